Context: an optimization exercise on an open-source flow, tuned for small area, a short achievable clock period and few clock cycles per item. The choices shown serve that exercise and are no tape-out recipe. At most, simulation tests tie the RTL to the original design; equivalence was not proved. Runs are listed by start time; runs that overlapped did not see each other's results, and the first one shown may already differ from the original design. The series may have gaps, and a smaller design here may also do less where the tests do not look. The RTL of runs 3 and 4 was laid out without a check of its function.

<file path="flow/config.mk">
export PLATFORM = sky130hd
export DESIGN_NAME = vm_alu
export DESIGN_NICKNAME = vm_alu
export VERILOG_FILES = /design/flow/design.v
export SDC_FILE = /design/flow/constraint.sdc
export NUM_CORES = 4
export LEC_CHECK = 0
export CAP_MARGIN = 20
export CORE_MARGIN = 2
export CORE_UTILIZATION = 40
export SLEW_MARGIN = 20
</file>
<file path="flow/constraint.sdc">
create_clock -name core_clock -period 8.0 [get_ports {clk}]
set_input_delay 1.6000 -clock core_clock [delete_from_list [all_inputs] [get_ports {clk}]]
set_output_delay 1.6000 -clock core_clock [all_outputs]
set_load 0.01 [all_outputs]
</file>
<file path="flow/design.v">
module vm_alu (
    input  wire        clk,
    input  wire        rst,
    input  wire        in_valid,
    output wire        in_ready,
    input  wire [7:0]  in_op,
    input  wire [63:0] in_a,
    input  wire [63:0] in_b,
    output reg         out_valid,
    output reg  [63:0] out_result,
    output reg         out_err
);
    localparam [7:0] OP_ADD_B = 8'h40, OP_ADD_I = 8'h41;
    localparam [7:0] OP_SUB_B = 8'h44, OP_SUB_I = 8'h45;
    localparam [7:0] OP_MUL_B = 8'h48, OP_MUL_I = 8'h49;
    localparam [7:0] OP_DIV_B = 8'h4C, OP_DIV_I = 8'h4D;
    localparam [7:0] OP_EQ_B  = 8'h60, OP_EQ_I  = 8'h61, OP_EQ_F  = 8'h62;
    localparam [7:0] OP_NE_B  = 8'h64, OP_NE_I  = 8'h65, OP_NE_F  = 8'h66;
    localparam [7:0] OP_GT_B  = 8'h68, OP_GT_I  = 8'h69, OP_GT_F  = 8'h6A;
    localparam [7:0] OP_LT_B  = 8'h6C, OP_LT_I  = 8'h6D, OP_LT_F  = 8'h6E;
    localparam [7:0] OP_AND   = 8'h70, OP_OR    = 8'h71, OP_NOT   = 8'h72, OP_XOR = 8'h73;
    localparam [1:0] S_IDLE = 2'd0, S_MUL = 2'd1, S_DIV = 2'd2;
    reg  [1:0]  state;
    reg  [6:0]  count;       
    reg         byte_op;     
    reg         negate;      
    reg  [63:0] acc;         
    reg  [63:0] x;           
    reg  [63:0] y;           
    assign in_ready = (state == S_IDLE);
    wire accept = in_valid && in_ready;
    wire [7:0]  ab = in_a[7:0];
    wire [7:0]  bb = in_b[7:0];
    wire signed [63:0] as = in_a;
    wire signed [63:0] bs = in_b;
    wire a_nan     = (in_a[62:52] == 11'h7FF) && (in_a[51:0] != 52'd0);
    wire b_nan     = (in_b[62:52] == 11'h7FF) && (in_b[51:0] != 52'd0);
    wire unordered = a_nan || b_nan;
    wire both_zero = (in_a[62:0] == 63'd0) && (in_b[62:0] == 63'd0);
    wire mag_lt    = in_a[62:0] < in_b[62:0];
    wire mag_gt    = in_b[62:0] < in_a[62:0];
    wire f_eq      = !unordered && ((in_a == in_b) || both_zero);
    wire f_lt      = !unordered && !both_zero &&
                     ((in_a[63] != in_b[63]) ? in_a[63] : (in_a[63] ? mag_gt : mag_lt));
    wire f_gt      = !unordered && !both_zero &&
                     ((in_a[63] != in_b[63]) ? in_b[63] : (in_a[63] ? mag_lt : mag_gt));
    function [63:0] truth(input t);
        truth = t ? 64'h00000000000000FF : 64'h0;
    endfunction
    reg [63:0] simple_result;
    always @(*) begin
        case (in_op)
            OP_ADD_B: simple_result = {56'd0, ab + bb};
            OP_ADD_I: simple_result = in_a + in_b;
            OP_SUB_B: simple_result = {56'd0, ab - bb};
            OP_SUB_I: simple_result = in_a - in_b;
            OP_EQ_B:  simple_result = truth(ab == bb);
            OP_EQ_I:  simple_result = truth(in_a == in_b);
            OP_EQ_F:  simple_result = truth(f_eq);
            OP_NE_B:  simple_result = truth(ab != bb);
            OP_NE_I:  simple_result = truth(in_a != in_b);
            OP_NE_F:  simple_result = truth(!f_eq);
            OP_GT_B:  simple_result = truth(ab > bb);
            OP_GT_I:  simple_result = truth(as > bs);
            OP_GT_F:  simple_result = truth(f_gt);
            OP_LT_B:  simple_result = truth(ab < bb);
            OP_LT_I:  simple_result = truth(as < bs);
            OP_LT_F:  simple_result = truth(f_lt);
            OP_AND:   simple_result = {56'd0, ab & bb};
            OP_OR:    simple_result = {56'd0, ab | bb};
            OP_NOT:   simple_result = {56'd0, ~bb};
            OP_XOR:   simple_result = {56'd0, ab ^ bb};
            default:  simple_result = 64'd0;
        endcase
    end
    wire is_mul  = (in_op == OP_MUL_B) || (in_op == OP_MUL_I);
    wire is_div  = (in_op == OP_DIV_B) || (in_op == OP_DIV_I);
    wire is_byte = !in_op[0];
    wire div0    = is_byte ? (bb == 8'd0) : (in_b == 64'd0);
    wire [63:0] a_mag = in_a[63] ? -in_a : in_a;
    wire [63:0] b_mag = in_b[63] ? -in_b : in_b;
    wire [63:0] mul_acc_next = y[0] ? acc + x : acc;
    wire [64:0] rem_shift = {acc, x[63]};
    wire [64:0] rem_diff  = rem_shift - {1'b0, y};
    wire        fits      = !rem_diff[64];
    wire [63:0] rem_next  = fits ? rem_diff[63:0] : rem_shift[63:0];
    wire [63:0] quo_next  = {x[62:0], fits};
    wire last = (count == 7'd0);
    always @(posedge clk) begin
        if (rst) begin
            state     <= S_IDLE;
            out_valid <= 1'b0;
            out_err   <= 1'b0;
            count     <= 7'd0;
        end else begin
            out_valid <= 1'b0;
            case (state)
                S_IDLE: begin
                    if (accept) begin
                        byte_op <= is_byte;
                        count   <= is_byte ? 7'd7 : 7'd63;
                        if (is_mul) begin
                            state <= S_MUL;
                            acc   <= 64'd0;
                            x     <= is_byte ? {56'd0, ab} : in_a;
                            y     <= is_byte ? {56'd0, bb} : in_b;
                        end else if (is_div && !div0) begin
                            state  <= S_DIV;
                            acc    <= 64'd0;
                            x      <= is_byte ? {ab, 56'd0} : a_mag;
                            y      <= is_byte ? {56'd0, bb} : b_mag;
                            negate <= !is_byte && (in_a[63] ^ in_b[63]);
                        end else if (is_div) begin
                            out_valid  <= 1'b1;
                            out_result <= 64'd0;
                            out_err    <= 1'b1;
                        end else begin
                            out_valid  <= 1'b1;
                            out_result <= simple_result;
                            out_err    <= 1'b0;
                        end
                    end
                end
                S_MUL: begin
                    acc   <= mul_acc_next;
                    x     <= {x[62:0], 1'b0};
                    y     <= {1'b0, y[63:1]};
                    count <= count - 7'd1;
                    if (last) begin
                        state      <= S_IDLE;
                        out_valid  <= 1'b1;
                        out_err    <= 1'b0;
                        out_result <= byte_op ? {56'd0, mul_acc_next[7:0]} : mul_acc_next;
                    end
                end
                S_DIV: begin
                    acc   <= rem_next;
                    x     <= quo_next;
                    count <= count - 7'd1;
                    if (last) begin
                        state      <= S_IDLE;
                        out_valid  <= 1'b1;
                        out_err    <= 1'b0;
                        out_result <= byte_op ? {56'd0, quo_next[7:0]} :
                                      (negate ? -quo_next : quo_next);
                    end
                end
                default: state <= S_IDLE;
            endcase
        end
    end
endmodule
</file>
<file path="flow/run.sh">
#!/bin/bash
# synth_recipe.tcl (not shown) runs the flow's synth.tcl, then flattens the netlist and writes it again
# the make line also repeats each setting of config.mk as NAME=value (left out here)
make -C /OpenROAD-flow-scripts/flow DESIGN_CONFIG=/design/flow/config.mk WORK_HOME=/design/flow/orfs CLKGATE_MAP_FILE= SYNTH_SCRIPT=/design/flow/synth_recipe.tcl finish
</file>
==> results.py, run 1 <==
metrics = {
    "timing": {
        "drv_slew": 0,
        "skew_ps": 41.8,
        "fin_crit_sh": 0.810,
        "slew_headroom": 0.178,
        "fin_ws_ps": 1520,
        "setup_tns_ps": 0,
        "max_freq_mhz": 154,
        "period_needed_ps": 6480,
        "finalSetupViolations": 0,
        "tightest_slew_ps": 1220,
        "finalHoldViolations": 0,
        "rsz0062_at_grt": "false",
    },
    "cts": {
        "cts_max_path_buffers": 3,
        "cts_tree": "built",
        "clk_pin_slew_worst_paths_ps": 60,
        "cts_resized": 0,
        "numClockSinks": 269,
        "cts_htree_levels": 2,
        "post_cts_buffers": 0,
        "cts_hold_buf": 0,
        "cts_made_buffers": 38,
        "cts_root_buf": "clkbuf_16",
        "worstSkewPairLatency_ps": 600,
    },
    "global_route": {
        "grt-ovfl-total": 0,
        "grt_usage": 0.352,
        "grt_pass1_wl_microns": 228000,
        "grt_pass1_vias": 32800,
        "antenna_found_initial": 10,
        "grt_max_degree": 129,
    },
    "drt": {
        "dr.pass1.iters": 7,
        "vias_per_cell": 6.42,
        "via_count": 36500,
        "routedWlPerCell_microns": 28.0,
        "ant_nets": 0,
        "routed_wl_microns": 159000,
        "drc": 0,
        "drt_iter0_markers": 5422,
    },
    "critical_path": {
        "start_kind": "input port",
        "crit_type": "input port to register",
        "required_ps": 8340,
        "crit_arrival_ps": 6820,
        "cp-end-kind": "register",
        "path_max_fanout": 7,
    },
    "die": {
        "initial_core_util": 0.403,
        "rows": 107,
        "coreArea_sq_mm": 0.0850,
        "fp.dieW_microns": 297,
        "dieArea_sq_mm": 0.0879,
        "ioPinCount": 206,
        "die_h_microns": 297,
    },
    "synthesis": {
        "ys_warn_count": 1,
        "netlist_area_sq_mm": 0.0342,
        "syn_nets": 4925,
        "synth_edf_count": 258,
        "synth_seq_cells": 269,
        "netlist_instances": 4448,
        "synth_ff_type": "edfxtp_1",
        "syn_avg_cell_area_sq_um": 7.70,
        "synthArstFlopShare": 0,
        "seq_area_frac_synth": 0.233,
        "yosysUniqueCellTypes": 116,
    },
    "placement": {
        "io_buffer_count": 205,
        "dp_slack_ps": 1010,
        "place_hpwl_microns": 126000,
        "post_dp_cell_area_sq_mm": 0.0373,
        "dp.cells": 5613,
        "routabilityCongestion": 1.05,
    },
    "finish": {
        "final_common_cell": "a21oi_1",
        "fin_cells": 5686,
        "final_area_sq_mm": 0.0387,
        "final_cell_mix": "472 x a21oi_1, 415 x nand2_1, 333 x o21ai_0, 333 x nor2_1, 332 x ha_1",
        "fin_nets": 4986,
        "fillCellCount": 8621,
        "seq_area_sq_mm": 0.00797,
        "layout-drive-gt1-share": 0.0472,
        "multi_input_area_sq_mm": 0.0242,
        "areaGrowthSynthToFinish_pct": 13.0,
    },
    "hold_path": {
        "min-delay-path-class": "register to register",
    },
    "job": {
        "maxCapViolations": 0,
    },
    "status": {
        "status": "finished clean",
    },
}
cell families (layout without fill, tap and decap cells):
group,after synthesis,after routing,share of synthesized area
compound gates,1585,1585,0.293
xor+xnor,351,351,0.0904
fa+ha+maj,338,338,0.124
buf+inv,555,645,0.0620
flops,269,269,0.233
mux,46,46,0.0139
other cells,0,4,0
simple gates,1304,1304,0.184
critical path, stage by stage:
cell and delay (ps):
clkdlybuf4s50_1 860, inv_1 210, ha_1 450, a21oi_1 130, or3_1 450, a31oi_1 510, a31oi_1 280, or3_1 490
nand3_2 170, a31oi_1 120, o221ai_1 430, a41oi_1 200, xnor2_1 240, a221o_1 380, a221o_1 270
flip-flops by register name, summed over array words and instances (netlist names):
name	count
acc	64
byte_op	1
count	7
negate	1
out_err	1
out_result	64
out_valid	1
state	2
x	64
y	64
cell type report:
| cell class | count | area share |
|---|---|---|
| Multi-Input combinational cell | 3624 | 0.627 |
| Sequential cell | 269 | 0.206 |
| Timing Repair Buffer | 252 | 0.0628 |
| Tap cell | 1144 | 0.0370 |
| Inverter | 324 | 0.0315 |
| Clock buffer | 42 | 0.0252 |
| Clock inverter | 27 | 0.0104 |
| Antenna cell | 4 | 0.000259 |
per-layer routing:
metal | wire length [microns] | track usage
met1 | 70600 | 0.526
met2 | 64200 | 0.497
met3 | 19000 | 0.0752
met4 | 5510 | 0.108
met5 | 42 | 0
Yosys cell counts (36+ instances only):
master | number | area [sq um]
clkbuf_1 | 185 | 694
nand4_1 | 77 | 482
o31ai_1 | 72 | 541
nor2b_1 | 43 | 269
nand2_1 | 416 | 1560
edfxtp_1 | 258 | 7750
nand3_1 | 95 | 475
or3_1 | 38 | 238
nor3_1 | 87 | 435
xor2_1 | 64 | 561
a21oi_1 | 472 | 2360
ha_1 | 334 | 4180
inv_1 | 318 | 1190
nand2b_1 | 36 | 225
o21bai_1 | 62 | 465
a21o_1 | 85 | 638
a211oi_1 | 39 | 293
xnor2_1 | 286 | 2500
o21ai_0 | 333 | 1670
o21ai_1 | 38 | 190
a31oi_1 | 57 | 357
nor2_1 | 336 | 1260
o211ai_1 | 36 | 270
nor4_1 | 41 | 257
o22ai_1 | 115 | 719
stage by stage:
stage / hold WS [ps] / utilization
floorplan: 448 / -
detailed placement: 467 / 0.438
global placement: 468 / 0.438
CTS: 476 / 0.455
finish: 473 / 0.455
global route: 492 / 0.455
path summary, 6_finish.rpt:
kind              startpoint        endpoint  slack [ps]  cells after the start
setup / recovery     in_a[1]  out_result[57]        1520                     15
setup reg to reg       x[63]  out_result[40]        1870                     23
hold reg to reg      out_err         out_err         470                      2
hold / removal       out_err         out_err         470                      2
Testbench counts, summed over its fixed seeds: cycles 253,240, ops 12,000.
Power of run 1 is not shown: the default activity estimate is doubtful for this run.
==> run 2, diff against run 1 <==
==> flow/design.v (replaced) <==
module vm_alu (
    input  wire        clk,
    input  wire        rst,
    input  wire        in_valid,
    output wire        in_ready,
    input  wire [7:0]  in_op,
    input  wire [63:0] in_a,
    input  wire [63:0] in_b,
    output reg         out_valid,
    output reg  [63:0] out_result,
    output reg         out_err
);
    localparam [2:0] S_IDLE = 3'd0, S_MUL = 3'd1, S_NEGA = 3'd2, S_NEGB = 3'd3,
                     S_ALIGN = 3'd4, S_DIV = 3'd5, S_NEGQ = 3'd6;
    reg  [2:0]  state;
    reg  [5:0]  count;       
    reg         byte_op;     
    reg         first;       
    reg         mneg;        
    reg         sb;          
    reg         negq;        
    reg  [63:0] x;           
    reg  [63:0] y;           
    assign in_ready = (state == S_IDLE);
    wire accept = in_valid && in_ready;
    wire        sub_mode = in_op[2] | in_op[5];
    wire [63:0] bx       = in_b ^ {64{sub_mode}};
    wire [64:0] sum      = {1'b0, in_a} + {1'b0, bx} + {64'd0, sub_mode};
    wire [63:0] s        = sum[63:0];
    wire        c64      = sum[64];                     
    wire        c63      = s[63] ^ in_a[63] ^ bx[63];   
    wire        c8       = s[8] ^ in_a[8] ^ bx[8];      
    wire [63:0] d_ab = in_a ^ in_b;
    wire        eq8  = ~|d_ab[7:0];
    wire        eq63 = eq8 & ~|d_ab[62:8];
    wire        eq64 = eq63 & ~d_ab[63];
    wire lt_b = !c8;
    wire gt_b = !lt_b && !eq8;
    wire lt_i = (in_a[63] ^ in_b[63]) ? in_a[63] : !c64;
    wire gt_i = !lt_i && !eq64;
    wire a_nan     = (&in_a[62:52]) && (|in_a[51:0]);
    wire b_nan     = (&in_b[62:52]) && (|in_b[51:0]);
    wire unordered = a_nan || b_nan;
    wire both_zero = ~|in_a[62:0] && ~|in_b[62:0];
    wire mag_lt    = !c63;
    wire mag_gt    = c63 && !eq63;
    wire f_eq      = !unordered && (eq64 || both_zero);
    wire f_lt      = !unordered && !both_zero &&
                     ((in_a[63] != in_b[63]) ? in_a[63] : (in_a[63] ? mag_gt : mag_lt));
    wire f_gt      = !unordered && !both_zero &&
                     ((in_a[63] != in_b[63]) ? in_b[63] : (in_a[63] ? mag_lt : mag_gt));
    reg         cmp;
    always @(*) begin
        case (in_op[3:0])
            4'h0: cmp = eq8;
            4'h1: cmp = eq64;
            4'h2: cmp = f_eq;
            4'h4: cmp = !eq8;
            4'h5: cmp = !eq64;
            4'h6: cmp = !f_eq;
            4'h8: cmp = gt_b;
            4'h9: cmp = gt_i;
            4'hA: cmp = f_gt;
            4'hC: cmp = lt_b;
            4'hD: cmp = lt_i;
            4'hE: cmp = f_lt;
            default: cmp = 1'b0;
        endcase
    end
    wire [7:0] ab = in_a[7:0];
    wire [7:0] bb = in_b[7:0];
    reg [63:0] simple_result;
    always @(*) begin
        case (in_op)
            8'h40, 8'h44: simple_result = {56'd0, s[7:0]};
            8'h41, 8'h45: simple_result = s;
            8'h60, 8'h61, 8'h62, 8'h64, 8'h65, 8'h66,
            8'h68, 8'h69, 8'h6A, 8'h6C, 8'h6D, 8'h6E:
                          simple_result = {56'd0, {8{cmp}}};
            8'h70:        simple_result = {56'd0, ab & bb};
            8'h71:        simple_result = {56'd0, ab | bb};
            8'h72:        simple_result = {56'd0, ~bb};
            8'h73:        simple_result = {56'd0, ab ^ bb};
            default:      simple_result = 64'd0;
        endcase
    end
    wire is_mul  = (in_op == 8'h48) || (in_op == 8'h49);
    wire is_div  = (in_op == 8'h4C) || (in_op == 8'h4D);
    wire is_int  = in_op[0];
    wire [63:0] xin = is_int ? in_a : {56'd0, ab};
    wire [63:0] yin = is_int ? in_b : {56'd0, bb};
    wire        div0 = ~|yin;
    reg  [15:1] upper_sign;      
    reg  [3:0]  top_digit;
    integer j;
    always @(*) begin
        upper_sign[15] = (yin[63:60] == {4{yin[63]}});
        for (j = 14; j >= 1; j = j - 1)
            upper_sign[j] = upper_sign[j+1] && (yin[4*j +: 4] == {4{yin[63]}});
        top_digit = 4'd0;
        for (j = 1; j <= 15; j = j + 1)
            if (!upper_sign[j]) top_digit = j;
    end
    wire st_mul = (state == S_MUL);
    wire st_div = (state == S_DIV);
    wire [3:0] dig = st_mul ? y[4*count[3:0] +: 4] : 4'd0;
    wire fn = first && mneg;    
    wire [63:0] v  = (state == S_NEGA) ? x : (state == S_NEGQ) ? out_result : y;
    wire [64:0] r0 = st_mul ? {1'b0, out_result[59:0], {4{fn}}} :
                     st_div ? {1'b0, x} : 65'd0;
    wire [64:0] r1 = st_mul ? {1'b0, x & {64{dig[0]}}} : ~{1'b0, v};
    wire [64:0] r2 = {1'b0, x[62:0] & {63{dig[1]}}, 1'b0};
    wire [64:0] r3 = {1'b0, x[61:0] & {62{dig[2]}}, 2'b0};
    wire [64:0] r4 = {1'b0, x[60:0] & {61{dig[3]}}, 3'b0};
    wire        cin = st_mul ? fn : 1'b1;
    wire [64:0] s1 = r0 ^ r1 ^ r2;
    wire [64:0] c1 = (r0 & r1) | (r0 & r2) | (r1 & r2);
    wire [64:0] t1 = {c1[63:0], 1'b0};
    wire [64:0] s2 = s1 ^ t1 ^ r3;
    wire [64:0] c2 = (s1 & t1) | (s1 & r3) | (t1 & r3);
    wire [64:0] t2 = {c2[63:0], 1'b0};
    wire [64:0] s3 = s2 ^ t2 ^ r4;
    wire [64:0] c3 = (s2 & t2) | (s2 & r4) | (t2 & r4);
    wire [64:0] it = s3 + {c3[63:0], cin};
    wire fits = !it[64];    
    function [6:0] bitlen(input [63:0] w);
        integer k;
        begin
            bitlen = 7'd0;
            for (k = 0; k < 64; k = k + 1)
                if (w[k]) bitlen = k + 1;
        end
    endfunction
    wire [6:0] la = bitlen(x);
    wire [6:0] lb = bitlen(y);
    wire [6:0] dl = la - lb;
    wire       q_zero = dl[6];    
    wire last = (count == 6'd0);
    always @(posedge clk) begin
        if (rst) begin
            state     <= S_IDLE;
            out_valid <= 1'b0;
            out_err   <= 1'b0;
            count     <= 6'd0;
        end else begin
            out_valid <= 1'b0;
            case (state)
                S_IDLE: begin
                    if (accept) begin
                        x       <= xin;
                        y       <= yin;
                        byte_op <= !is_int;
                        if (is_mul) begin
                            state      <= S_MUL;
                            count      <= {2'b0, top_digit};
                            first      <= 1'b1;
                            mneg       <= yin[63];
                            out_result <= yin[63] ? ~xin : 64'd0;
                        end else if (is_div && !div0) begin
                            sb    <= is_int && in_b[63];
                            negq  <= is_int && (in_a[63] ^ in_b[63]);
                            state <= (is_int && in_a[63]) ? S_NEGA :
                                     (is_int && in_b[63]) ? S_NEGB : S_ALIGN;
                        end else if (is_div) begin
                            out_valid  <= 1'b1;
                            out_result <= 64'd0;
                            out_err    <= 1'b1;
                        end else begin
                            out_valid  <= 1'b1;
                            out_result <= simple_result;
                            out_err    <= 1'b0;
                        end
                    end
                end
                S_MUL: begin
                    out_result <= it[63:0];
                    first      <= 1'b0;
                    count      <= count - 6'd1;
                    if (last) begin
                        state      <= S_IDLE;
                        out_valid  <= 1'b1;
                        out_err    <= 1'b0;
                        if (byte_op) out_result <= {56'd0, it[7:0]};
                    end
                end
                S_NEGA: begin
                    x     <= it[63:0];
                    state <= sb ? S_NEGB : S_ALIGN;
                end
                S_NEGB: begin
                    y     <= it[63:0];
                    state <= S_ALIGN;
                end
                S_ALIGN: begin
                    out_result <= 64'd0;
                    if (q_zero) begin
                        state     <= S_IDLE;
                        out_valid <= 1'b1;
                        out_err   <= 1'b0;
                    end else begin
                        y     <= y << dl[5:0];
                        count <= dl[5:0];
                        state <= S_DIV;
                    end
                end
                S_DIV: begin
                    if (fits) x <= it[63:0];
                    y          <= {1'b0, y[63:1]};
                    out_result <= {out_result[62:0], fits};
                    count      <= count - 6'd1;
                    if (last) begin
                        if (negq) begin
                            state <= S_NEGQ;
                        end else begin
                            state     <= S_IDLE;
                            out_valid <= 1'b1;
                            out_err   <= 1'b0;
                        end
                    end
                end
                S_NEGQ: begin
                    out_result <= it[63:0];
                    state      <= S_IDLE;
                    out_valid  <= 1'b1;
                    out_err    <= 1'b0;
                end
                default: state <= S_IDLE;
            endcase
        end
    end
endmodule
==> results.py, run 2 <==
metrics = {
    "critical_path": {
        "crit_arrival_ps": 8060,
        "crit_type": "register to register",
        "reg2reg_from": "count[0]",
        "reg2reg_slack_ps": 200,
        "cp-end-kind": "register",
        "r2r_cells": 25,
        "slowest_delay_ps": 590,
        "required_ps": 8260,
        "critPathSlowestCell": "mux4_2",
        "path_max_fanout": 32,
        "rr_endpoint": "x[43]",
        "start_kind": "register",
    },
    "cts": {
        "numClockSinks": 208,
        "cts_root_buf": "clkbuf_16",
        "clk_pin_slew_worst_paths_ps": 60,
        "cts_hold_buf": 0,
        "cts_max_path_buffers": 3,
        "cts_made_buffers": 25,
        "cts_htree_levels": 1,
        "worstSkewPairLatency_ps": 590,
        "cts_tree": "built",
    },
    "drt": {
        "ant_nets": 0,
        "drc": 0,
        "dr.pass1.iters": 8,
        "vias_per_cell": 6.70,
        "via_count": 37300,
        "drt_iter0_markers": 5710,
        "routed_wl_microns": 181000,
        "routedWlPerCell_microns": 32.6,
    },
    "status": {
        "status": "finished clean",
    },
    "timing": {
        "finalSetupViolations": 0,
        "max_freq_mhz": 128,
        "skew_ps": 32.1,
        "drv_slew": 0,
        "period_needed_ps": 7800,
        "tightest_slew_ps": 1280,
        "slew_headroom": 0.146,
        "fin_ws_ps": 201,
        "fin_crit_sh": 0.975,
        "finalHoldViolations": 0,
    },
    "die": {
        "fp.dieW_microns": 298,
        "dieArea_sq_mm": 0.0887,
        "coreArea_sq_mm": 0.0854,
        "die_h_microns": 298,
        "rows": 107,
        "initial_core_util": 0.404,
        "ioPinCount": 206,
    },
    "synthesis": {
        "synth_edf_count": 197,
        "synth_compound_area_frac": 0.251,
        "netlist_instances": 4326,
        "synth_seq_cells": 208,
        "yosysTopAreaCell": "edfxtp_1",
        "ys_top_cells_by_count": "602 x nand2_1, 334 x a21oi_1, 326 x clkbuf_1, 283 x nor2_1, 255 x inv_1",
        "synthAdderAreaFrac": 0.165,
        "netlist_area_sq_mm": 0.0345,
        "synth-xor-area-share": 0.0666,
        "synth_comb_area_leader": "compound AO/OA/AOI/OAI gates",
        "synthArstFlopShare": 0,
        "seq_area_frac_synth": 0.178,
        "synthTopCellsByArea": "edfxtp_1 17%, fa_1 11%, nand2_1 6.5%, ha_1 5.6%, a21oi_1 4.8%",
        "ys_warn_count": 1,
        "yosysUniqueCellTypes": 101,
        "yosys.cell_count.top_type": "nand2_1",
        "synth_ff_type": "edfxtp_1",
        "syn_nets": 4807,
        "yosys-mux-area-fraction": 0.0994,
        "synth_top_area_frac": 0.171,
        "yosys.area_share.simple": 0.170,
        "syn_avg_cell_area_sq_um": 7.98,
    },
    "finish": {
        "fin_cells": 5566,
        "layout-drive-gt1-share": 0.113,
        "largestRegisters": "out_result: 64 flops, x: 64 flops, y: 64 flops",
        "fin_nets": 4885,
        "areaGrowthSynthToFinish_pct": 14.4,
        "final_cell_mix": "601 x nand2_1, 331 x a21oi_1, 274 x nor2_1, 255 x inv_1, 232 x o21ai_0",
        "final_common_cell": "nand2_1",
        "fillCellCount": 8707,
    },
    "placement": {
        "io_buffer_count": 205,
        "routabilityCongestion": 1.07,
        "place_hpwl_microns": 141000,
        "dp.cells": 5517,
        "dp_slack_ps": 179,
    },
    "global_route": {
        "grt-ovfl-total": 0,
        "grt_usage": 0.392,
        "grt_max_degree": 99,
        "grt_pass1_vias": 35000,
        "antenna_found_initial": 7,
        "grt_pass1_wl_microns": 255000,
    },
    "job": {
        "maxCapViolations": 0,
    },
    "hold_path": {
        "worstHoldEndpoint": "count[5]",
        "hold_start": "count[5]",
        "min-delay-path-class": "register to register",
        "hold_depth": 2,
    },
}
run 2: cell types whose count changed in the layout (fill, tap and decap cells not counted), sizes merged, moves of 64 or more:
cell / previous run / this run
nand2: 417 / 603
ha: 334 / 154
o21ai: 372 / 306
o22ai: 115 / 41
buf: 48 / 212
inv: 324 / 260
fa: 4 / 188
mux2: 12 / 110
a21oi: 474 / 334
xnor2: 286 / 153
a22oi: 31 / 144
run 2: stage by stage:
| stage | instance area [sq um] | hold WS (ps) | TNS (ps) | util |
|---|---|---|---|---|
| 3_3_place_gp | 38500 | 468 | 0 | 0.451 |
| 2_1_floorplan | 34500 | 450 | 0 | - |
| 5_1_grt | 39500 | 519 | -72.3 | 0.463 |
| 6_report | 39500 | 495 | 0 | 0.463 |
| 3_5_place_dp | 38500 | 485 | 0 | 0.451 |
| 4_1_cts | 39400 | 494 | 0 | 0.461 |
run 2: kinds of logic after synthesis:
kind of cell,Yosys count
buffers and inverters,629
XOR/XNOR,261
multiplexers,253
adder cells (fa/ha/maj),342
AO/OA/AOI/OAI,1328
flip-flops,208
AND/OR/NAND/NOR,1305
run 2: critical path: cells and delay by family (launching register included):
kind | cells | cell delay (ps)
and+or+nand+nor | 2 | 370
muxes | 2 | 1100
buffers and inverters | 6 | 1170
AOI/OAI and AO/OA | 10 | 2440
DFF | 1 | 430
xor gates and xnor gates | 1 | 170
adders and majority gates | 4 | 1770
run 2: worst max path at each step:
| stage | startpoint | to | slack (ps) |
|---|---|---|---|
| finish | count[0] | x[43] | 200 |
| detailed placement | count[1] | x[37] | 180 |
| global placement | count[1] | x[38] | 290 |
| floorplan | count[0] | x[0] | 110 |
| global route | count[0] | x[43] | -8 |
| CTS | count[1] | x[37] | 170 |
run 2: layout make-up:
class	instances	area, sq um	area share
Multi-Input combinational cell	3491	26200	0.664
Timing Repair Buffer	417	3820	0.0967
Antenna cell	1	2.50	0.0000633
Clock buffer	27	633	0.0160
Tap cell	1144	1430	0.0362
Inverter	261	980	0.0248
Clock inverter	17	249	0.00630
Sequential cell	208	6140	0.155
run 2: layer usage:
layer  global-route usage  up-vias  share of wire
met5                    0        -        0.00015
met3                0.125      403           0.14
met1                0.535    18300           0.40
met4                0.156        4          0.047
li1                     -    15900              -
met2                0.573     2692           0.41
run 2: timing repair:
item,CTS,global route
setup buffers,0,1
resized for setup,0,9
endpoints found under the setup margin,0,78
Testbench counts for the RTL of run 2, summed over its fixed seeds: cycles 72,274, ops 12,000.
Power of run 2 is not shown: the default activity estimate is doubtful for this run.
==> run 3, diff against run 2 <==
==> flow/design.v (replaced) <==
module vm_alu (
    input  wire        clk,
    input  wire        rst,
    input  wire        in_valid,
    output wire        in_ready,
    input  wire [7:0]  in_op,
    input  wire [63:0] in_a,
    input  wire [63:0] in_b,
    output reg         out_valid,
    output reg  [63:0] out_result,
    output reg         out_err
);
    function [64:0] add64(input [63:0] a, input [63:0] b, input cin);
        reg [63:0] g, p, p0;
        integer l, i;
        begin
            p0 = a ^ b;
            g  = a & b;
            p  = p0;
            g[0] = g[0] | (p0[0] & cin);
            for (l = 0; l < 6; l = l + 1)
                for (i = 0; i < 64; i = i + 1)
                    if (((i + 1) % (1 << (l + 1))) == 0) begin
                        g[i] = g[i] | (p[i] & g[i - (1 << l)]);
                        p[i] = p[i] & p[i - (1 << l)];
                    end
            for (l = 4; l >= 0; l = l - 1)
                for (i = 0; i < 64; i = i + 1)
                    if (((i + 1) % (1 << (l + 1))) == (1 << l) && i >= (1 << (l + 1))) begin
                        g[i] = g[i] | (p[i] & g[i - (1 << l)]);
                        p[i] = p[i] & p[i - (1 << l)];
                    end
            add64 = {g[63], p0 ^ {g[62:0], cin}};
        end
    endfunction
    function [63:0] booth(input [63:0] x, input one, input two, input neg);
        booth = ((x & {64{one}}) | ({x[62:0], 1'b0} & {64{two}})) ^ {64{neg}};
    endfunction
    reg         s_idle, s_mul, s_negb, s_align, s_div, s_negq;
    reg         pend;        
    reg  [7:0]  op;          
    reg         op_mul, op_div;
    reg         op_sub;      
    reg         neg_a;       
    reg  [63:0] x;           
    reg  [63:0] y;           
    reg  [5:0]  count;       
    reg         negq;        
    reg  [5:0]  bd;          
    reg         mlast_byte;  
    wire is_int = op[0];
    wire last   = (count == 6'd0);
    function [5:0] msb(input [63:0] w);
        reg [31:0] w5;
        reg [15:0] w4;
        reg [7:0]  w3;
        reg [3:0]  w2;
        reg [1:0]  w1;
        begin
            msb[5] = |w[63:32];
            w5     = msb[5] ? w[63:32] : w[31:0];
            msb[4] = |w5[31:16];
            w4     = msb[4] ? w5[31:16] : w5[15:0];
            msb[3] = |w4[15:8];
            w3     = msb[3] ? w4[15:8] : w4[7:0];
            msb[2] = |w3[7:4];
            w2     = msb[2] ? w3[7:4] : w3[3:0];
            msb[1] = |w2[3:2];
            w1     = msb[1] ? w2[3:2] : w2[1:0];
            msb[0] = w1[1];
        end
    endfunction
    reg  [63:0] x_clear;         
    reg  [63:0] xc_t;
    integer k2, lv;
    always @(*) begin
        x_clear = ~x;
        for (lv = 1; lv < 64; lv = lv * 2) begin
            xc_t = x_clear;
            for (k2 = 0; k2 < 64; k2 = k2 + 1)
                if (k2 + lv < 64) x_clear[k2] = xc_t[k2] & xc_t[k2 + lv];
        end
    end
    wire       q_zero = |(y & x_clear);
    wire [5:0] dl     = msb(x) - msb(y);    
    wire       far    = |dl[5:3];   
    wire [2:0] sh     = far ? 3'd7 : dl[2:0];
    wire st_idle  = s_idle;
    wire st_mul   = s_mul;
    wire st_div   = s_div;
    wire st_negb  = s_negb;
    wire st_negq  = s_negq;
    wire st_align = s_align;
    assign in_ready = (st_idle && !(pend && (op_mul || op_div))) ||
                      (st_mul && last) || (st_div && last && !negq) || st_negq ||
                      (st_align && q_zero);
    wire accept = in_valid && in_ready;
    wire start     = pend;    
    wire start_mul = start && op_mul;
    wire start_div = start && op_div;
    wire div0      = is_int ? ~|y : ~|y[7:0];
    wire [63:0] ppl = booth(x, bd[2], bd[1], bd[0]);
    wire [63:0] pph = {booth(x, bd[5], bd[4], bd[3]), 2'b0};
    wire [63:0] r0  = {out_result[59:0], 1'b0, bd[3], 1'b0, bd[0]};
    wire [63:0] ms  = r0 ^ ppl ^ pph;
    wire [63:0] mc  = (r0 & ppl) | (r0 & pph) | (ppl & pph);
    wire        inv_y = op_sub || st_div || st_negb;
    wire        zero_p = neg_a || st_negb || st_negq;
    wire [63:0] pa  = st_mul ? ms : (zero_p ? 64'd0 : x);
    wire [63:0] pb  = st_mul ? {mc[62:0], 1'b0} :
                      neg_a  ? ~x :
                      st_negq ? ~out_result : (y ^ {64{inv_y}});
    wire        cin = !st_mul && (inv_y || neg_a || st_negq);
    wire [64:0] sum = add64(pa, pb, cin);
    wire [63:0] s   = sum[63:0];
    wire        fits = sum[64];    
    wire        c64 = sum[64];                   
    wire        c63 = s[63] ^ x[63] ^ ~y[63];    
    wire        c8  = s[8] ^ x[8] ^ ~y[8];       
    wire [63:0] d_ab = x ^ y;
    wire        eq8  = ~|d_ab[7:0];
    wire        eq63 = eq8 & ~|d_ab[62:8];
    wire        eq64 = eq63 & ~d_ab[63];
    wire lt_b = !c8;
    wire gt_b = !lt_b && !eq8;
    wire lt_i = (x[63] ^ y[63]) ? x[63] : !c64;
    wire gt_i = !lt_i && !eq64;
    wire a_nan     = (&x[62:52]) && (|x[51:0]);
    wire b_nan     = (&y[62:52]) && (|y[51:0]);
    wire unordered = a_nan || b_nan;
    wire both_zero = ~|x[62:0] && ~|y[62:0];
    wire mag_lt    = !c63;
    wire mag_gt    = c63 && !eq63;
    wire f_eq      = !unordered && (eq64 || both_zero);
    wire f_lt      = !unordered && !both_zero &&
                     ((x[63] != y[63]) ? x[63] : (x[63] ? mag_gt : mag_lt));
    wire f_gt      = !unordered && !both_zero &&
                     ((x[63] != y[63]) ? y[63] : (x[63] ? mag_lt : mag_gt));
    reg         cmp;
    always @(*) begin
        case (op[3:0])
            4'h0: cmp = eq8;
            4'h1: cmp = eq64;
            4'h2: cmp = f_eq;
            4'h4: cmp = !eq8;
            4'h5: cmp = !eq64;
            4'h6: cmp = !f_eq;
            4'h8: cmp = gt_b;
            4'h9: cmp = gt_i;
            4'hA: cmp = f_gt;
            4'hC: cmp = lt_b;
            4'hD: cmp = lt_i;
            4'hE: cmp = f_lt;
            default: cmp = 1'b0;
        endcase
    end
    reg [63:0] simple_result;
    always @(*) begin
        case (op)
            8'h40, 8'h44: simple_result = {56'd0, s[7:0]};
            8'h41, 8'h45: simple_result = s;
            8'h60, 8'h61, 8'h62, 8'h64, 8'h65, 8'h66,
            8'h68, 8'h69, 8'h6A, 8'h6C, 8'h6D, 8'h6E:
                          simple_result = {56'd0, {8{cmp}}};
            8'h70:        simple_result = {56'd0, x[7:0] & y[7:0]};
            8'h71:        simple_result = {56'd0, x[7:0] | y[7:0]};
            8'h72:        simple_result = {56'd0, ~y[7:0]};
            8'h73:        simple_result = {56'd0, x[7:0] ^ y[7:0]};
            default:      simple_result = 64'd0;    
        endcase
    end
    reg  [14:0] upper_eq;        
    reg  [14:0] ue_t;
    reg  [3:0]  top_int;
    integer j, lj;
    always @(*) begin
        for (j = 0; j <= 14; j = j + 1)
            upper_eq[j] = (y[4*j+7 -: 5] == {5{y[4*j+7]}});
        for (lj = 1; lj < 15; lj = lj * 2) begin
            ue_t = upper_eq;
            for (j = 0; j <= 14; j = j + 1)
                if (j + lj <= 14) upper_eq[j] = ue_t[j] & ue_t[j + lj];
        end
        top_int[3] = !upper_eq[7];
        top_int[2] = !upper_eq[{top_int[3], 3'b011}];
        top_int[1] = !upper_eq[{top_int[3:2], 2'b01}];
        top_int[0] = !upper_eq[{top_int[3:1], 1'b0}];
    end
    wire [3:0]  top_byte = (y[7:3] == {5{y[7]}}) ? 4'd0 : 4'd1;
    wire [3:0]  top_digit = is_int ? top_int : top_byte;
    wire [64:0] y_ext = {y, 1'b0};    
    wire [3:0]  dsel = start ? top_digit : count[3:0] - 4'd1;
    wire [4:0]  dbits = y_ext[4*dsel +: 5];
    function [2:0] benc(input [2:0] b);    
        benc = {b[1] ^ b[0], (b[2] & ~b[1] & ~b[0]) | (~b[2] & b[1] & b[0]), b[2]};
    endfunction
    always @(posedge clk) begin
        if (rst) begin
            {s_idle, s_mul, s_negb, s_align, s_div, s_negq} <= 6'b100000;
            pend      <= 1'b0;
            out_valid <= 1'b0;
            out_err   <= 1'b0;
        end else begin
            pend      <= accept;
            out_valid <= 1'b0;
            out_err   <= 1'b0;
            if (s_idle) begin
                if (pend) begin
                    if (op_mul) begin
                        s_idle <= 1'b0;
                        s_mul  <= 1'b1;
                    end else if (op_div && !div0) begin
                        s_idle  <= 1'b0;
                        s_negb  <= is_int && y[63];
                        s_align <= !(is_int && y[63]);
                    end else begin
                        out_valid <= 1'b1;
                        out_err   <= op_div;
                    end
                end
            end
            if (s_mul && last) begin
                s_mul     <= 1'b0;
                s_idle    <= 1'b1;
                out_valid <= 1'b1;
            end
            if (s_negb) begin
                s_negb  <= 1'b0;
                s_align <= 1'b1;
            end
            if (s_align) begin
                if (q_zero) begin
                    s_align   <= 1'b0;
                    s_idle    <= 1'b1;
                    out_valid <= 1'b1;
                end else if (!far) begin
                    s_align <= 1'b0;
                    s_div   <= 1'b1;
                end
            end
            if (s_div && last) begin
                s_div <= 1'b0;
                if (negq) begin
                    s_negq <= 1'b1;
                end else begin
                    s_idle    <= 1'b1;
                    out_valid <= 1'b1;
                end
            end
            if (s_negq) begin
                s_negq    <= 1'b0;
                s_idle    <= 1'b1;
                out_valid <= 1'b1;
            end
        end
    end
    always @(posedge clk) begin
        if (s_idle) begin
            out_result <= simple_result;    
            count      <= op_mul ? {2'b0, top_digit} : 6'd0;
            bd         <= {benc(dbits[4:2]), benc(dbits[2:0])};
            mlast_byte <= !is_int;
            negq       <= is_int && (x[63] ^ y[63]);
            if (start_div) begin
                x <= neg_a ? s : (is_int ? x : {56'd0, x[7:0]});
                y <= is_int ? y : {56'd0, y[7:0]};
            end
        end
        if (s_mul) begin
            out_result <= (mlast_byte && last) ? {56'd0, s[7:0]} : s;
            count      <= count - 6'd1;
            bd         <= {benc(dbits[4:2]), benc(dbits[2:0])};
        end
        if (s_negb) begin
            y          <= s;
            out_result <= s;
        end
        if (s_align) begin
            out_result <= 64'd0;
            y          <= y << sh;
            count      <= count + {3'd0, sh};
        end
        if (s_div) begin
            if (fits) x <= s;
            y          <= {1'b0, y[63:1]};
            out_result <= {out_result[62:0], fits};
            count      <= count - 6'd1;
        end
        if (s_negq) begin
            out_result <= s;
        end
        op_sub <= accept && (in_op[2] | in_op[5]);
        neg_a  <= accept && (in_op == 8'h4D) && in_a[63];
        if (accept) begin
            op     <= in_op;
            op_mul <= (in_op == 8'h48) || (in_op == 8'h49);
            op_div <= (in_op == 8'h4C) || (in_op == 8'h4D);
            x      <= in_a;
            y      <= in_b;
        end
    end
endmodule
--- a/flow/config.mk
+++ b/flow/config.mk
@@ -7,2 +7,3 @@
 export LEC_CHECK = 0
+export ABC_AREA = 1
 export CAP_MARGIN = 20
@@ -10,2 +11,3 @@
 export CORE_UTILIZATION = 40
+export SETUP_SLACK_MARGIN = 2.5
 export SLEW_MARGIN = 20
==> results.py, run 3 <==
metrics = {
    "synthesis": {
        "synthArstFlopShare": 0,
        "yosysTopAreaCell": "nand2_1",
        "netlist_area_sq_mm": 0.0287,
        "syn_nets": 4774,
        "synth_seq_cells": 227,
        "syn_avg_cell_area_sq_um": 6.47,
        "ys_warn_count": 1,
        "synth_ff_type": "edfxtp_1",
        "yosysUniqueCellTypes": 64,
        "synthTopCellsByArea": "nand2_1 17%, edfxtp_1 16%, o22ai_1 6.8%, fa_1 6.6%, nand3_1 6.3%",
        "ys_top_cells_by_count": "1,265 x nand2_1, 427 x inv_1, 361 x nand3_1, 311 x o22ai_1, 282 x o21ai_0",
        "yosys.cell_count.top_type": "nand2_1",
        "synth_top_area_frac": 0.166,
        "seq_area_frac_synth": 0.211,
        "netlist_instances": 4434,
        "synth_edf_count": 152,
    },
    "die": {
        "fp.dieW_microns": 272,
        "dieArea_sq_mm": 0.0739,
        "rows": 98,
        "ioPinCount": 206,
        "die_h_microns": 272,
        "coreArea_sq_mm": 0.0712,
        "initial_core_util": 0.403,
    },
    "timing": {
        "finalHoldViolations": 0,
        "max_freq_mhz": 163,
        "drv_slew": 0,
        "skew_ps": 31.5,
        "finalSetupViolations": 0,
        "period_needed_ps": 6130,
        "setup_tns_ps": 0,
        "fin_crit_sh": 0.766,
        "slew_headroom": 0.176,
        "tightest_slew_ps": 1230,
        "rsz0062_at_grt": "true",
    },
    "finish": {
        "final_cell_mix": "1,118 x nand2_1, 389 x inv_1, 324 x nand3_1, 299 x o22ai_1, 261 x buf_4",
        "areaGrowthSynthToFinish_pct": 33.1,
        "final_common_cell": "nand2_1",
        "largestRegisters": "out_result: 64 flops, x: 64 flops, y: 64 flops",
        "fillCellCount": 6931,
        "fin_nets": 5088,
        "layout-drive-gt1-share": 0.206,
    },
    "cts": {
        "cts_htree_levels": 2,
        "cts_tree": "built",
        "clk_pin_slew_worst_paths_ps": 60,
        "cts_hold_buf": 0,
        "cts_made_buffers": 34,
        "numClockSinks": 227,
        "worstSkewPairLatency_ps": 590,
        "cts_max_path_buffers": 3,
        "cts_root_buf": "clkbuf_16",
    },
    "critical_path": {
        "reg2reg_slack_ps": 1870,
        "critPathSlowestCell": "edfxtp_1",
        "slowest_delay_ps": 470,
        "cp-end-kind": "register",
        "crit_arrival_ps": 6440,
        "required_ps": 8300,
        "crit_type": "register to register",
        "path_max_fanout": 7,
        "start_kind": "register",
    },
    "status": {
        "status": "finished clean",
    },
    "global_route": {
        "grt_max_degree": 77,
        "grt_usage": 0.449,
        "grt-ovfl-total": 0,
        "grt_pass1_vias": 34200,
        "antenna_found_initial": 8,
        "grt_pass1_wl_microns": 242000,
    },
    "placement": {
        "place_hpwl_microns": 121000,
        "io_buffer_count": 205,
        "routabilityCongestion": 1.10,
    },
    "drt": {
        "dr.pass1.iters": 8,
        "ant_nets": 0,
        "drc": 0,
        "via_count": 37000,
        "vias_per_cell": 6.45,
        "routed_wl_microns": 173000,
        "drt_iter0_markers": 5785,
        "routedWlPerCell_microns": 30.1,
    },
    "hold_path": {
        "min-delay-path-class": "register to register",
    },
    "job": {
        "maxCapViolations": 0,
    },
}
-- run 3: path summary, 6_finish.rpt --
check / cells after the start / startpoint / end
worst max-delay path: 40 / y[54] / count[2]
worst min-delay path: 0 / s_idle / negq
worst max register to register: 40 / y[54] / count[2]
worst min register to register: 0 / s_idle / negq
-- run 3: cell families (layout without fill, tap and decap cells) --
logic type	Yosys count	count (layout)	share of synthesized area
muxes	3	3	0.00105
and+or+nand+nor	2054	2069	0.303
buffers and inverters	774	1099	0.110
other	0	2	0
adders and majority gates	201	201	0.112
DFF	227	227	0.211
AOI/OAI and AO/OA	982	982	0.203
xor gates and xnor gates	193	193	0.0592
-- run 3: per-layer routing --
metal / share of wire / track usage
met4: 0.074 / 0.259
met5: 0.00014 / 0
met3: 0.14 / 0.148
met1: 0.38 / 0.592
met2: 0.40 / 0.639
-- run 3: repair_timing --
item | in CTS | in global routing
pin swaps | 197 | 134
resized for setup | 511 | 205
setup endpoints to repair | 158 | 153
setup buffers | 150 | 45
gates cloned | 41 | 2
-- run 3: cell type report --
class / instances / area (sq um) / area share
multi-input cells: 3448 / 21900 / 0.574
flip-flops and latches: 227 / 6100 / 0.160
repair buffers: 560 / 5880 / 0.154
inverters: 475 / 1940 / 0.0509
well taps: 950 / 1190 / 0.0311
clock buffers: 46 / 936 / 0.0245
clock inverters: 16 / 200 / 0.00524
repair inverters: 2 / 15.0 / 0.000393
diodes: 2 / 5.00 / 0.000131
-- run 3: through the flow --
stage          instance area [sq um]  instances  setup WS (ps)  hold WS (ps)   util
5_1_grt                        38200       5725           1620           583  0.536
6_report                       38200       5726           1870           565  0.536
3_5_place_dp                   31900       5424            527           547  0.448
4_1_cts                        36900       5677           2140           557  0.519
3_3_place_gp                   31900       5424            515           542  0.448
2_1_floorplan                  29000       4434           2210           476      -
-- run 3: worst max-delay path: cells and delay by family (launching register included) --
kind,cells,cell delay [ps]
fa+ha+maj,5,1220
compound gates,5,710
simple gates,23,2540
buf+inv,6,730
flops,1,470
xor+xnor,1,160
Power of run 3 is not shown: the default activity estimate is doubtful for this run.
==> run 4, diff against run 3 <==
--- a/flow/config.mk
+++ b/flow/config.mk
@@ -11,3 +11,3 @@
 export CORE_UTILIZATION = 40
-export SETUP_SLACK_MARGIN = 2.5
+export SETUP_SLACK_MARGIN = 1.5
 export SLEW_MARGIN = 20
==> results.py, run 4 <==
metrics = {
    "critical_path": {
        "crit_top_cell": "nor2_1",
        "crit_type": "register to primary output",
        "worst-path-stages": 16,
        "reg2reg_slack_ps": 1720,
        "path_max_fanout": 11,
        "startpoint": "x[54]",
        "start_kind": "register",
        "required_ps": 6400,
        "reg2reg_from": "x[24]",
        "path_delay_family": "simple AND/OR/NAND/NOR gates",
        "path_buf_inv": 3,
        "slowest_delay_ps": 570,
        "critPathSlowestCell": "nor3_1",
        "crit_arrival_ps": 4800,
        "cp-end-kind": "primary output",
        "path_cells": "inv_1 -> nand3_1 -> nor2_1 -> nand2_1 -> nor2_1 -> nand2_1 -> nor2_1 -> inv_1 -> nor2_1 -> a211oi_1 -> nand4_1 -> nor3_1 -> nand3_2 -> nand2_2 -> nand2_1 -> clkdlybuf4s50_1",
        "r2r_cells": 34,
        "crit_end": "in_ready",
        "rr_endpoint": "out_result[7]",
    },
    "synthesis": {
        "synthTopCellsByArea": "nand2_1 17%, edfxtp_1 16%, o22ai_1 6.8%, fa_1 6.6%, nand3_1 6.3%",
        "synthArstFlopShare": 0,
        "syn_avg_cell_area_sq_um": 6.47,
        "synth_compound_area_frac": 0.203,
        "yosysUniqueCellTypes": 64,
        "yosys-mux-area-fraction": 0.00105,
        "seq_area_frac_synth": 0.211,
        "synthAdderAreaFrac": 0.112,
        "ys_top_cells_by_count": "1,265 x nand2_1, 427 x inv_1, 361 x nand3_1, 311 x o22ai_1, 282 x o21ai_0",
        "yosys.cell_count.top_type": "nand2_1",
        "yosysTopAreaCell": "nand2_1",
        "synth_seq_cells": 227,
        "ys_warn_count": 1,
        "synth_ff_type": "edfxtp_1",
        "synth_top_area_frac": 0.166,
        "syn_nets": 4774,
        "synth_comb_area_leader": "simple AND/OR/NAND/NOR gates",
        "synth-xor-area-share": 0.0592,
        "netlist_instances": 4434,
        "synth_edf_count": 152,
        "netlist_area_sq_mm": 0.0287,
        "yosys.area_share.simple": 0.303,
    },
    "placement": {
        "io_buffer_count": 205,
        "place_hpwl_microns": 115000,
        "routabilityCongestion": 1.13,
    },
    "die": {
        "rows": 98,
        "ioPinCount": 206,
        "fp.dieW_microns": 272,
        "initial_core_util": 0.403,
        "coreArea_sq_mm": 0.0712,
        "dieArea_sq_mm": 0.0739,
        "die_h_microns": 272,
    },
    "timing": {
        "setup_tns_ps": 0,
        "fin_crit_sh": 0.800,
        "skew_ps": 24.6,
        "holdWs_ps": 532,
        "period_needed_ps": 6400,
        "finalHoldViolations": 0,
        "tightest_slew_ps": 1230,
        "finalSetupViolations": 0,
        "rsz0062_at_grt": "false",
        "drv_slew": 0,
        "max_freq_mhz": 156,
        "slew_headroom": 0.176,
    },
    "finish": {
        "seq_area_sq_mm": 0.00609,
        "largestRegisters": "out_result: 64 flops, x: 64 flops, y: 64 flops",
        "layout-drive-gt1-share": 0.0964,
        "areaGrowthSynthToFinish_pct": 17.9,
        "fin_nets": 4891,
        "fillCellCount": 7423,
        "final_common_cell": "nand2_1",
        "multi_input_area_sq_mm": 0.0201,
        "final_cell_mix": "1,242 x nand2_1, 410 x inv_1, 357 x nand3_1, 311 x o22ai_1, 276 x o21ai_0",
    },
    "drt": {
        "routedWlPerCell_microns": 28.1,
        "ant_nets": 0,
        "drc": 0,
        "dr.pass1.iters": 8,
        "drt_iter0_markers": 5166,
        "routed_wl_microns": 155000,
        "via_count": 34800,
        "vias_per_cell": 6.29,
    },
    "status": {
        "status": "finished clean",
    },
    "global_route": {
        "grt_pass1_wl_microns": 220000,
        "grt_usage": 0.402,
        "grt_max_degree": 153,
        "grt-ovfl-total": 0,
        "antenna_found_initial": 10,
        "grt_pass1_vias": 32400,
    },
    "cts": {
        "cts_htree_levels": 1,
        "cts_made_buffers": 31,
        "cts_max_path_buffers": 3,
        "worstSkewPairLatency_ps": 650,
        "cts_tree": "built",
        "cts_hold_buf": 0,
        "cts_root_buf": "clkbuf_16",
        "numClockSinks": 227,
        "clk_pin_slew_worst_paths_ps": 70,
    },
    "job": {
        "maxCapViolations": 0,
    },
    "hold_path": {
        "min-delay-path-class": "register to register",
    },
}
[run 4: cell counts after synthesis]
Identical to the previous run, type by type.
[run 4: per-stage QoR]
stage               setup WS (ps)   util  cells  instance area (sq um)
floorplan                    1970      -   4434                  28700
global placement              900  0.443   5405                  31600
detailed placement            849  0.443   5405                  31600
CTS                          1500  0.462   5478                  32900
global route                 1410  0.474   5526                  33800
finish                       1600  0.475   5530                  33800
[run 4: worst min path at each step]
stage	start	endpoint	slack [ps]	cells after the start
after floorplan	op_div	out_err	480	2
after global placement	op_div	out_err	530	2
after detailed placement	negq	s_negq	520	2
after CTS	negq	s_negq	530	2
after global routing	s_idle	mlast_byte	580	0
final	negq	s_negq	530	2
[run 4: final cells by class]
class / instances / area share
flip-flops and latches: 227 / 0.180
diodes: 4 / 0.000296
inverters: 475 / 0.0553
repair buffers: 372 / 0.103
clock buffers: 37 / 0.0255
multi-input cells: 3443 / 0.594
repair inverters: 1 / 0.000259
clock inverters: 21 / 0.00640
well taps: 950 / 0.0352
[run 4: worst reg2reg max path, delay by kind of cell (launching register included)]
kind,cells,cell delay [ps]
simple gates,14,1190
compound gates,11,1880
flops,1,580
xor+xnor,3,770
fa+ha+maj,3,1090
buf+inv,3,500
[run 4: logic make-up after synthesis]
logic type | after synthesis
xor gates and xnor gates | 193
muxes | 3
DFF | 227
adders and majority gates | 201
and+or+nand+nor | 2054
AOI/OAI and AO/OA | 982
buffers and inverters | 774
[run 4: what timing repair did]
item | 4_1_cts | 5_1_grt
setup buffers | 13 | 39
gates cloned | 2 | 9
gates resized for setup | 53 | 136
endpoints found under the setup margin | 79 | 79
pin swaps | 3 | 39
[run 4: metal layers]
layer  wire [microns]  global-route usage
met1            61000               0.541
met2            62800               0.576
met3            21500               0.126
met4             9870               0.203
met5              141                   0
Power of run 4 is not shown: the default activity estimate is doubtful for this run.
==> run 5, diff against run 4 <==
--- a/flow/design.v
+++ b/flow/design.v
@@ -38,16 +38,5 @@
     endfunction
-    reg         s_idle, s_mul, s_negb, s_align, s_div, s_negq;
-    reg         pend;        
-    reg  [7:0]  op;          
-    reg         op_mul, op_div;
-    reg         op_sub;      
-    reg         neg_a;       
-    reg  [63:0] x;           
-    reg  [63:0] y;           
-    reg  [5:0]  count;       
-    reg         negq;        
-    reg  [5:0]  bd;          
-    reg         mlast_byte;  
-    wire is_int = op[0];
-    wire last   = (count == 6'd0);
+    function [2:0] benc(input [2:0] b);
+        benc = {b[1] ^ b[0], (b[2] & ~b[1] & ~b[0]) | (~b[2] & b[1] & b[0]), b[2]};
+    endfunction
     function [5:0] msb(input [63:0] w);
@@ -72,43 +61,64 @@
     endfunction
-    reg  [63:0] x_clear;         
-    reg  [63:0] xc_t;
-    integer k2, lv;
-    always @(*) begin
-        x_clear = ~x;
-        for (lv = 1; lv < 64; lv = lv * 2) begin
-            xc_t = x_clear;
-            for (k2 = 0; k2 < 64; k2 = k2 + 1)
-                if (k2 + lv < 64) x_clear[k2] = xc_t[k2] & xc_t[k2 + lv];
-        end
-    end
-    wire       q_zero = |(y & x_clear);
-    wire [5:0] dl     = msb(x) - msb(y);    
-    wire       far    = |dl[5:3];   
+    function [3:0] top_digit(input [63:0] w);
+        reg [14:0] ue, ue_t;    
+        integer j, lj;
+        begin
+            for (j = 0; j <= 14; j = j + 1)
+                ue[j] = (w[4*j+7 -: 5] == {5{w[4*j+7]}});
+            for (lj = 1; lj < 15; lj = lj * 2) begin
+                ue_t = ue;
+                for (j = 0; j <= 14; j = j + 1)
+                    if (j + lj <= 14) ue[j] = ue_t[j] & ue_t[j + lj];
+            end
+            top_digit[3] = !ue[7];
+            top_digit[2] = !ue[{top_digit[3], 3'b011}];
+            top_digit[1] = !ue[{top_digit[3:2], 2'b01}];
+            top_digit[0] = !ue[{top_digit[3:1], 1'b0}];
+        end
+    endfunction
+    reg         s_idle, s_mul, s_nega, s_negb, s_align, s_div, s_negq;
+    reg         pend;        
+    reg  [7:0]  op;          
+    reg         op_sub;      
+    reg  [63:0] x;           
+    reg  [63:0] y;           
+    reg  [5:0]  count;       
+    reg         sb;          
+    reg         negq;        
+    reg  [5:0]  bd;          
+    reg         mfirst;      
+    reg         mbyte;       
+    wire last = (count == 6'd0);
+    wire [6:0] dlx    = {1'b0, msb(x)} - {1'b0, msb(y)};
+    wire       q_zero = dlx[6];
+    wire [5:0] dl     = dlx[5:0];
+    wire       far    = |dl[5:3];           
     wire [2:0] sh     = far ? 3'd7 : dl[2:0];
-    wire st_idle  = s_idle;
-    wire st_mul   = s_mul;
-    wire st_div   = s_div;
-    wire st_negb  = s_negb;
-    wire st_negq  = s_negq;
-    wire st_align = s_align;
-    assign in_ready = (st_idle && !(pend && (op_mul || op_div))) ||
-                      (st_mul && last) || (st_div && last && !negq) || st_negq ||
-                      (st_align && q_zero);
+    assign in_ready = s_idle || (s_mul && last) || (s_div && last && !negq) ||
+                      s_negq || (s_align && q_zero);
     wire accept = in_valid && in_ready;
-    wire start     = pend;    
-    wire start_mul = start && op_mul;
-    wire start_div = start && op_div;
-    wire div0      = is_int ? ~|y : ~|y[7:0];
+    wire in_int  = in_op[0];
+    wire in_mul  = (in_op == 8'h48) || (in_op == 8'h49);
+    wire in_bdiv = (in_op == 8'h4C);
+    wire in_div  = in_bdiv || (in_op == 8'h4D);
+    wire in_div0 = in_int ? ~|in_b : ~|in_b[7:0];
+    wire in_iter = in_mul || (in_div && !in_div0);
+    wire in_na   = in_div && in_int && in_a[63];
+    wire in_nb   = in_div && in_int && in_b[63];
+    wire [3:0] in_top  = in_int ? top_digit(in_b) :
+                         ((in_b[7:3] == {5{in_b[7]}}) ? 4'd0 : 4'd1);
+    wire [64:0] in_bx  = {in_b, 1'b0};    
+    wire [4:0]  in_dig = in_bx[4*in_top +: 5];
     wire [63:0] ppl = booth(x, bd[2], bd[1], bd[0]);
     wire [63:0] pph = {booth(x, bd[5], bd[4], bd[3]), 2'b0};
-    wire [63:0] r0  = {out_result[59:0], 1'b0, bd[3], 1'b0, bd[0]};
+    wire [63:0] r0  = {out_result[59:0] & {60{!mfirst}}, 1'b0, bd[3], 1'b0, bd[0]};
     wire [63:0] ms  = r0 ^ ppl ^ pph;
     wire [63:0] mc  = (r0 & ppl) | (r0 & pph) | (ppl & pph);
-    wire        inv_y = op_sub || st_div || st_negb;
-    wire        zero_p = neg_a || st_negb || st_negq;
-    wire [63:0] pa  = st_mul ? ms : (zero_p ? 64'd0 : x);
-    wire [63:0] pb  = st_mul ? {mc[62:0], 1'b0} :
-                      neg_a  ? ~x :
-                      st_negq ? ~out_result : (y ^ {64{inv_y}});
-    wire        cin = !st_mul && (inv_y || neg_a || st_negq);
+    wire        inv_y  = op_sub || s_div || s_negb;
+    wire        zero_p = s_nega || s_negb || s_negq;
+    wire [63:0] pa  = s_mul ? ms : (zero_p ? 64'd0 : x);
+    wire [63:0] pb  = s_mul  ? {mc[62:0], 1'b0} :
+                      s_nega ? ~x :
+                      s_negq ? ~out_result : (y ^ {64{inv_y}});
+    wire        cin = !s_mul && (inv_y || s_nega || s_negq);
     wire [64:0] sum = add64(pa, pb, cin);
@@ -171,30 +181,7 @@
     end
-    reg  [14:0] upper_eq;        
-    reg  [14:0] ue_t;
-    reg  [3:0]  top_int;
-    integer j, lj;
-    always @(*) begin
-        for (j = 0; j <= 14; j = j + 1)
-            upper_eq[j] = (y[4*j+7 -: 5] == {5{y[4*j+7]}});
-        for (lj = 1; lj < 15; lj = lj * 2) begin
-            ue_t = upper_eq;
-            for (j = 0; j <= 14; j = j + 1)
-                if (j + lj <= 14) upper_eq[j] = ue_t[j] & ue_t[j + lj];
-        end
-        top_int[3] = !upper_eq[7];
-        top_int[2] = !upper_eq[{top_int[3], 3'b011}];
-        top_int[1] = !upper_eq[{top_int[3:2], 2'b01}];
-        top_int[0] = !upper_eq[{top_int[3:1], 1'b0}];
-    end
-    wire [3:0]  top_byte = (y[7:3] == {5{y[7]}}) ? 4'd0 : 4'd1;
-    wire [3:0]  top_digit = is_int ? top_int : top_byte;
-    wire [64:0] y_ext = {y, 1'b0};    
-    wire [3:0]  dsel = start ? top_digit : count[3:0] - 4'd1;
-    wire [4:0]  dbits = y_ext[4*dsel +: 5];
-    function [2:0] benc(input [2:0] b);    
-        benc = {b[1] ^ b[0], (b[2] & ~b[1] & ~b[0]) | (~b[2] & b[1] & b[0]), b[2]};
-    endfunction
+    wire [64:0] y_ext = {y, 1'b0};
+    wire [4:0]  dbits = y_ext[4*(count[3:0] - 4'd1) +: 5];
     always @(posedge clk) begin
         if (rst) begin
-            {s_idle, s_mul, s_negb, s_align, s_div, s_negq} <= 6'b100000;
+            {s_idle, s_mul, s_nega, s_negb, s_align, s_div, s_negq} <= 7'b1000000;
             pend      <= 1'b0;
@@ -203,20 +190,5 @@
         end else begin
-            pend      <= accept;
-            out_valid <= 1'b0;
-            out_err   <= 1'b0;
-            if (s_idle) begin
-                if (pend) begin
-                    if (op_mul) begin
-                        s_idle <= 1'b0;
-                        s_mul  <= 1'b1;
-                    end else if (op_div && !div0) begin
-                        s_idle  <= 1'b0;
-                        s_negb  <= is_int && y[63];
-                        s_align <= !(is_int && y[63]);
-                    end else begin
-                        out_valid <= 1'b1;
-                        out_err   <= op_div;
-                    end
-                end
-            end
+            out_valid <= pend;
+            out_err   <= pend && (op == 8'h4C || op == 8'h4D);
+            pend      <= accept && !in_iter;
             if (s_mul && last) begin
@@ -225,2 +197,7 @@
                 out_valid <= 1'b1;
+            end
+            if (s_nega) begin
+                s_nega  <= 1'b0;
+                s_negb  <= sb;
+                s_align <= !sb;
             end
@@ -254,2 +231,11 @@
             end
+            if (accept) begin
+                s_idle  <= !in_iter;
+                s_mul   <= in_mul;
+                s_nega  <= in_iter && in_na;
+                s_negb  <= in_iter && !in_na && in_nb;
+                s_align <= in_iter && in_div && !in_na && !in_nb;
+                s_div   <= 1'b0;
+                s_negq  <= 1'b0;
+            end
         end
@@ -257,24 +243,21 @@
     always @(posedge clk) begin
-        if (s_idle) begin
-            out_result <= simple_result;    
-            count      <= op_mul ? {2'b0, top_digit} : 6'd0;
-            bd         <= {benc(dbits[4:2]), benc(dbits[2:0])};
-            mlast_byte <= !is_int;
-            negq       <= is_int && (x[63] ^ y[63]);
-            if (start_div) begin
-                x <= neg_a ? s : (is_int ? x : {56'd0, x[7:0]});
-                y <= is_int ? y : {56'd0, y[7:0]};
-            end
-        end
         if (s_mul) begin
-            out_result <= (mlast_byte && last) ? {56'd0, s[7:0]} : s;
+            out_result <= (mbyte && last) ? {56'd0, s[7:0]} : s;
+        end else if (s_div) begin
+            out_result <= {out_result[62:0], fits};
+        end else if (s_align) begin
+            out_result <= 64'd0;
+        end else if (s_idle) begin
+            out_result <= simple_result;
+        end else begin    
+            out_result <= s;
+        end
+        if (s_mul) begin
             count      <= count - 6'd1;
             bd         <= {benc(dbits[4:2]), benc(dbits[2:0])};
-        end
-        if (s_negb) begin
-            y          <= s;
-            out_result <= s;
-        end
+            mfirst     <= 1'b0;
+        end
+        if (s_nega) x <= s;
+        if (s_negb) y <= s;
         if (s_align) begin
-            out_result <= 64'd0;
             y          <= y << sh;
@@ -285,16 +268,15 @@
             y          <= {1'b0, y[63:1]};
-            out_result <= {out_result[62:0], fits};
             count      <= count - 6'd1;
         end
-        if (s_negq) begin
-            out_result <= s;
-        end
         op_sub <= accept && (in_op[2] | in_op[5]);
-        neg_a  <= accept && (in_op == 8'h4D) && in_a[63];
         if (accept) begin
             op     <= in_op;
-            op_mul <= (in_op == 8'h48) || (in_op == 8'h49);
-            op_div <= (in_op == 8'h4C) || (in_op == 8'h4D);
-            x      <= in_a;
-            y      <= in_b;
+            x      <= {in_a[63:8] & {56{!in_bdiv}}, in_a[7:0]};
+            y      <= {in_b[63:8] & {56{!in_bdiv}}, in_b[7:0]};
+            count  <= in_mul ? {2'b0, in_top} : 6'd0;
+            bd     <= {benc(in_dig[4:2]), benc(in_dig[2:0])};
+            mfirst <= 1'b1;
+            mbyte  <= !in_int;
+            sb     <= in_nb;
+            negq   <= in_int && (in_a[63] ^ in_b[63]);
         end
--- a/flow/config.mk
+++ b/flow/config.mk
@@ -11,3 +11,3 @@
 export CORE_UTILIZATION = 40
-export SETUP_SLACK_MARGIN = 1.5
+export SETUP_SLACK_MARGIN = 2
 export SLEW_MARGIN = 20
==> results.py, run 5 <==
metrics = {
    "drt": {
        "via_count": 35900,
        "drc": 0,
        "drt_iter0_markers": 5419,
        "routedWlPerCell_microns": 29.4,
        "vias_per_cell": 6.38,
        "dr.pass1.iters": 9,
        "routed_wl_microns": 166000,
        "ant_nets": 0,
    },
    "die": {
        "coreArea_sq_mm": 0.0700,
        "ioPinCount": 206,
        "rows": 97,
        "fp.dieW_microns": 270,
        "dieArea_sq_mm": 0.0728,
        "initial_core_util": 0.403,
        "die_h_microns": 270,
    },
    "timing": {
        "setup_tns_ps": 0,
        "rsz0062_at_grt": "true",
        "max_freq_mhz": 152,
        "slew_headroom": 0.300,
        "fin_crit_sh": 0.821,
        "finalSetupViolations": 0,
        "drv_slew": 0,
        "period_needed_ps": 6570,
        "tightest_slew_ps": 1040,
        "skew_ps": 35.4,
        "finalHoldViolations": 0,
    },
    "cts": {
        "cts_tree": "built",
        "numClockSinks": 227,
        "cts_max_path_buffers": 3,
        "cts_htree_levels": 2,
        "cts_root_buf": "clkbuf_16",
        "clk_pin_slew_worst_paths_ps": 60,
        "worstSkewPairLatency_ps": 600,
        "cts_made_buffers": 34,
    },
    "global_route": {
        "grt_max_degree": 138,
        "grt_pass1_vias": 32300,
        "grt_usage": 0.418,
        "antenna_found_initial": 5,
        "grt-ovfl-total": 0,
        "grt_pass1_wl_microns": 226000,
    },
    "synthesis": {
        "netlist_instances": 4402,
        "syn_nets": 4740,
        "seq_area_frac_synth": 0.192,
        "yosysUniqueCellTypes": 64,
        "synth_edf_count": 87,
        "synthTopCellsByArea": "nand2_1 12%, dfxtp_1 9.9%, edfxtp_1 9.2%, o21ai_0 7.2%, fa_1 6.7%",
        "synth_ff_type": "dfxtp_1",
        "synth_top_area_frac": 0.115,
        "ys_warn_count": 1,
        "yosys.cell_count.top_type": "nand2_1",
        "yosysTopAreaCell": "nand2_1",
        "ys_top_cells_by_count": "869 x nand2_1, 457 x nor2_1, 440 x inv_1, 408 x o21ai_0, 285 x nand3_1",
        "syn_avg_cell_area_sq_um": 6.42,
        "netlist_area_sq_mm": 0.0282,
        "synth_seq_cells": 227,
        "synthArstFlopShare": 0,
    },
    "job": {
        "maxCapViolations": 0,
    },
    "finish": {
        "fin_cells": 5636,
        "largestRegisters": "out_result: 64 flops, x: 64 flops, y: 64 flops",
        "fin_nets": 5005,
        "layout-drive-gt1-share": 0.182,
        "areaGrowthSynthToFinish_pct": 29.4,
        "final_common_cell": "nand2_1",
        "final_cell_mix": "797 x nand2_1, 431 x nor2_1, 413 x inv_1, 246 x o21ai_0, 228 x nand3_1",
    },
    "placement": {
        "dp.cells": 5371,
        "routabilityCongestion": 1.10,
        "io_buffer_count": 205,
        "place_hpwl_microns": 119000,
    },
    "critical_path": {
        "crit_arrival_ps": 4970,
        "cp-end-kind": "primary output",
        "required_ps": 6400,
        "slowest_delay_ps": 480,
        "path_buf_inv": 5,
        "crit_type": "register to primary output",
        "path_max_fanout": 6,
        "path_delay_family": "simple AND/OR/NAND/NOR gates",
        "start_kind": "register",
        "critPathSlowestCell": "edfxtp_1",
    },
    "hold_path": {
        "min-delay-path-class": "register to register",
    },
    "status": {
        "status": "finished clean",
    },
}
## run 5: changes by cell type after synthesis, sizes merged, moves of 62 or more
| cell | change |
|---|---|
| dfxtp | +65 |
| nand2 | -397 |
| a21oi | +86 |
| nor2 | +224 |
| inv | +62 |
| o21ai | +90 |
| o22ai | -111 |
| edfxtp | -65 |
| nand3 | -78 |
| a22oi | +76 |
## run 5: cell type report
class / count / area (sq um)
repair buffers: 510 / 5170
flip-flops and latches: 227 / 5460
multi-input cells: 3373 / 21400
inverters: 520 / 2130
fillers: 7197 / 33500
clock buffers: 44 / 928
diodes: 3 / 7.51
clock inverters: 18 / 265
repair inverters: 1 / 5.00
well taps: 940 / 1180
## run 5: through the flow
| stage | instance area, sq um | hold WS (ps) | setup slack, ps | util |
|---|---|---|---|---|
| 5_1_grt | 36600 | 534 | 1280 | 0.522 |
| 3_5_place_dp | 31400 | 510 | 446 | 0.448 |
| 3_3_place_gp | 31400 | 497 | 358 | 0.448 |
| 4_1_cts | 33700 | 516 | 1520 | 0.482 |
| 2_1_floorplan | 28300 | 428 | 2250 | - |
| 6_report | 36600 | 508 | 1430 | 0.522 |
## run 5: final timing paths
check | startpoint | to | slack (ps) | cells past startpoint
min reg2reg | pend | out_err | 510 | 2
max | y[43] | in_ready | 1430 | 34
min | pend | out_err | 510 | 2
max reg2reg | y[43] | y[24] | 1850 | 43
## run 5: per-layer routing
metal	wire length, microns	up-vias	track usage
li1	-	15600	-
met1	63700	17000	0.555
met2	67900	2672	0.625
met3	22800	597	0.117
met4	11300	6	0.194
met5	36	-	0
## run 5: kinds of logic after synthesis
logic type               after synthesis  share of synthesized area
buffers and inverters                805                      0.109
AND/OR/NAND/NOR                     1775                      0.265
adder cells (fa/ha/maj)              199                      0.113
flip-flops                           227                      0.192
AO/OA/AOI/OAI                       1185                      0.255
XOR/XNOR                             209                     0.0648
multiplexers                           2                   0.000753
## run 5: what timing repair did
item	4_1_cts	5_1_grt
gates resized for setup	155	576
endpoints found under the setup margin	254	182
pin swaps	51	128
hold buffers	0	0
setup buffers	87	88
gates cloned	2	22
## run 5: worst reg2reg max path, delay by kind of cell, from the launching register on
kind / cells / cell delay, ps
and+or+nand+nor: 26 / 2630
AOI/OAI and AO/OA: 7 / 1320
buffers and inverters: 9 / 1230
DFF: 1 / 480
adders and majority gates: 1 / 240
Testbench counts for the RTL of run 5, summed over its fixed seeds: cycles 69,394, ops 12,000.
Power of run 5 is not shown: the default activity estimate is doubtful for this run.
==> run 6, diff against run 5 <==
--- a/flow/design.v
+++ b/flow/design.v
@@ -61,18 +61,4 @@
     endfunction
-    function [3:0] top_digit(input [63:0] w);
-        reg [14:0] ue, ue_t;    
-        integer j, lj;
-        begin
-            for (j = 0; j <= 14; j = j + 1)
-                ue[j] = (w[4*j+7 -: 5] == {5{w[4*j+7]}});
-            for (lj = 1; lj < 15; lj = lj * 2) begin
-                ue_t = ue;
-                for (j = 0; j <= 14; j = j + 1)
-                    if (j + lj <= 14) ue[j] = ue_t[j] & ue_t[j + lj];
-            end
-            top_digit[3] = !ue[7];
-            top_digit[2] = !ue[{top_digit[3], 3'b011}];
-            top_digit[1] = !ue[{top_digit[3:2], 2'b01}];
-            top_digit[0] = !ue[{top_digit[3:1], 1'b0}];
-        end
+    function all_eq(input [63:0] w, input [63:0] care);
+        all_eq = &(w | ~care) || ~|(w & care);
     endfunction
@@ -89,10 +75,10 @@
     reg         mfirst;      
+    reg         mlast;       
     reg         mbyte;       
+    reg         afirst;      
     wire last = (count == 6'd0);
-    wire [6:0] dlx    = {1'b0, msb(x)} - {1'b0, msb(y)};
-    wire       q_zero = dlx[6];
-    wire [5:0] dl     = dlx[5:0];
+    wire [5:0] dl     = msb(x) - msb(y);
     wire       far    = |dl[5:3];           
     wire [2:0] sh     = far ? 3'd7 : dl[2:0];
-    assign in_ready = s_idle || (s_mul && last) || (s_div && last && !negq) ||
+    assign in_ready = s_idle || (s_mul && mlast) || (s_div && last && !negq) ||
                       s_negq || (s_align && q_zero);
@@ -107,24 +93,49 @@
     wire in_nb   = in_div && in_int && in_b[63];
-    wire [3:0] in_top  = in_int ? top_digit(in_b) :
-                         ((in_b[7:3] == {5{in_b[7]}}) ? 4'd0 : 4'd1);
-    wire [64:0] in_bx  = {in_b, 1'b0};    
-    wire [4:0]  in_dig = in_bx[4*in_top +: 5];
+    wire in_mlast = all_eq(in_b, in_int ? 64'hFFFF_FFFF_FFFF_FFF8 : 64'hF8);
     wire [63:0] ppl = booth(x, bd[2], bd[1], bd[0]);
-    wire [63:0] pph = {booth(x, bd[5], bd[4], bd[3]), 2'b0};
-    wire [63:0] r0  = {out_result[59:0] & {60{!mfirst}}, 1'b0, bd[3], 1'b0, bd[0]};
+    wire [63:0] pph = {booth(x, bd[5], bd[4], 1'b0), 2'b0} ^ {64{bd[3]}};
+    wire [63:0] r0  = out_result & {64{!mfirst}};
     wire [63:0] ms  = r0 ^ ppl ^ pph;
     wire [63:0] mc  = (r0 & ppl) | (r0 & pph) | (ppl & pph);
+    wire        m_mode = s_mul || s_nega || s_negq;
     wire        inv_y  = op_sub || s_div || s_negb;
-    wire        zero_p = s_nega || s_negb || s_negq;
-    wire [63:0] pa  = s_mul ? ms : (zero_p ? 64'd0 : x);
-    wire [63:0] pb  = s_mul  ? {mc[62:0], 1'b0} :
-                      s_nega ? ~x :
-                      s_negq ? ~out_result : (y ^ {64{inv_y}});
-    wire        cin = !s_mul && (inv_y || s_nega || s_negq);
-    wire [64:0] sum = add64(pa, pb, cin);
+    wire [63:0] pa  = m_mode ? ms : (s_negb ? 64'd0 : x);
+    wire [63:0] pb  = m_mode ? {mc[62:0], bd[3]} : (y ^ {64{inv_y}});
+    wire        cin = m_mode ? (bd[0] || s_negq) : inv_y;
+    wire [65:0] sum_x = {1'b0, pa, 1'b1} + {1'b0, pb, cin};
+    wire [64:0] sum   = sum_x[65:1];
     wire [63:0] s   = sum[63:0];
     wire        fits = sum[64];    
-    wire        c64 = sum[64];                   
-    wire        c63 = s[63] ^ x[63] ^ ~y[63];    
-    wire        c8  = s[8] ^ x[8] ^ ~y[8];       
+    wire [63:0] cg = x & ~y;    
+    wire [63:0] cp = x | ~y;    
+    function [1:0] gp(input [1:0] hi, input [1:0] lo);    
+        gp = {hi[1] | (hi[0] & lo[1]), hi[0] & lo[0]};
+    endfunction
+    reg  [1:0] t8 [0:7];
+    reg  [1:0] gp8, gp_hi, gp56;
+    integer ci;
+    always @(*) begin
+        for (ci = 0; ci < 8; ci = ci + 1)
+            t8[ci] = grp8(cg[8*ci +: 8], cp[8*ci +: 8]);
+        gp8   = t8[0];
+        gp56  = gp(gp(gp(t8[6], t8[5]), gp(t8[4], t8[3])), gp(t8[2], t8[1]));
+        gp_hi = gp(gp56, gp8);    
+    end
+    function [1:0] grp8(input [7:0] g, input [7:0] p);    
+        reg [1:0] a0, a1, a2, a3;
+        begin
+            a0 = gp({g[1], p[1]}, {g[0], p[0]});
+            a1 = gp({g[3], p[3]}, {g[2], p[2]});
+            a2 = gp({g[5], p[5]}, {g[4], p[4]});
+            a3 = gp({g[7], p[7]}, {g[6], p[6]});
+            grp8 = gp(gp(a3, a2), gp(a1, a0));
+        end
+    endfunction
+    wire [1:0] gp7  = grp8({1'b0, cg[62:56]}, {1'b1, cp[62:56]});    
+    wire [1:0] gp63 = gp(gp7, gp_hi);
+    wire [1:0] gp64 = gp({cg[63], cp[63]}, gp63);
+    wire        c8  = gp8[1] | gp8[0];     
+    wire        c63 = gp63[1] | gp63[0];   
+    wire        c64 = gp64[1] | gp64[0];   
+    wire        q_zero = !c64;             
     wire [63:0] d_ab = x ^ y;
@@ -181,4 +192,2 @@
     end
-    wire [64:0] y_ext = {y, 1'b0};
-    wire [4:0]  dbits = y_ext[4*(count[3:0] - 4'd1) +: 5];
     always @(posedge clk) begin
@@ -193,3 +202,3 @@
             pend      <= accept && !in_iter;
-            if (s_mul && last) begin
+            if (s_mul && mlast) begin
                 s_mul     <= 1'b0;
@@ -244,7 +253,7 @@
         if (s_mul) begin
-            out_result <= (mbyte && last) ? {56'd0, s[7:0]} : s;
+            out_result <= (mbyte && mlast) ? {56'd0, s[7:0]} : s;
         end else if (s_div) begin
-            out_result <= {out_result[62:0], fits};
+            out_result <= {out_result[62:0], fits ^ negq};
         end else if (s_align) begin
-            out_result <= 64'd0;
+            out_result <= {64{negq && !q_zero}};
         end else if (s_idle) begin
@@ -255,5 +264,7 @@
         if (s_mul) begin
-            count      <= count - 6'd1;
-            bd         <= {benc(dbits[4:2]), benc(dbits[2:0])};
-            mfirst     <= 1'b0;
+            x      <= {x[59:0], 4'd0};
+            y      <= {{4{y[63]}}, y[63:4]};
+            bd     <= {benc(y[7:5]), benc(y[5:3])};
+            mfirst <= 1'b0;
+            mlast  <= mbyte || all_eq(y, 64'hFFFF_FFFF_FFFF_FF80);
         end
@@ -263,5 +274,8 @@
             y          <= y << sh;
-            count      <= count + {3'd0, sh};
+            if (afirst) count <= dl;
+            afirst     <= 1'b0;
         end
         if (s_div) begin
+            bd         <= 6'd0;
+            mfirst     <= 1'b0;
             if (fits) x <= s;
@@ -275,4 +289,6 @@
             y      <= {in_b[63:8] & {56{!in_bdiv}}, in_b[7:0]};
-            count  <= in_mul ? {2'b0, in_top} : 6'd0;
-            bd     <= {benc(in_dig[4:2]), benc(in_dig[2:0])};
+            count  <= 6'd0;
+            bd     <= in_na ? 6'b000_101 : {benc(in_b[3:1]), benc({in_b[1:0], 1'b0})};
+            mlast  <= in_mlast;
+            afirst <= 1'b1;
             mfirst <= 1'b1;
--- a/flow/config.mk
+++ b/flow/config.mk
@@ -10,4 +10,4 @@
 export CORE_MARGIN = 2
-export CORE_UTILIZATION = 40
-export SETUP_SLACK_MARGIN = 2
+export CORE_UTILIZATION = 45
+export SETUP_SLACK_MARGIN = 2.5
 export SLEW_MARGIN = 20
==> results.py, run 6 <==
metrics = {
    "synthesis": {
        "yosys.cell_count.top_type": "nand2_1",
        "yosysTopAreaCell": "nand2_1",
        "synth_ff_type": "dfxtp_1",
        "seq_area_frac_synth": 0.181,
        "syn_nets": 5120,
        "yosysUniqueCellTypes": 66,
        "syn_avg_cell_area_sq_um": 6.36,
        "netlist_instances": 4702,
        "ys_top_cells_by_count": "1,148 x nand2_1, 436 x nor2_1, 417 x inv_1, 395 x o21ai_0, 255 x a21oi_1",
        "synth_top_area_frac": 0.144,
        "netlist_area_sq_mm": 0.0299,
        "synth_edf_count": 82,
        "synth_seq_cells": 229,
        "synthTopCellsByArea": "nand2_1 14%, dfxtp_1 9.8%, ha_1 9.0%, edfxtp_1 8.2%, o21ai_0 6.6%",
        "ys_warn_count": 2,
        "synthArstFlopShare": 0,
    },
    "timing": {
        "finalHoldViolations": 0,
        "fin_crit_sh": 0.740,
        "max_freq_mhz": 169,
        "period_needed_ps": 5920,
        "rsz0062_at_grt": "true",
        "skew_ps": 31.5,
        "tightest_slew_ps": 1300,
        "drv_slew": 0,
        "finalSetupViolations": 0,
        "setup_tns_ps": 0,
        "slew_headroom": 0.131,
    },
    "critical_path": {
        "crit_top_cell": "nand2_1",
        "path_max_fanout": 7,
        "slowest_delay_ps": 410,
        "critPathSlowestCell": "dfxtp_4",
        "crit_arrival_ps": 6370,
        "reg2reg_slack_ps": 2080,
        "crit_type": "register to register",
        "cp-end-kind": "register",
        "start_kind": "register",
        "required_ps": 8450,
    },
    "global_route": {
        "grt_pass1_wl_microns": 253000,
        "grt-ovfl-total": 0,
        "antenna_found_initial": 5,
        "grt_pass1_vias": 36000,
        "grt_max_degree": 157,
        "grt_usage": 0.511,
    },
    "die": {
        "initial_core_util": 0.455,
        "rows": 94,
        "ioPinCount": 206,
        "dieArea_sq_mm": 0.0685,
        "die_h_microns": 262,
        "fp.dieW_microns": 262,
        "coreArea_sq_mm": 0.0657,
    },
    "status": {
        "status": "finished clean",
    },
    "job": {
        "maxCapViolations": 0,
    },
    "cts": {
        "worstSkewPairLatency_ps": 590,
        "cts_root_buf": "clkbuf_16",
        "cts_tree": "built",
        "cts_max_path_buffers": 3,
        "cts_htree_levels": 2,
        "clk_pin_slew_worst_paths_ps": 70,
        "numClockSinks": 229,
        "cts_made_buffers": 34,
    },
    "drt": {
        "ant_nets": 0,
        "routedWlPerCell_microns": 30.8,
        "via_count": 39200,
        "vias_per_cell": 6.63,
        "drt_iter0_markers": 5984,
        "routed_wl_microns": 182000,
        "dr.pass1.iters": 8,
        "drc": 0,
    },
    "finish": {
        "final_common_cell": "nand2_1",
        "fillCellCount": 6423,
        "fin_nets": 5442,
        "multi_input_area_sq_mm": 0.0237,
        "seq_area_sq_mm": 0.00548,
        "areaGrowthSynthToFinish_pct": 30.2,
        "layout-drive-gt1-share": 0.178,
        "largestRegisters": "out_result: 64 flops, x: 64 flops, y: 63 flops",
        "final_cell_mix": "1,023 x nand2_1, 407 x nor2_1, 397 x inv_1, 321 x o21ai_0, 249 x buf_4",
    },
    "placement": {
        "io_buffer_count": 205,
        "routabilityCongestion": 1.08,
        "place_hpwl_microns": 132000,
    },
    "hold_path": {
        "min-delay-path-class": "register to register",
    },
}
## run 6: cell types whose count changed in the layout (fill, tap and decap cells not counted), moves of 47 or more
| cell | before | now |
|---|---|---|
| o21ai_0 | 246 | 321 |
| nand2_2 | 50 | 102 |
| a22oi_1 | 73 | 25 |
| nand3_1 | 228 | 148 |
| nand2_1 | 797 | 1023 |
| a31oi_1 | 22 | 69 |
| o31ai_1 | 17 | 73 |
| ha_1 | 102 | 212 |
| o21ai_2 | 98 | 33 |
| o32ai_1 | 55 | 2 |
## run 6: worst paths after layout
| check | to | cells after the start | startpoint |
|---|---|---|---|
| max | y[45] | 44 | x[33] |
| min | afirst | 2 | afirst |
| max reg2reg | y[45] | 44 | x[33] |
| min reg2reg | afirst | 2 | afirst |
## run 6: final cells by class
cell class,count,share of cell area
inverter,490,0.0534
tap,864,0.0278
timing repair buffer,536,0.140
antenna,5,0.000322
timing repair inverter,2,0.000482
sequential,229,0.141
clock buffer,49,0.0257
multi-input combinational,3731,0.609
clock inverter,9,0.00206
## run 6: metrics by stage
step / util / setup WS (ps) / area (sq um) / hold slack [ps] / std cells
4_1_cts: 0.560 / 2370 / 36800 / 460 / 5856
2_1_floorplan: - / 2890 / 29900 / 427 / 4702
3_3_place_gp: 0.501 / 1200 / 33000 / 442 / 5625
3_5_place_dp: 0.502 / 1250 / 33000 / 449 / 5627
6_report: 0.592 / 2080 / 38900 / 456 / 5915
5_1_grt: 0.592 / 1940 / 38900 / 480 / 5910
## run 6: logic make-up (layout without fill, tap and decap cells)
kind of cell	after synthesis	count (layout)	synth area share
multiplexers	34	34	0.0114
AND/OR/NAND/NOR	2009	2017	0.281
flip-flops	229	229	0.181
buffers and inverters	750	1086	0.0975
XOR/XNOR	189	189	0.0554
other	0	5	0
adder cells (fa/ha/maj)	279	279	0.133
AO/OA/AOI/OAI	1212	1212	0.240
## run 6: layer usage
metal	track usage	routed length, microns	vias to the layer above
met5	0.00139	0	-
met4	0.478	21500	0
met3	0.143	22500	1065
met2	0.739	73700	3206
met1	0.610	64800	18200
li1	-	-	16800
## run 6: repair_timing
item                       4_1_cts  5_1_grt
hold buffers                     0        0
setup endpoints to repair      156      144
pin swaps                       38      122
resized for setup              362      390
setup buffers                  150       47
cloned                          21        7
## run 6: worst max-delay path: cells and delay by family (launching register included)
kind	cells	cell delay, ps
fa+ha+maj	1	190
xor+xnor	1	210
mux	1	300
compound gates	4	450
buf+inv	12	1540
flops	1	410
simple gates	25	2660
Testbench counts for the RTL of run 6, summed over its fixed seeds: cycles 68,943, ops 12,000.
Power of run 6 is not shown: the default activity estimate is doubtful for this run.
==> run 7, diff against run 6 <==
--- a/flow/design.v
+++ b/flow/design.v
@@ -104,4 +104,3 @@
     wire        cin = m_mode ? (bd[0] || s_negq) : inv_y;
-    wire [65:0] sum_x = {1'b0, pa, 1'b1} + {1'b0, pb, cin};
-    wire [64:0] sum   = sum_x[65:1];
+    wire [64:0] sum = add64(pa, pb, cin);
     wire [63:0] s   = sum[63:0];
--- a/flow/config.mk
+++ b/flow/config.mk
@@ -11,3 +11,3 @@
 export CORE_UTILIZATION = 45
-export SETUP_SLACK_MARGIN = 2.5
+export SETUP_SLACK_MARGIN = 1.5
 export SLEW_MARGIN = 20
==> results.py, run 7 <==
metrics = {
    "status": {
        "status": "finished clean",
    },
    "hold_path": {
        "min-delay-path-class": "register to register",
    },
    "drt": {
        "dr.pass1.iters": 7,
        "drt_iter0_markers": 4993,
        "ant_nets": 0,
        "drc": 0,
        "routedWlPerCell_microns": 27.8,
        "via_count": 35100,
        "routed_wl_microns": 153000,
        "vias_per_cell": 6.36,
    },
    "critical_path": {
        "critPathSlowestCell": "edfxtp_1",
        "path_max_fanout": 28,
        "required_ps": 8340,
        "crit_top_cell": "nand2_1",
        "start_kind": "register",
        "slowest_delay_ps": 590,
        "crit_type": "register to register",
        "crit_arrival_ps": 6580,
        "cp-end-kind": "register",
    },
    "timing": {
        "skew_ps": 29.1,
        "finalSetupViolations": 0,
        "finalHoldViolations": 0,
        "tightest_slew_ps": 1100,
        "drv_slew": 0,
        "setup_tns_ps": 0,
        "period_needed_ps": 6230,
        "fin_crit_sh": 0.779,
        "max_freq_mhz": 160,
        "rsz0062_at_grt": "false",
        "slew_headroom": 0.266,
    },
    "synthesis": {
        "syn_nets": 4987,
        "yosys.cell_count.top_type": "nand2_1",
        "synth_top_area_frac": 0.142,
        "yosysTopAreaCell": "nand2_1",
        "synth_seq_cells": 229,
        "synth-xor-area-share": 0.0411,
        "synthArstFlopShare": 0,
        "synthTopCellsByArea": "nand2_1 14%, dfxtp_1 10%, ha_1 9.0%, edfxtp_1 8.4%, o21ai_0 7.2%",
        "synth_compound_area_frac": 0.229,
        "syn_avg_cell_area_sq_um": 6.47,
        "synth_edf_count": 82,
        "synthAdderAreaFrac": 0.156,
        "yosys.area_share.simple": 0.285,
        "ys_top_cells_by_count": "1,110 x nand2_1, 466 x inv_1, 424 x o21ai_0, 313 x nor2_1, 297 x nand3_1",
        "synth_comb_area_leader": "simple AND/OR/NAND/NOR gates",
        "yosys-mux-area-fraction": 0,
        "ys_warn_count": 2,
        "synth_ff_type": "dfxtp_1",
        "netlist_instances": 4539,
        "seq_area_frac_synth": 0.184,
        "netlist_area_sq_mm": 0.0294,
        "yosysUniqueCellTypes": 65,
    },
    "cts": {
        "clk_pin_slew_worst_paths_ps": 60,
        "cts_tree": "built",
        "cts_root_buf": "clkbuf_16",
        "cts_htree_levels": 2,
        "cts_made_buffers": 34,
        "cts_max_path_buffers": 3,
        "worstSkewPairLatency_ps": 600,
        "numClockSinks": 229,
    },
    "die": {
        "rows": 93,
        "die_h_microns": 260,
        "initial_core_util": 0.456,
        "coreArea_sq_mm": 0.0645,
        "ioPinCount": 206,
        "dieArea_sq_mm": 0.0673,
        "fp.dieW_microns": 260,
    },
    "global_route": {
        "grt_pass1_vias": 31700,
        "grt_max_degree": 113,
        "grt_pass1_wl_microns": 217000,
        "antenna_found_initial": 3,
        "grt-ovfl-total": 0,
        "grt_usage": 0.435,
    },
    "finish": {
        "final_cell_mix": "1,103 x nand2_1, 449 x inv_1, 413 x o21ai_0, 306 x nor2_1, 297 x nand3_1",
        "final_common_cell": "nand2_1",
        "areaGrowthSynthToFinish_pct": 16.2,
        "antenna_cells": 0,
        "largestRegisters": "out_result: 64 flops, x: 64 flops, y: 63 flops",
        "layout-drive-gt1-share": 0.0776,
        "fin_nets": 5090,
    },
    "placement": {
        "io_buffer_count": 205,
        "routabilityCongestion": 1.06,
        "place_hpwl_microns": 113000,
    },
    "job": {
        "maxCapViolations": 0,
    },
}
==> run 7: metrics by stage <==
step                std cells  cell area [sq um]  hold slack, ps   util  setup WS, ps
global route             5521              34100             479  0.530          1500
CTS                      5481              33500             456  0.519          1440
global placement         5419              32300             439  0.501          1040
finish                   5521              34100             459  0.530          1770
floorplan                4539              29400             427      -          2070
detailed placement       5419              32300             446  0.501          1020
==> run 7: kinds of logic after synthesis <==
group,Yosys count
and+or+nand+nor,1952
AOI/OAI and AO/OA,1108
buffers and inverters,803
adders and majority gates,309
DFF,229
xor gates and xnor gates,138
==> run 7: routing by layer <==
layer | GRT usage | share of wire | wire length (microns) | up-vias
met4 | 0.162 | 0.042 | 6490 | 6
met5 | 0 | 0.00027 | 42 | -
met3 | 0.124 | 0.13 | 20500 | 403
li1 | - | - | - | 15600
met1 | 0.607 | 0.41 | 63000 | 16700
met2 | 0.632 | 0.41 | 63200 | 2432
==> run 7: final timing paths <==
path / cells past startpoint / end / slack (ps) / startpoint
min reg2reg: 2 / afirst / 460 / afirst
max reg2reg: 37 / y[59] / 1770 / y[33]
min: 2 / afirst / 460 / afirst
max: 37 / y[59] / 1770 / y[33]
==> run 7: final cells by class <==
| cell class | count | area (sq um) |
|---|---|---|
| Fill cell | 6617 | 30300 |
| Multi-Input combinational cell | 3508 | 21100 |
| Clock buffer | 52 | 1000 |
| Clock inverter | 8 | 110 |
| Inverter | 521 | 2020 |
| Sequential cell | 229 | 5430 |
| Tap cell | 855 | 1070 |
| Timing Repair Buffer | 348 | 3410 |
==> run 7: what timing repair did <==
item	in CTS	in global routing
cloned	2	4
setup endpoints to repair	47	96
setup buffers	0	36
resized for setup	13	91
hold buffers	0	0
pin swaps	1	11
==> run 7: worst max-delay path, delay by kind of cell, from the launching register on <==
kind / cells / cell delay [ps]
buf+inv: 4 / 610
compound gates: 4 / 560
flops: 1 / 590
simple gates: 27 / 3620
fa+ha+maj: 1 / 270
xor+xnor: 1 / 280
Testbench counts for the RTL of run 7, summed over its fixed seeds: cycles 68,943, ops 12,000.
Power of run 7 is not shown: the default activity estimate is doubtful for this run.
==> run 8, diff against run 7 <==
--- a/flow/config.mk
+++ b/flow/config.mk
@@ -11,3 +11,3 @@
 export CORE_UTILIZATION = 45
-export SETUP_SLACK_MARGIN = 1.5
+export SETUP_SLACK_MARGIN = 2
 export SLEW_MARGIN = 20
==> results.py, run 8 <==
metrics = {
    "status": {
        "status": "finished clean",
    },
    "cts": {
        "cts_made_buffers": 34,
        "cts_root_buf": "clkbuf_16",
        "clk_pin_slew_worst_paths_ps": 50,
        "cts_htree_levels": 2,
        "cts_tree": "built",
        "numClockSinks": 229,
        "cts_max_path_buffers": 3,
        "worstSkewPairLatency_ps": 610,
        "cts_hold_buf": 0,
    },
    "placement": {
        "place_hpwl_microns": 113000,
        "io_buffer_count": 205,
        "routabilityCongestion": 1.06,
    },
    "timing": {
        "finalHoldViolations": 0,
        "skew_ps": 33.8,
        "drv_slew": 0,
        "finalSetupViolations": 0,
        "tightest_slew_ps": 1010,
        "holdWs_ps": 459,
        "fin_crit_sh": 0.742,
        "setup_tns_ps": 0,
        "period_needed_ps": 5930,
        "slew_headroom": 0.323,
        "max_freq_mhz": 169,
        "rsz0062_at_grt": "true",
    },
    "synthesis": {
        "synth_top_area_frac": 0.142,
        "yosysTopAreaCell": "nand2_1",
        "synthTopCellsByArea": "nand2_1 14%, dfxtp_1 10%, ha_1 9.0%, edfxtp_1 8.4%, o21ai_0 7.2%",
        "seq_area_frac_synth": 0.184,
        "yosys.cell_count.top_type": "nand2_1",
        "syn_nets": 4987,
        "ys_top_cells_by_count": "1,110 x nand2_1, 466 x inv_1, 424 x o21ai_0, 313 x nor2_1, 297 x nand3_1",
        "ys_warn_count": 2,
        "syn_avg_cell_area_sq_um": 6.47,
        "yosysUniqueCellTypes": 65,
        "synth_ff_type": "dfxtp_1",
        "synth_edf_count": 82,
        "netlist_instances": 4539,
        "synth_seq_cells": 229,
        "synthArstFlopShare": 0,
        "netlist_area_sq_mm": 0.0294,
    },
    "die": {
        "ioPinCount": 206,
        "coreArea_sq_mm": 0.0645,
        "rows": 93,
        "initial_core_util": 0.456,
        "dieArea_sq_mm": 0.0673,
        "fp.dieW_microns": 260,
        "die_h_microns": 260,
    },
    "critical_path": {
        "required_ps": 8460,
        "crit_type": "register to register",
        "crit_top_cell": "nand2_2",
        "start_kind": "register",
        "path_max_fanout": 14,
        "reg2reg_from": "y[51]",
        "r2r_cells": 42,
        "critPathSlowestCell": "edfxtp_1",
        "reg2reg_slack_ps": 2070,
        "slowest_delay_ps": 510,
        "rr_endpoint": "y[50]",
        "crit_arrival_ps": 6400,
        "cp-end-kind": "register",
    },
    "job": {
        "maxCapViolations": 0,
    },
    "global_route": {
        "grt_max_degree": 86,
        "antenna_found_initial": 7,
        "grt-ovfl-total": 0,
        "grt_pass1_wl_microns": 222000,
        "grt_pass1_vias": 32300,
        "grt_usage": 0.445,
    },
    "hold_path": {
        "worstHoldEndpoint": "afirst",
        "min-delay-path-class": "register to register",
        "hold_depth": 2,
        "hold_start": "afirst",
    },
    "finish": {
        "final_cell_mix": "1,072 x nand2_1, 447 x inv_1, 404 x o21ai_0, 296 x nor2_1, 276 x nand3_1",
        "fin_nets": 5153,
        "final_common_cell": "nand2_1",
        "layout-drive-gt1-share": 0.113,
        "areaGrowthSynthToFinish_pct": 20.6,
        "largestRegisters": "out_result: 64 flops, x: 64 flops, y: 63 flops",
    },
    "drt": {
        "drc": 0,
        "via_count": 35700,
        "drt_iter0_markers": 5680,
        "routed_wl_microns": 157000,
        "dr.pass1.iters": 8,
        "routedWlPerCell_microns": 28.0,
        "ant_nets": 0,
        "vias_per_cell": 6.40,
    },
}
[run 8: layout make-up]
class,count,area (sq um)
clock buffers,52,1000
repair buffers,409,4130
inverters,521,2080
flip-flops and latches,229,5450
well taps,855,1070
fillers,6517,29000
clock inverters,8,110
diodes,3,7.51
multi-input cells,3510,21600
[run 8: cells by family (layout without fill, tap and decap cells)]
| family | Yosys count | after routing | synth area share |
|---|---|---|---|
| AND/OR/NAND/NOR | 1952 | 1955 | 0.285 |
| AO/OA/AOI/OAI | 1108 | 1108 | 0.229 |
| buffers and inverters | 803 | 990 | 0.105 |
| adder cells (fa/ha/maj) | 309 | 309 | 0.156 |
| flip-flops | 229 | 229 | 0.184 |
| XOR/XNOR | 138 | 138 | 0.0411 |
| other | 0 | 3 | 0 |
[run 8: critical path, delay by kind of cell, from the launching register on]
family                     cells  cell delay (ps)
and+or+nand+nor               31             3470
buffers and inverters          6              890
DFF                            1              510
AOI/OAI and AO/OA              3              430
adders and majority gates      1              260
xor gates and xnor gates       1              190
[run 8: worst max-delay path by stage]
stage | startpoint | to | slack, ps | depth (start not counted)
after floorplan | s_mul | y[47] | 2070 | 36
after global placement | s_mul | y[47] | 1040 | 35
after detailed placement | s_mul | y[47] | 1020 | 35
after CTS | bd[0] | y[47] | 1930 | 34
after global routing | y[53] | y[58] | 1790 | 43
final | y[51] | y[50] | 2070 | 42
[run 8: timing repair]
| action | in CTS | in global routing |
|---|---|---|
| endpoints found under the setup margin | 128 | 156 |
| pin swaps | 10 | 59 |
| setup buffers | 34 | 55 |
| gates resized for setup | 93 | 188 |
| gates cloned | 8 | 8 |
[run 8: routing by layer]
metal  part of all wire  up-vias  global-route usage  routed length [microns]
li1                   -    15800                   -                        -
met1               0.40    16900               0.612                    62600
met2               0.41     2593               0.647                    63700
met3               0.14      471               0.137                    22500
met4              0.050        6               0.174                     7810
met5            0.00027        -                   0                       42
[run 8: per-stage QoR]
stage,cells,cell area [sq um],util,setup WS (ps)
final,5587,35400,0.550,2070
after global routing,5586,35400,0.550,1790
after CTS,5521,34200,0.530,1930
after detailed placement,5419,32300,0.501,1020
after global placement,5419,32300,0.501,1040
after floorplan,4539,29400,-,2070
Power of run 8 is not shown: the default activity estimate is doubtful for this run.
==> run 9, diff against run 8 <==
--- a/flow/config.mk
+++ b/flow/config.mk
@@ -8,3 +8,3 @@
 export ABC_AREA = 1
-export CAP_MARGIN = 20
+export CAP_MARGIN = 10
 export CORE_MARGIN = 2
@@ -12,2 +12,2 @@
 export SETUP_SLACK_MARGIN = 2
-export SLEW_MARGIN = 20
+export SLEW_MARGIN = 10
==> results.py, run 9 <==
metrics = {
    "synthesis": {
        "yosys.cell_count.top_type": "nand2_1",
        "syn_nets": 4987,
        "synth_ff_type": "dfxtp_1",
        "synthTopCellsByArea": "nand2_1 14%, dfxtp_1 10%, ha_1 9.0%, edfxtp_1 8.4%, o21ai_0 7.2%",
        "yosysUniqueCellTypes": 65,
        "synthArstFlopShare": 0,
        "ys_top_cells_by_count": "1,110 x nand2_1, 466 x inv_1, 424 x o21ai_0, 313 x nor2_1, 297 x nand3_1",
        "synth_edf_count": 82,
        "synth_top_area_frac": 0.142,
        "netlist_area_sq_mm": 0.0294,
        "yosysTopAreaCell": "nand2_1",
        "synth_seq_cells": 229,
        "netlist_instances": 4539,
        "ys_warn_count": 2,
        "seq_area_frac_synth": 0.184,
        "syn_avg_cell_area_sq_um": 6.47,
    },
    "die": {
        "dieArea_sq_mm": 0.0673,
        "coreArea_sq_mm": 0.0645,
        "initial_core_util": 0.456,
        "ioPinCount": 206,
        "rows": 93,
        "fp.dieW_microns": 260,
        "die_h_microns": 260,
    },
    "finish": {
        "largestRegisters": "out_result: 64 flops, x: 64 flops, y: 63 flops",
        "layout-drive-gt1-share": 0.113,
        "final_common_cell": "nand2_1",
        "final_cell_mix": "1,072 x nand2_1, 447 x inv_1, 404 x o21ai_0, 296 x nor2_1, 276 x nand3_1",
        "seq_area_sq_mm": 0.00545,
        "fin_nets": 5153,
        "multi_input_area_sq_mm": 0.0216,
        "final_area_sq_mm": 0.0354,
        "areaGrowthSynthToFinish_pct": 20.6,
        "fillCellCount": 6517,
    },
    "cts": {
        "cts_max_path_buffers": 3,
        "clk_pin_slew_worst_paths_ps": 50,
        "worstSkewPairLatency_ps": 610,
        "cts_root_buf": "clkbuf_16",
        "cts_made_buffers": 34,
        "numClockSinks": 229,
        "cts_tree": "built",
        "cts_htree_levels": 2,
        "cts_hold_buf": 0,
    },
    "drt": {
        "drc": 0,
        "routedWlPerCell_microns": 28.0,
        "via_count": 35700,
        "dr.pass1.iters": 8,
        "drt_iter0_markers": 5680,
        "ant_nets": 0,
        "vias_per_cell": 6.40,
        "routed_wl_microns": 157000,
    },
    "critical_path": {
        "critPathSlowestCell": "edfxtp_1",
        "path_max_fanout": 14,
        "r2r_cells": 42,
        "crit_arrival_ps": 6400,
        "crit_top_cell": "nand2_2",
        "crit_type": "register to register",
        "start_kind": "register",
        "cp-end-kind": "register",
        "slowest_delay_ps": 510,
        "required_ps": 8460,
    },
    "status": {
        "status": "finished clean",
    },
    "global_route": {
        "grt_usage": 0.445,
        "grt_pass1_vias": 32300,
        "antenna_found_initial": 7,
        "grt_pass1_wl_microns": 222000,
        "grt-ovfl-total": 0,
        "grt_max_degree": 86,
    },
    "timing": {
        "setup_tns_ps": 0,
        "max_freq_mhz": 169,
        "finalHoldViolations": 0,
        "finalSetupViolations": 0,
        "slew_headroom": 0.323,
        "tightest_slew_ps": 1010,
        "fin_crit_sh": 0.742,
        "period_needed_ps": 5930,
        "skew_ps": 33.8,
        "drv_slew": 0,
        "rsz0062_at_grt": "true",
    },
    "placement": {
        "routabilityCongestion": 1.06,
        "io_buffer_count": 205,
        "place_hpwl_microns": 113000,
        "post_dp_cell_area_sq_mm": 0.0323,
    },
    "job": {
        "maxCapViolations": 0,
    },
    "hold_path": {
        "hold_depth": 2,
        "min-delay-path-class": "register to register",
    },
}
==> run 9: routing by layer <==
metal	up-vias	GRT usage	wire length, microns
li1	15800	-	-
met1	16900	0.612	62600
met2	2593	0.647	63700
met3	471	0.137	22500
met4	6	0.174	7810
met5	-	0	42
==> run 9: critical path: cells and delay by family (launching register included) <==
family	cells	cell delay, ps
fa+ha+maj	1	260
flops	1	510
compound gates	3	430
buf+inv	6	890
simple gates	31	3470
xor+xnor	1	190
==> run 9: stage by stage <==
stage | util | std cells | hold WS [ps] | worst slack (ps)
detailed placement | 0.501 | 5419 | 446 | 1020
finish | 0.550 | 5587 | 459 | 2070
CTS | 0.530 | 5521 | 456 | 1930
global route | 0.550 | 5586 | 479 | 1790
floorplan | - | 4539 | 427 | 2070
global placement | 0.501 | 5419 | 439 | 1040
==> run 9: cell families after synthesis <==
family / after synthesis / share of synthesized area
compound gates: 1108 / 0.229
flops: 229 / 0.184
buf+inv: 803 / 0.105
xor+xnor: 138 / 0.0411
simple gates: 1952 / 0.285
fa+ha+maj: 309 / 0.156
==> run 9: timing repair <==
item | CTS | global route
pin swaps | 10 | 59
gates cloned | 8 | 8
setup endpoints to repair | 128 | 156
gates resized for setup | 93 | 188
setup buffers | 34 | 55
==> run 9: final cells by class <==
class                           count  share of cell area
Antenna cell                        3            0.000212
Sequential cell                   229               0.154
Clock inverter                      8             0.00311
Tap cell                          855              0.0302
Timing Repair Buffer              409               0.117
Multi-Input combinational cell   3510               0.609
Inverter                          521              0.0586
Clock buffer                       52              0.0282
==> run 9: final timing paths <==
path,from,to,slack (ps)
worst max register to register,y[51],y[50],2070
worst min-delay path,afirst,afirst,460
worst max-delay path,y[51],y[50],2070
worst min register to register,afirst,afirst,460
Power of run 9 is not shown: the default activity estimate is doubtful for this run.
==> run 10, diff against run 9 <==
--- a/flow/config.mk
+++ b/flow/config.mk
@@ -8,6 +8,7 @@
 export ABC_AREA = 1
-export CAP_MARGIN = 10
+export CAP_MARGIN = 20
 export CORE_MARGIN = 2
 export CORE_UTILIZATION = 45
+export CTS_BUF_LIST = sky130_fd_sc_hd__clkbuf_4 sky130_fd_sc_hd__clkbuf_8
 export SETUP_SLACK_MARGIN = 2
-export SLEW_MARGIN = 10
+export SLEW_MARGIN = 20
==> results.py, run 10 <==
metrics = {
    "timing": {
        "setup_tns_ps": 0,
        "max_freq_mhz": 166,
        "finalHoldViolations": 0,
        "fin_ws_ps": 1960,
        "slew_headroom": 0.274,
        "period_needed_ps": 6040,
        "finalSetupViolations": 0,
        "skew_ps": 38.4,
        "tightest_slew_ps": 1090,
        "fin_crit_sh": 0.755,
        "rsz0062_at_grt": "true",
        "drv_slew": 0,
    },
    "die": {
        "rows": 93,
        "dieArea_sq_mm": 0.0673,
        "coreArea_sq_mm": 0.0645,
        "die_h_microns": 260,
        "initial_core_util": 0.456,
        "ioPinCount": 206,
        "fp.dieW_microns": 260,
    },
    "critical_path": {
        "crit_end": "y[60]",
        "start_kind": "register",
        "reg2reg_slack_ps": 1960,
        "crit_type": "register to register",
        "required_ps": 8450,
        "slowest_delay_ps": 520,
        "rr_endpoint": "y[60]",
        "cp-end-kind": "register",
        "crit_top_cell": "nand2_2",
        "r2r_cells": 39,
        "path_max_fanout": 8,
        "crit_arrival_ps": 6490,
        "critPathSlowestCell": "edfxtp_1",
        "reg2reg_from": "y[51]",
        "startpoint": "y[51]",
    },
    "synthesis": {
        "synthArstFlopShare": 0,
        "synth_edf_count": 82,
        "synth_ff_type": "dfxtp_1",
        "seq_area_frac_synth": 0.184,
        "netlist_area_sq_mm": 0.0294,
        "syn_nets": 4987,
        "synthTopCellsByArea": "nand2_1 14%, dfxtp_1 10%, ha_1 9.0%, edfxtp_1 8.4%, o21ai_0 7.2%",
        "netlist_instances": 4539,
        "synth_top_area_frac": 0.142,
        "yosysTopAreaCell": "nand2_1",
        "synth_seq_cells": 229,
        "syn_avg_cell_area_sq_um": 6.47,
        "ys_top_cells_by_count": "1,110 x nand2_1, 466 x inv_1, 424 x o21ai_0, 313 x nor2_1, 297 x nand3_1",
        "yosys.cell_count.top_type": "nand2_1",
        "yosysUniqueCellTypes": 65,
        "ys_warn_count": 2,
    },
    "finish": {
        "areaGrowthSynthToFinish_pct": 21.8,
        "fin_nets": 5176,
        "largestRegisters": "out_result: 64 flops, x: 64 flops, y: 63 flops",
        "layout-drive-gt1-share": 0.132,
        "final_common_cell": "nand2_1",
        "fillCellCount": 6497,
        "final_cell_mix": "1,061 x nand2_1, 442 x inv_1, 391 x o21ai_0, 295 x nor2_1, 261 x nand3_1",
    },
    "global_route": {
        "grt_max_degree": 86,
        "grt-ovfl-total": 0,
        "grt_pass1_vias": 32400,
        "antenna_found_initial": 7,
        "grt_pass1_wl_microns": 222000,
        "grt_usage": 0.445,
    },
    "cts": {
        "cts_max_path_buffers": 3,
        "cts_htree_levels": 2,
        "cts_tree": "built",
        "cts_hold_buf": 0,
        "numClockSinks": 229,
        "cts_root_buf": "clkbuf_8",
        "clk_pin_slew_worst_paths_ps": 60,
        "cts_made_buffers": 50,
        "worstSkewPairLatency_ps": 720,
    },
    "drt": {
        "via_count": 35900,
        "ant_nets": 0,
        "drt_iter0_markers": 5177,
        "vias_per_cell": 6.38,
        "routedWlPerCell_microns": 28.1,
        "dr.pass1.iters": 9,
        "drc": 0,
        "routed_wl_microns": 158000,
    },
    "status": {
        "status": "finished clean",
    },
    "hold_path": {
        "min-delay-path-class": "register to register",
    },
    "placement": {
        "routabilityCongestion": 1.06,
        "io_buffer_count": 205,
        "dp_slack_ps": 1020,
        "place_hpwl_microns": 113000,
    },
    "job": {
        "maxCapViolations": 0,
    },
}
run 10: cell count changes in the layout (fill, tap and decap cells not counted), moves of 4 or more:
cell	previous run	this run
clkbuf_8	4	65
clkbuf_16	42	10
nand3_1	276	261
nand3_2	21	35
clkbuf_4	0	13
o21ai_0	404	391
clkbuf_1	12	0
nand2_1	1072	1061
nand2_2	36	47
o21ai_2	16	22
clkinv_2	6	11
inv_1	447	442
o21ai_1	45	49
run 10: cell type report:
class / instances / area (sq um) / area share
clock inverter: 15 / 174 / 0.00486
clock buffer: 77 / 978 / 0.0274
tap: 855 / 1070 / 0.0299
sequential: 229 / 5460 / 0.153
timing repair buffer: 414 / 4240 / 0.119
inverter: 521 / 2080 / 0.0581
antenna: 4 / 10.0 / 0.000280
multi-input combinational: 3511 / 21800 / 0.608
timing repair inverter: 1 / 7.51 / 0.000210
run 10: per-stage QoR:
stage | std cells | util | hold WS, ps | area [sq um]
after CTS | 5549 | 0.530 | 457 | 34200
after global placement | 5419 | 0.501 | 439 | 32300
final | 5627 | 0.555 | 459 | 35800
after detailed placement | 5419 | 0.501 | 446 | 32300
after floorplan | 4539 | - | 427 | 29400
after global routing | 5625 | 0.555 | 479 | 35800
run 10: cell families (layout without fill, tap and decap cells):
| kind of cell | Yosys count | in the layout | synth area share |
|---|---|---|---|
| buffers and inverters | 803 | 1028 | 0.105 |
| adders and majority gates | 309 | 309 | 0.156 |
| xor gates and xnor gates | 138 | 138 | 0.0411 |
| AOI/OAI and AO/OA | 1108 | 1108 | 0.229 |
| DFF | 229 | 229 | 0.184 |
| and+or+nand+nor | 1952 | 1956 | 0.285 |
| other | 0 | 4 | 0 |
run 10: critical path: cells and delay by family, from the launching register on:
| family | cells | cell delay (ps) |
|---|---|---|
| compound gates | 3 | 490 |
| simple gates | 30 | 3560 |
| buf+inv | 4 | 730 |
| flops | 1 | 520 |
| xor+xnor | 1 | 200 |
| fa+ha+maj | 1 | 260 |
run 10: worst min path at each step:
stage | end | depth (start not counted) | from
floorplan | afirst | 2 | afirst
CTS | afirst | 2 | afirst
detailed placement | afirst | 2 | afirst
global route | afirst | 2 | afirst
global placement | afirst | 2 | afirst
finish | afirst | 2 | afirst
run 10: timing repair:
item | 4_1_cts | 5_1_grt
setup buffers | 29 | 61
resized for setup | 95 | 244
gates cloned | 9 | 13
pin swaps | 10 | 85
setup endpoints to repair | 129 | 132
run 10: per-layer routing:
layer  vias up  track usage  share of wire
met5         -            0        0.00032
met4         8        0.173          0.053
met3       501        0.135           0.15
met2      2622        0.646           0.40
met1     17000        0.615           0.40
li1      15800            -              -
Power of run 10 is not shown: the default activity estimate is doubtful for this run.
==> run 11, diff against run 10 <==
--- a/flow/config.mk
+++ b/flow/config.mk
@@ -11,4 +11,4 @@
 export CORE_UTILIZATION = 45
-export CTS_BUF_LIST = sky130_fd_sc_hd__clkbuf_4 sky130_fd_sc_hd__clkbuf_8
 export SETUP_SLACK_MARGIN = 2
 export SLEW_MARGIN = 20
+export TNS_END_PERCENT = 10
==> results.py, run 11 <==
metrics = {
    "status": {
        "status": "finished clean",
    },
    "critical_path": {
        "required_ps": 8460,
        "reg2reg_from": "y[51]",
        "startpoint": "y[51]",
        "critPathSlowestCell": "edfxtp_1",
        "crit_arrival_ps": 6460,
        "cp-end-kind": "register",
        "slowest_delay_ps": 510,
        "r2r_cells": 42,
        "crit_type": "register to register",
        "crit_top_cell": "nand2_2",
        "start_kind": "register",
        "path_max_fanout": 14,
    },
    "synthesis": {
        "seq_area_frac_synth": 0.184,
        "synth_seq_cells": 229,
        "syn_nets": 4987,
        "synthAdderAreaFrac": 0.156,
        "yosysTopAreaCell": "nand2_1",
        "synthArstFlopShare": 0,
        "syn_avg_cell_area_sq_um": 6.47,
        "synth_compound_area_frac": 0.229,
        "synth-xor-area-share": 0.0411,
        "ys_warn_count": 2,
        "synth_ff_type": "dfxtp_1",
        "synth_top_area_frac": 0.142,
        "synth_edf_count": 82,
        "synth_comb_area_leader": "simple AND/OR/NAND/NOR gates",
        "yosys-mux-area-fraction": 0,
        "yosys.area_share.simple": 0.285,
        "yosys.cell_count.top_type": "nand2_1",
        "netlist_instances": 4539,
        "yosysUniqueCellTypes": 65,
        "netlist_area_sq_mm": 0.0294,
        "synthTopCellsByArea": "nand2_1 14%, dfxtp_1 10%, ha_1 9.0%, edfxtp_1 8.4%, o21ai_0 7.2%",
        "ys_top_cells_by_count": "1,110 x nand2_1, 466 x inv_1, 424 x o21ai_0, 313 x nor2_1, 297 x nand3_1",
    },
    "timing": {
        "period_needed_ps": 6000,
        "setup_tns_ps": 0,
        "skew_ps": 33.8,
        "rsz0062_at_grt": "true",
        "tightest_slew_ps": 1100,
        "finalSetupViolations": 0,
        "max_freq_mhz": 167,
        "finalHoldViolations": 0,
        "drv_slew": 0,
        "fin_crit_sh": 0.750,
        "slew_headroom": 0.265,
    },
    "finish": {
        "seq_area_sq_mm": 0.00545,
        "layout-drive-gt1-share": 0.108,
        "areaGrowthSynthToFinish_pct": 20.2,
        "final_common_cell": "nand2_1",
        "final_cell_mix": "1,079 x nand2_1, 448 x inv_1, 404 x o21ai_0, 296 x nor2_1, 280 x nand3_1",
        "largestRegisters": "out_result: 64 flops, x: 64 flops, y: 63 flops",
        "fin_nets": 5147,
        "multi_input_area_sq_mm": 0.0215,
        "fillCellCount": 6528,
    },
    "global_route": {
        "antenna_found_initial": 6,
        "grt-ovfl-total": 0,
        "grt_pass1_vias": 32400,
        "grt_pass1_wl_microns": 222000,
        "grt_usage": 0.445,
        "grt_max_degree": 86,
    },
    "die": {
        "die_h_microns": 260,
        "rows": 93,
        "ioPinCount": 206,
        "initial_core_util": 0.456,
        "fp.dieW_microns": 260,
        "coreArea_sq_mm": 0.0645,
        "dieArea_sq_mm": 0.0673,
    },
    "placement": {
        "routabilityCongestion": 1.06,
        "io_buffer_count": 205,
        "place_hpwl_microns": 113000,
    },
    "drt": {
        "ant_nets": 0,
        "routedWlPerCell_microns": 28.1,
        "drt_iter0_markers": 5356,
        "vias_per_cell": 6.40,
        "via_count": 35700,
        "drc": 0,
        "dr.pass1.iters": 6,
        "routed_wl_microns": 157000,
    },
    "cts": {
        "cts_htree_levels": 2,
        "clk_pin_slew_worst_paths_ps": 50,
        "cts_hold_buf": 0,
        "cts_max_path_buffers": 3,
        "cts_root_buf": "clkbuf_16",
        "numClockSinks": 229,
        "cts_made_buffers": 34,
        "worstSkewPairLatency_ps": 610,
        "cts_tree": "built",
    },
    "hold_path": {
        "hold_depth": 2,
        "min-delay-path-class": "register to register",
        "hold_start": "afirst",
    },
    "job": {
        "maxCapViolations": 0,
    },
}
==> run 11: cell counts after synthesis <==
No cell type changed its count.
==> run 11: routing by layer <==
metal,global-route usage,share of wire,vias to the layer above,routed length [microns]
met4,0.173,0.050,10,7920
met3,0.135,0.15,489,22800
met1,0.614,0.40,16800,62200
met5,0,0.0011,-,170
met2,0.647,0.41,2629,63700
li1,-,-,15800,-
==> run 11: through the flow <==
step	hold slack, ps	setup WS, ps	cell area (sq um)	instances	utilization
finish	459	2000	35300	5579	0.548
detailed placement	446	1020	32300	5419	0.501
global placement	439	1040	32300	5419	0.501
CTS	456	1930	34200	5521	0.530
global route	479	1780	35300	5579	0.548
floorplan	427	2070	29400	4539	-
==> run 11: worst paths after layout <==
path / slack (ps) / to
worst max-delay path: 2000 / y[50]
worst min-delay path: 460 / afirst
worst max register to register: 2000 / y[50]
worst min register to register: 460 / afirst
==> run 11: layout make-up <==
class / count / share of cell area
Sequential cell: 229 / 0.154
Clock inverter: 8 / 0.00312
Clock buffer: 52 / 0.0283
Antenna cell: 1 / 0.0000709
Timing Repair Buffer: 402 / 0.116
Multi-Input combinational cell: 3511 / 0.609
Inverter: 521 / 0.0586
Tap cell: 855 / 0.0303
==> run 11: cells by family (layout without fill, tap and decap cells) <==
kind of cell,count (synthesis),count (layout)
compound gates,1108,1108
other cells,0,1
flops,229,229
fa+ha+maj,309,309
xor+xnor,138,138
simple gates,1952,1956
buf+inv,803,983
==> run 11: timing repair <==
action / CTS / global route
endpoints found under the hold margin: 0 / 0
setup buffers: 34 / 47
pin swaps: 10 / 57
gates resized for setup: 88 / 169
setup endpoints to repair: 128 / 156
cloned: 8 / 10
==> run 11: worst max-delay path, delay by kind of cell (launching register included) <==
kind                       cells  cell delay (ps)
AOI/OAI and AO/OA              3              430
xor gates and xnor gates       1              190
adders and majority gates      1              260
buffers and inverters          6              900
DFF                            1              510
and+or+nand+nor               31             3550
Power of run 11 is not shown: the default activity estimate is doubtful for this run.

-- static timing again, ports no longer ideal --
Ports are ideal in the flow. The routed layouts listed here were re-timed in OpenROAD. Step 1 assumes that a clkbuf_16 drives the clock port and a buf_2 every other input. Step 2 times the ports against the registers' clock, not the clock port: input delays grow and output delays shrink by t, the midpoint of the rising clock arrivals with the driver on. Three values: no drivers, after step 1, after step 2; two values: the first two.
run	t, ns	setup slack, ns	hold slack, ns	worst setup path after step 2	latest minus earliest clock arrival (ns)
run 1	0.647	1.522 / 1.568 / 0.921	0.473 / 0.473 / 0.473	input to register	0.042 / 0.041
run 2	0.638	0.201 / 0.201 / 0.201	0.495 / 0.495 / 0.495	register to register	0.032 / 0.032
run 3	0.641	1.869 / 1.869 / 1.869	0.565 / 0.565 / 0.565	register to register	0.031 / 0.031
run 4	0.712	1.597 / 1.527 / 1.719	0.532 / 0.532 / 0.532	register to register	0.025 / 0.024
run 5	0.653	1.428 / 1.355 / 1.747	0.508 / 0.508 / 0.508	input to register	0.035 / 0.035
run 6	0.649	2.079 / 2.079 / 2.079	0.456 / 0.456 / 0.456	register to register	0.031 / 0.031
run 7	0.663	1.769 / 1.769 / 1.769	0.459 / 0.459 / 0.459	register to register	0.029 / 0.029
run 8	0.662	2.066 / 2.066 / 2.066	0.459 / 0.459 / 0.459	register to register	0.034 / 0.034
run 9	0.662	2.066 / 2.066 / 2.066	0.459 / 0.459 / 0.459	register to register	0.034 / 0.034
run 10	0.766	1.964 / 1.964 / 1.964	0.459 / 0.459 / 0.459	register to register	0.039 / 0.039
run 11	0.663	1.996 / 1.996 / 1.996	0.459 / 0.459 / 0.459	register to register	0.034 / 0.033
After both steps setup and hold are still met in every run listed. The setup slack of run 1, which loses most, moves by +0.046 ns with the drivers and by -0.601 ns with both steps.
